Background: an optimization exercise with open tools, aiming at small area. Do not read the settings as production practice.
Where RTL was checked, it was by simulation tests only, not by an equivalence proof against the original.
Runs are listed by start time; runs that overlapped did not see each other's results, and the first one shown may already differ from the original design.
Some runs may be left out. An edit can pass the tests and still lose a function that they never use.
Function not checked in runs 3 to 5 and 14: the RTL went through the layout flow alone.
The clock cells of runs 9 to 15 come from the design's own scripts or RTL, not from TritonCTS.
The clock input has no modelled driver; a real chip could not lean on it and would need a root buffer or a full tree.
No activity file was given, so power comes from the tool's default toggle rates.

File: flow/design.v
module i4004_dec (
    input  wire        clk,
    input  wire        rst,           
    input  wire [7:0]  prog_byte,     
    input  wire [3:0]  din,           
    input  wire        test,          
    output wire [11:0] fetch_addr,    
    output wire        opcode_next,   
    output reg         ev_valid,      
    output reg         ev_write,      
    output reg  [2:0]  ev_kind,       
    output reg  [2:0]  ev_bank,       
    output reg  [7:0]  ev_data,       
    output reg  [3:0]  acc,
    output reg         cy,
    output reg         fault
);
    localparam PH_START = 3'd0;
    localparam PH_JCN   = 3'd1;    
    localparam PH_ISZ   = 3'd2;    
    localparam PH_JUN   = 3'd3;    
    localparam PH_JMS   = 3'd4;    
    localparam PH_FIM   = 3'd5;    
    localparam PH_FIN   = 3'd6;    
    reg [2:0]  phase;
    reg [3:0]  stash;              
    reg [11:0] ind_addr;           
    reg [11:0] pc;
    reg [3:0]  r [0:15];
    reg [11:0] stk [0:3];
    reg [7:0]  sp;                 
    reg [2:0]  bank;
    assign fetch_addr  = (phase == PH_FIN) ? ind_addr : pc;
    assign opcode_next = (phase == PH_START);
    wire [3:0]  opr = prog_byte[7:4];
    wire [3:0]  opa = prog_byte[3:0];
    wire [11:0] pc1 = pc + 12'd1;
    wire [2:0] pp     = opa[3:1];
    wire [7:0] pair_v = {r[{pp, 1'b0}], r[{pp, 1'b1}]};
    wire [7:0] p0_v   = {r[0], r[1]};
    wire illegal = (opr == 4'h0 && opa != 4'h0) || (prog_byte == 8'hFE) || (prog_byte == 8'hFF);
    reg  [4:0] sum;
    function [3:0] kbp;
        input [3:0] x;
        begin
            case (x)
                4'd0: kbp = 4'd0;
                4'd1: kbp = 4'd1;
                4'd2: kbp = 4'd2;
                4'd4: kbp = 4'd3;
                4'd8: kbp = 4'd4;
                default: kbp = 4'hF;
            endcase
        end
    endfunction
    wire jcn_take = ((stash[2] && acc == 4'd0) || (stash[1] && cy) || (stash[0] && !test)) ^ stash[3];
    integer i;
    reg [4:0] daa_t;
    always @(posedge clk) begin
        if (rst) begin
            phase    <= PH_START;
            stash    <= 4'd0;
            ind_addr <= 12'd0;
            pc       <= 12'd0;
            for (i = 0; i < 16; i = i + 1) r[i] <= 4'd0;
            for (i = 0; i < 4; i = i + 1) stk[i] <= 12'd0;
            sp       <= 8'd0;
            bank     <= 3'd0;
            acc      <= 4'd0;
            cy       <= 1'b0;
            fault    <= 1'b0;
            ev_valid <= 1'b0;
            ev_write <= 1'b0;
            ev_kind  <= 3'd0;
            ev_bank  <= 3'd0;
            ev_data  <= 8'd0;
        end else if (!fault) begin
            ev_valid <= 1'b0;
            case (phase)
                PH_START: begin
                    if (illegal) begin
                        fault <= 1'b1;
                    end else begin
                        pc <= pc1;
                        case (opr)
                            4'h0: ;                                          
                            4'h1: begin phase <= PH_JCN; stash <= opa; end   
                            4'h2: begin
                                if (!opa[0]) begin                           
                                    phase <= PH_FIM;
                                    stash <= {1'b0, pp};
                                end else begin                               
                                    ev_valid <= 1'b1;
                                    ev_write <= 1'b0;
                                    ev_kind  <= 3'd0;
                                    ev_bank  <= bank;
                                    ev_data  <= pair_v;
                                end
                            end
                            4'h3: begin
                                if (!opa[0]) begin                           
                                    phase    <= PH_FIN;
                                    stash    <= {1'b0, pp};
                                    ind_addr <= {pc1[11:8], p0_v};
                                end else begin                               
                                    pc <= {pc1[11:8], pair_v};
                                end
                            end
                            4'h4: begin phase <= PH_JUN; stash <= opa; end   
                            4'h5: begin phase <= PH_JMS; stash <= opa; end   
                            4'h6: r[opa] <= r[opa] + 4'd1;                   
                            4'h7: begin                                      
                                r[opa] <= r[opa] + 4'd1;
                                phase  <= PH_ISZ;
                                stash  <= opa;
                            end
                            4'h8: begin                                      
                                sum = {1'b0, acc} + {1'b0, r[opa]} + {4'd0, cy};
                                acc <= sum[3:0];
                                cy  <= sum[4];
                            end
                            4'h9: begin                                      
                                sum = {1'b0, acc} + {1'b0, ~r[opa]} + {4'd0, ~cy};
                                acc <= sum[3:0];
                                cy  <= sum[4];
                            end
                            4'hA: acc <= r[opa];                             
                            4'hB: begin                                      
                                r[opa] <= acc;
                                acc    <= r[opa];
                            end
                            4'hC: begin                                      
                                acc <= opa;
                                if (sp != 8'd0) begin
                                    sp <= sp - 8'd1;
                                    pc <= stk[sp[1:0] - 2'd1];
                                end
                            end
                            4'hD: acc <= opa;                                
                            4'hE: begin
                                if (!opa[3]) begin                           
                                    ev_valid <= 1'b1;
                                    ev_write <= 1'b1;
                                    ev_kind  <= opa[2:0];
                                    ev_bank  <= bank;
                                    ev_data  <= {4'd0, acc};
                                end else begin
                                    case (opa[2:0])
                                        3'd0: begin                          
                                            sum = {1'b0, acc} + {1'b0, ~din} + {4'd0, ~cy};
                                            acc <= sum[3:0];
                                            cy  <= sum[4];
                                        end
                                        3'd3: begin                          
                                            sum = {1'b0, acc} + {1'b0, din} + {4'd0, cy};
                                            acc <= sum[3:0];
                                            cy  <= sum[4];
                                        end
                                        default: acc <= din;                 
                                    endcase
                                end
                            end
                            4'hF: begin
                                case (opa)
                                    4'h0: begin acc <= 4'd0; cy <= 1'b0; end         
                                    4'h1: cy <= 1'b0;                                
                                    4'h2: begin                                      
                                        sum = {1'b0, acc} + 5'd1;
                                        acc <= sum[3:0];
                                        cy  <= sum[4];
                                    end
                                    4'h3: cy <= !cy;                                 
                                    4'h4: acc <= ~acc;                               
                                    4'h5: begin acc <= {acc[2:0], cy}; cy <= acc[3]; end  
                                    4'h6: begin acc <= {cy, acc[3:1]}; cy <= acc[0]; end  
                                    4'h7: begin acc <= {3'd0, cy}; cy <= 1'b0; end   
                                    4'h8: begin                                      
                                        sum = {1'b0, acc} + 5'h0F;
                                        acc <= sum[3:0];
                                        cy  <= sum[4];
                                    end
                                    4'h9: begin acc <= cy ? 4'd10 : 4'd9; cy <= 1'b0; end  
                                    4'hA: cy <= 1'b1;                                
                                    4'hB: begin                                      
                                        if (acc > 4'd9 || cy) begin
                                            daa_t = {1'b0, acc} + 5'd6;
                                            acc <= daa_t[3:0];
                                            if (daa_t[4]) cy <= 1'b1;
                                        end
                                    end
                                    4'hC: acc <= kbp(acc);                           
                                    4'hD: bank <= acc[2:0];                          
                                    default: ;
                                endcase
                            end
                        endcase
                    end
                end
                PH_JCN: begin
                    if (jcn_take) pc <= {pc1[11:8], prog_byte};
                    else          pc <= pc1;
                    phase <= PH_START;
                end
                PH_ISZ: begin
                    if (r[stash] != 4'd0) pc <= {pc1[11:8], prog_byte};
                    else                  pc <= pc1;
                    phase <= PH_START;
                end
                PH_JUN: begin
                    pc    <= {stash, prog_byte};
                    phase <= PH_START;
                end
                PH_JMS: begin
                    stk[sp[1:0]] <= pc1;
                    sp    <= sp + 8'd1;
                    pc    <= {stash, prog_byte};
                    phase <= PH_START;
                end
                PH_FIM: begin
                    pc <= pc1;
                    r[{stash[2:0], 1'b0}] <= prog_byte[7:4];
                    r[{stash[2:0], 1'b1}] <= prog_byte[3:0];
                    phase <= PH_START;
                end
                PH_FIN: begin
                    r[{stash[2:0], 1'b0}] <= prog_byte[7:4];
                    r[{stash[2:0], 1'b1}] <= prog_byte[3:0];
                    phase <= PH_START;
                end
                default: phase <= PH_START;
            endcase
        end else begin
            ev_valid <= 1'b0;
        end
    end
endmodule
File: flow/config.mk
export PLATFORM = sky130hd
export DESIGN_NAME = i4004_dec
export DESIGN_NICKNAME = i4004_dec
export VERILOG_FILES = /design/flow/design.v
export SDC_FILE = /design/flow/constraint.sdc
export NUM_CORES = 4
export LEC_CHECK = 0
export CAP_MARGIN = 20
export CORE_MARGIN = 2
export CORE_UTILIZATION = 40
export SLEW_MARGIN = 20
File: flow/constraint.sdc
create_clock -name core_clock -period 10.0 [get_ports {clk}]
set_input_delay 2.0000 -clock core_clock [delete_from_list [all_inputs] [get_ports {clk}]]
set_output_delay 2.0000 -clock core_clock [all_outputs]
set_load 0.01 [all_outputs]
File: flow/run.sh
#!/bin/bash
# synth_recipe.tcl (not shown) runs the flow's synth.tcl, then flattens the netlist and writes it again
# the make line also repeats each setting of config.mk as NAME=value (left out here)
make -C /OpenROAD-flow-scripts/flow DESIGN_CONFIG=/design/flow/config.mk WORK_HOME=/design/flow/orfs CLKGATE_MAP_FILE= SYNTH_SCRIPT=/design/flow/synth_recipe.tcl finish
==> flow_summary.toml, run 1 <==
[sta]
tightest_slew_ps = 1080
finalMaxSlewViolations = 0
finalCritPeriodShare_pct = 53.0
final-hold-violation-count = 0
slew_headroom_pct = 27.9
fmax_mhz = 189
setup_viol = 0
fin_skew_ps = 23.8
period_minus_slack_ps = 5300
fin_setup_tns_ps = 0
rsz0062_at_grt = "false"
timing.hold.ws_ps = 481

[setup_path]
cp.required_ps = 10160
r2r-start = "phase[1]"
cp_max_fo = 30
startpoint = "prog_byte[6]"
end_kind = "flop"
crit_arrival_ps = 5460
path_class = "input pin to flop"
worst_setup_path_start_kind = "input pin"

[clock_network]
clkSinkCount = 180
cts_tree = "built"
htree_num_levels = 4
clockBufferDepth = 2
clk_pin_slew_ps = 90
postCtsSetupBuffers = 0
cts_hold_buf = 0
cts_root_buf = "clkbuf_16"
cts.repair.resized = 0
cts_buffers = 17
clk_latency_ps = 450

[route]
routed-via-count = 9895
ant_nets = 0
first_iter_violations = 1278
drtPass1Iterations = 5
drc = 0
via_per_inst = 6.21
wl_mm = 36.9
wl_per_cell_um = 23.2

[floorplanning]
die_x_um = 174
core_sq_um = 28500
num_rows = 62
start_util_pct = 40.5
die_h_um = 174
die_area_sq_um = 30300
ios = 50

[finish]
drive_above_1_share_pct = 10.5
antenna_cells = 0
area_growth_pct = 11.7
fin_nets = 1250

[global_routing]
grt_max_degree = 57
grt_usage_pct = 24.5
antenna_found_initial = 0
grt_pass1_wl_mm = 57.2
grt_overflow_total = 0
grt_pass1_vias = 9397

[power]
combPwrFrac_pct = 22.8
p_clk_share_pct = 34.7
switching_share_pct = 34.4
power_density_nw_per_um2 = 159
pwr-share-seq_pct = 42.6
netSwitchingPower_w = 0.000707
vdd_drop_max_mv = 0.107
leakagePower_nw = 4.66
power.internal_w = 0.00135

[synthesis]
ys_seq_area_share_pct = 40.9
ys.flop_type = "edfxtp_1"
ys_warn_count = 1
syn-num-nets = 1250
ys_async_sr_fraction_pct = 0
synth_edf_count = 112
synth.avg_cell_area_sq_um = 9.66
ys_ff_latch = 180
synth_cells = 1197
syn_area_sq_um = 11600
yosys.cell_types.count = 79

[placed_design]
io_buffers = 49
place.gp.congestion = 0.982
hpwl_mm = 25.8

[min_path]
holdCritStartpoint = "bank[2]"
hold_path_class = "flop to flop"

[run]
maxCapViolCount = 0

[run_status]
status = "complete, no violations"
==> cells in the final DEF (no fill, tap or decap), types with 9 or more instances in the layout <==
master	synthesis	routed
a211oi_1	13	13
a21o_1	12	12
a21oi_1	74	74
a22o_1	32	32
a22oi_1	9	9
buf_4	1	16
clkbuf_16	0	17
clkdlybuf4s50_1	0	44
dfxtp_1	68	68
edfxtp_1	112	112
fa_1	9	9
ha_1	29	29
inv_1	38	38
mux2_2	15	15
mux2i_1	28	28
mux4_2	46	46
nand2_1	113	113
nand2b_1	17	17
nand3_1	28	27
nor2_1	173	173
nor2b_1	14	14
nor3_1	21	21
o211ai_1	9	9
o21ai_0	69	69
o221ai_1	9	9
o22ai_1	11	11
or3_1	9	9
xnor2_1	21	21
xor2_1	10	10
==> critical path: stages <==
cell,delay [ps]
clkdlybuf4s50_1,400
buf_4,260
and4_1,360
a31oi_1,240
nor2_1,100
nor3_2,330
nand4b_1,480
a21oi_1,1020
o21ai_0,230
==> kinds of logic (layout without fill, tap and decap cells) <==
kind of cell	after synthesis	count (layout)	share of synthesized area (%)
fa+ha+maj	38	38	4.70
xor+xnor	31	31	2.35
compound gates	310	310	18.0
buf+inv	123	136	4.39
mux	90	90	13.0
simple gates	425	425	16.7
flops	180	180	40.9
==> through the flow <==
step / power (W) / utilization (%) / instance area [sq um] / std cells / setup WS [ps]
after floorplan: 0.00119 / - / 11600 / 1197 / 5280
after global placement: 0.00135 / 43.0 / 12300 / 1562 / 4390
after detailed placement: 0.00135 / 43.0 / 12300 / 1562 / 4290
after CTS: 0.00205 / 45.2 / 12900 / 1594 / 4730
after global routing: 0.00214 / 45.2 / 12900 / 1594 / 4470
final: 0.00205 / 45.2 / 12900 / 1594 / 4700
==> power by group through the flow <==
stage	Clock, W	Combinational, W	Sequential, W
finish	0.000712	0.000468	0.000875
global placement	0	0.000458	0.000889
floorplan	0	0.000325	0.000861
detailed placement	0	0.000459	0.000889
global route	0.000751	0.000506	0.000878
CTS	0.000720	0.000461	0.000872
==> sequential cells by signal, summed over array words and instances, names as in the netlist, 4 cells and up, named ones only <==
register	count
r	64
stk	48
ind_addr	12
pc	12
ev_data	8
sp	8
acc	4
stash	4
==> synth_stat cells, drive strengths merged, types with 13 or more instances <==
| library cell | count | area share (%) |
|---|---|---|
| buf | 28 | 1.3 |
| a211oi | 13 | 0.84 |
| mux4 | 46 | 9.0 |
| ha | 29 | 3.1 |
| edfxtp | 112 | 29 |
| nand2b | 17 | 0.92 |
| nand2 | 114 | 3.7 |
| nor2b | 14 | 0.76 |
| a22o | 32 | 2.4 |
| mux2 | 15 | 1.5 |
| inv | 38 | 1.2 |
| clkbuf | 56 | 1.8 |
| nand3 | 28 | 1.2 |
| xnor2 | 21 | 1.6 |
| nor2 | 173 | 5.6 |
| dfxtp | 68 | 12 |
| a21oi | 74 | 3.2 |
| mux2i | 29 | 2.5 |
| nor3 | 22 | 1.0 |
| o21ai | 74 | 3.2 |
==> final timing paths <==
| check | end | slack [ps] | cells past startpoint |
|---|---|---|---|
| worst max-delay path | r[10][1] | 4700 | 9 |
| worst min-delay path | ev_bank[2] | 480 | 2 |
| worst max register to register | r[10][1] | 6230 | 6 |
| worst min register to register | ev_bank[2] | 480 | 2 |
==> per-layer routing <==
metal / global-route usage [%] / vias to the layer above / share of wire (%)
li1: - / 4461 / -
met1: 34.8 / 4857 / 42
met2: 37.6 / 506 / 46
met3: 4.48 / 71 / 8.7
met4: 8.65 / 0 / 2.8
met5: 0 / - / 0
==> cell type report <==
cell class | count | area, sq um
inverter | 39 | 146
tap | 384 | 480
fill | 2746 | 15600
timing repair buffer | 65 | 586
clock inverter | 15 | 198
multi-input combinational | 894 | 6350
clock buffer | 17 | 425
sequential | 180 | 4720
==> inputs of run 2 (changes only) <==
==> flow/design.v (replaced) <==
module i4004_dec (
    input  wire        clk,
    input  wire        rst,           
    input  wire [7:0]  prog_byte,     
    input  wire [3:0]  din,           
    input  wire        test,          
    output wire [11:0] fetch_addr,    
    output wire        opcode_next,   
    output reg         ev_valid,      
    output reg         ev_write,      
    output wire [2:0]  ev_kind,       
    output wire [2:0]  ev_bank,       
    output reg  [7:0]  ev_data,       
    output reg  [3:0]  acc,
    output reg         cy,
    output wire        fault
);
    localparam PH_START = 3'b000;
    localparam PH_FAULT = 3'b001;
    localparam PH_FIM   = 3'b010;
    localparam PH_FIN   = 3'b011;
    localparam PH_JCN   = 3'b100;
    localparam PH_ISZ   = 3'b101;
    localparam PH_JUN   = 3'b110;
    localparam PH_JMS   = 3'b111;
    reg [2:0]  phase;
    reg [3:0]  stash;              
    reg [11:0] pc;
    reg [3:0]  r [0:15];
    reg [11:0] stk [0:3];
    reg [7:0]  sp;                 
    reg [2:0]  bank;
    wire [3:0] opr = prog_byte[7:4];
    wire [3:0] opa = prog_byte[3:0];
    wire ph_start = (phase == PH_START);
    wire ph_pair  = (phase[2:1] == 2'b01);     
    wire ph_fin   = (phase == PH_FIN);
    wire ph_cond  = (phase[2:1] == 2'b10);     
    wire ph_far   = (phase[2:1] == 2'b11);     
    wire ph_jms   = (phase == PH_JMS);
    assign fault       = (phase == PH_FAULT);
    assign opcode_next = (phase[2:1] == 2'b00);
    assign fetch_addr  = {pc[11:8], ph_fin ? {r[0], r[1]} : pc[7:0]};
    wire [3:0] rd_e = r[{opa[3:1], 1'b0}];
    wire [3:0] rd_o = r[{opa[3:1], 1'b1}];
    wire [3:0] rd   = opa[0] ? rd_o : rd_e;
    wire illegal = (opr == 4'h0 && opa != 4'h0) || (prog_byte[7:1] == 7'b1111111);
    wire go      = ph_start && !illegal;
    wire i_jin   = (opr == 4'h3) &&  opa[0];
    wire i_src   = (opr == 4'h2) &&  opa[0];
    wire i_wr    = (opr == 4'hE) && !opa[3];
    wire i_incr  = (opr[3:1] == 3'b011);       
    wire i_xch   = (opr == 4'hB);
    wire i_bbl   = (opr == 4'hC);
    wire i_dcl   = (prog_byte == 8'hFD);
    wire sp_nz   = (sp != 8'd0);
    wire [1:0] sp_m1 = sp[1:0] - 2'd1;
    wire [11:0] stk_top = stk[sp_m1];
    reg [2:0] ph_nx;
    always @(*) begin
        ph_nx = PH_START;
        if (fault) ph_nx = PH_FAULT;
        else if (ph_start) begin
            if (illegal) ph_nx = PH_FAULT;
            else case (opr)
                4'h1: ph_nx = PH_JCN;
                4'h2: ph_nx = opa[0] ? PH_START : PH_FIM;
                4'h3: ph_nx = opa[0] ? PH_START : PH_FIN;
                4'h4: ph_nx = PH_JUN;
                4'h5: ph_nx = PH_JMS;
                4'h7: ph_nx = PH_ISZ;
                default: ph_nx = PH_START;
            endcase
        end
    end
    always @(posedge clk) begin
        if (rst) phase <= PH_START;
        else     phase <= ph_nx;
    end
    always @(posedge clk) begin
        stash    <= opa;
        ev_write <= opr[3];
        ev_data  <= opr[3] ? {4'd0, acc} : {rd_e, rd};
        ev_valid <= !rst && go && (i_src || i_wr);
    end
    assign ev_kind = ev_write ? stash[2:0] : 3'd0;
    assign ev_bank = bank;
    wire isz_nz = (ev_data[3:0] != 4'hF);
    wire jcn_take = ((stash[2] && acc == 4'd0) || (stash[1] && cy) || (stash[0] && !test)) ^ stash[3];
    wire take     = phase[0] ? isz_nz : jcn_take;
    wire hold = fault || ph_fin || (ph_start && illegal);
    wire [11:0] pci = pc + {11'd0, !hold};
    reg  [11:0] pc_nx;
    always @(*) begin
        pc_nx = pci;
        if (ph_start) begin
            if (i_jin)                pc_nx[7:0] = {rd_e, rd};
            else if (i_bbl && sp_nz)  pc_nx = stk_top;
        end else if (ph_cond) begin
            if (take)                 pc_nx[7:0] = prog_byte;
        end else if (ph_far) begin
            pc_nx = {stash, prog_byte};
        end
    end
    always @(posedge clk) begin
        if (rst) pc <= 12'd0;
        else     pc <= pc_nx;
    end
    always @(posedge clk) begin
        if (ph_jms) stk[sp[1:0]] <= pci;
    end
    always @(posedge clk) begin
        if (rst)                              sp <= 8'd0;
        else if (ph_jms)                      sp <= sp + 8'd1;
        else if (ph_start && i_bbl && sp_nz)  sp <= sp - 8'd1;
    end
    always @(posedge clk) begin
        if (rst)                   bank <= 3'd0;
        else if (ph_start && i_dcl) bank <= acc[2:0];
    end
    wire [3:0] wd_s = i_xch ? acc : rd + 4'd1;
    wire [3:0] wd_e = rst ? 4'd0 : ph_pair ? prog_byte[7:4] : wd_s;
    wire [3:0] wd_o = rst ? 4'd0 : ph_pair ? prog_byte[3:0] : wd_s;
    wire       w_s  = ph_start && (i_incr || i_xch);
    genvar gi;
    generate
        for (gi = 0; gi < 16; gi = gi + 1) begin : g_r
            wire we = rst ||
                      (ph_pair && stash[3:1] == gi[3:1]) ||
                      (w_s && opa == gi[3:0]);
            always @(posedge clk) begin
                if (we) r[gi] <= gi[0] ? wd_o : wd_e;
            end
        end
    endgenerate
    reg  [3:0] ab;
    reg        ac;
    always @(*) begin
        ab = 4'd0; ac = 1'b0;
        case (opr)
            4'h8: begin ab = rd;  ac = cy;  end
            4'h9: begin ab = ~rd; ac = !cy; end
            4'hE: begin
                if (opa[0]) begin ab = din; ac = cy; end    
                else        begin ab = ~din; ac = !cy; end  
            end
            default: begin                                   
                case (opa[1:0])
                    2'b10:   begin ab = 4'd0; ac = 1'b1; end   
                    2'b00:   begin ab = 4'hF; ac = 1'b0; end   
                    default: begin ab = 4'd6; ac = 1'b0; end   
                endcase
            end
        endcase
    end
    wire [4:0] sum = {1'b0, acc} + {1'b0, ab} + {4'd0, ac};
    function [3:0] kbp;
        input [3:0] x;
        begin
            case (x)
                4'd0: kbp = 4'd0;
                4'd1: kbp = 4'd1;
                4'd2: kbp = 4'd2;
                4'd4: kbp = 4'd3;
                4'd8: kbp = 4'd4;
                default: kbp = 4'hF;
            endcase
        end
    endfunction
    reg [3:0] acc_nx;
    reg       cy_nx;
    always @(*) begin
        acc_nx = acc;
        cy_nx  = cy;
        if (go) begin
            case (opr)
                4'h8, 4'h9: begin acc_nx = sum[3:0]; cy_nx = sum[4]; end
                4'hA, 4'hB: acc_nx = rd;
                4'hC, 4'hD: acc_nx = opa;
                4'hE: begin
                    if (opa[3]) begin
                        if (opa[2:0] == 3'd0 || opa[2:0] == 3'd3) begin
                            acc_nx = sum[3:0]; cy_nx = sum[4];
                        end else acc_nx = din;
                    end
                end
                4'hF: begin
                    case (opa)
                        4'h0: begin acc_nx = 4'd0; cy_nx = 1'b0; end
                        4'h1: cy_nx = 1'b0;
                        4'h2: begin acc_nx = sum[3:0]; cy_nx = sum[4]; end
                        4'h3: cy_nx = !cy;
                        4'h4: acc_nx = ~acc;
                        4'h5: begin acc_nx = {acc[2:0], cy}; cy_nx = acc[3]; end
                        4'h6: begin acc_nx = {cy, acc[3:1]}; cy_nx = acc[0]; end
                        4'h7: begin acc_nx = {3'd0, cy}; cy_nx = 1'b0; end
                        4'h8: begin acc_nx = sum[3:0]; cy_nx = sum[4]; end
                        4'h9: begin acc_nx = cy ? 4'd10 : 4'd9; cy_nx = 1'b0; end
                        4'hA: cy_nx = 1'b1;
                        4'hB: begin
                            if (acc > 4'd9 || cy) begin
                                acc_nx = sum[3:0];
                                cy_nx  = cy | sum[4];
                            end
                        end
                        4'hC: acc_nx = kbp(acc);
                        default: ;
                    endcase
                end
                default: ;
            endcase
        end
    end
    always @(posedge clk) begin
        if (rst) begin
            acc <= 4'd0;
            cy  <= 1'b0;
        end else begin
            acc <= acc_nx;
            cy  <= cy_nx;
        end
    end
endmodule
==> flow_summary.toml, run 2 <==
[sta]
setup_viol = 0
slew_headroom_pct = 29.6
final-hold-violation-count = 0
rsz0062_at_grt = "false"
finalCritPeriodShare_pct = 57.9
timing.hold.ws_ps = 495
fin_setup_tns_ps = 0
fin_skew_ps = 10.3
period_minus_slack_ps = 5790
finalMaxSlewViolations = 0
setup_slack_ps = 4210
tightest_slew_ps = 1050
fmax_mhz = 173

[route]
drc = 0
via_per_inst = 5.92
wl_mm = 23.3
first_iter_violations = 638
wl_per_cell_um = 21.6
ant_nets = 0
routed-via-count = 6369
drtPass1Iterations = 5

[finish]
post-route-util_pct = 45.9
mostFrequentLayoutCell = "edfxtp_1"
postLayoutCellArea_sq_um = 9560
antenna_cells = 0
largest-register = "r"
area_growth_pct = 13.8
largest_reg_flops = 64
drive_above_1_share_pct = 9.99
fin_nets = 822
final_cell_mix = "edfxtp_1 (112), nand2_1 (65), nor2_1 (64)"

[clock_network]
clk_pin_slew_ps = 70
postCtsSetupBuffers = 0
htree_num_levels = 4
cts_hold_buf = 0
clk_latency_ps = 440
clkSinkCount = 157
cts_root_buf = "clkbuf_16"
cts.repair.resized = 0
clockBufferDepth = 2
cts_buffers = 17
cts_tree = "built"

[floorplanning]
core_sq_um = 20800
die_h_um = 149
die_area_sq_um = 22200
die_x_um = 149
start_util_pct = 40.3
num_rows = 53
ios = 50

[synthesis]
ys.flop_type = "edfxtp_1"
synthTopCellsByArea = "edfxtp_1 (40%), dfxtp_1 (11%), mux4_2 (4.3%), nand2_1 (2.9%), mux2i_1 (2.9%)"
synth.avg_cell_area_sq_um = 10.9
ys_ff_latch = 157
yosysTopAreaCell = "edfxtp_1"
ys_async_sr_fraction_pct = 0
ys_top_cells_by_count = "edfxtp_1 (112), nand2_1 (65), nor2_1 (64), dfxtp_1 (45), o21ai_0 (43)"
ys_warn_count = 2
synth_edf_count = 112
syn-num-nets = 804
yosys.cell_types.count = 77
ys_seq_area_share_pct = 50.8
syn_area_sq_um = 8400
synth.most_common_cell = "edfxtp_1"
synth_top_area_share_pct = 40.0
synth_cells = 770

[run]
maxCapViolCount = 0

[run_status]
status = "complete, no violations"

[placed_design]
post-place-ws_ps = 3810
hpwl_mm = 16.3
placed_area_sq_um = 9000
place.gp.congestion = 0.943
io_buffers = 49

[setup_path]
crit_arrival_ps = 6130
worst_setup_path_start_kind = "input pin"
cp_max_fo = 20
path_cells = "clkdlybuf4s50_1 -> nand2_1 -> nor2_1 -> nor3_1 -> o21ai_0 -> o211ai_1 -> fa_1 -> fa_1 -> nand3_1 -> o21ai_0 -> a221oi_1 -> o21a_1 -> o211ai_1 -> a32o_1"
cp.required_ps = 10340
startpoint = "prog_byte[6]"
max_stage_delay_ps = 980
r2r-start = "r[1][0]"
path_class = "input pin to flop"
slowest_stage = "clkdlybuf4s50_1"
end_kind = "flop"

[global_routing]
antenna_found_initial = 0
grt_usage_pct = 21.5
grt_pass1_wl_mm = 36.1
grt_pass1_vias = 6296
grt_overflow_total = 0
grt_max_degree = 56

[power]
vdd_drop_max_mv = 0.141
power_density_nw_per_um2 = 176
leakagePower_nw = 3.37

[min_path]
hold_path_class = "flop to flop"
holdCritStartpoint = "bank[1]"
run 2: where the power goes:
group / switching [W] / internal [W] / total [W]
combinational: 0.000161 / 0.000111 / 0.000271
sequential: 0.0000371 / 0.000759 / 0.000796
clock: 0.000288 / 0.000326 / 0.000613
run 2: cells by family (layout without fill, tap and decap cells):
| family | count (synthesis) | count (layout) | synth area share, % |
|---|---|---|---|
| flip-flops | 157 | 157 | 50.8 |
| multiplexers | 53 | 53 | 8.98 |
| adder cells (fa/ha/maj) | 20 | 20 | 3.22 |
| AND/OR/NAND/NOR | 244 | 244 | 14.4 |
| buffers and inverters | 77 | 108 | 4.23 |
| AO/OA/AOI/OAI | 193 | 193 | 15.7 |
| XOR/XNOR | 26 | 26 | 2.71 |
run 2: final timing paths:
check	to	slack (ps)	cells after the start
worst min register to register	bank[1]	500	2
worst min-delay path	bank[1]	500	2
worst max-delay path	acc[1]	4210	14
worst max register to register	acc[1]	6090	14
run 2: area by class of cell:
cell class,instances,area [sq um]
repair buffers,59,551
multi-input cells,536,3780
inverters,17,63.8
well taps,275,344
clock inverters,15,133
fillers,1940,11300
flip-flops and latches,157,4260
clock buffers,17,425
run 2: critical path, delay by kind of cell:
| kind | cells | cell delay (ps) |
|---|---|---|
| compound gates | 7 | 1260 |
| buf+inv | 1 | 980 |
| fa+ha+maj | 2 | 970 |
| simple gates | 4 | 900 |
run 2: layer usage:
metal / vias to the layer above / track usage (%) / part of all wire [%]
met5: - / 0 / 0
met4: 0 / 7.38 / 1.8
met3: 33 / 4.19 / 6.1
met2: 237 / 35.4 / 49
met1: 3152 / 28.6 / 43
li1: 2947 / - / -
run 2: per-stage QoR:
| stage | instances | power [W] |
|---|---|---|
| floorplan | 770 | 0.000971 |
| global placement | 1044 | 0.00107 |
| detailed placement | 1044 | 0.00108 |
| CTS | 1076 | 0.00169 |
| global route | 1076 | 0.00175 |
| finish | 1076 | 0.00168 |
==> inputs of run 3 (changes only) <==
--- a/flow/design.v
+++ b/flow/design.v
@@ -12,3 +12,3 @@
     output wire [2:0]  ev_bank,       
-    output reg  [7:0]  ev_data,       
+    output wire [7:0]  ev_data,       
     output reg  [3:0]  acc,
@@ -27,2 +27,3 @@
     reg [3:0]  stash;              
+    reg [3:0]  ev_hi;              
     reg [11:0] pc;
@@ -56,4 +57,57 @@
     wire sp_nz   = (sp != 8'd0);
-    wire [1:0] sp_m1 = sp[1:0] - 2'd1;
+    wire [1:0] sp_m1 = {sp[1] ~^ sp[0], !sp[0]};
     wire [11:0] stk_top = stk[sp_m1];
+    function [11:0] inc12;
+        input [11:0] x;
+        input        ci;
+        integer k;
+        reg c;
+        begin
+            c = ci;
+            for (k = 0; k < 12; k = k + 1) begin
+                inc12[k] = x[k] ^ c;
+                c = c & x[k];
+            end
+        end
+    endfunction
+    function [3:0] inc4;
+        input [3:0] x;
+        integer k;
+        reg c;
+        begin
+            c = 1'b1;
+            for (k = 0; k < 4; k = k + 1) begin
+                inc4[k] = x[k] ^ c;
+                c = c & x[k];
+            end
+        end
+    endfunction
+    function [7:0] updn8;
+        input [7:0] x;
+        input       up;
+        integer k;
+        reg c;
+        begin
+            c = 1'b1;
+            for (k = 0; k < 8; k = k + 1) begin
+                updn8[k] = x[k] ^ c;
+                c = c & (x[k] ^ !up);
+            end
+        end
+    endfunction
+    function [4:0] add4;
+        input [3:0] a;
+        input [3:0] b;
+        input       ci;
+        integer k;
+        reg c;
+        begin
+            c = ci;
+            for (k = 0; k < 4; k = k + 1) begin
+                add4[k] = a[k] ^ b[k] ^ c;
+                c = (a[k] & b[k]) | (c & (a[k] ^ b[k]));
+            end
+            add4[4] = c;
+        end
+    endfunction
     reg [2:0] ph_nx;
@@ -79,6 +133,7 @@
     end
-    always @(posedge clk) begin
-        stash    <= opa;
+    wire st_rd = !opr[3] && opr[1] && (opr[2] || (!opr[0] && opa[0]));
+    always @(posedge clk) begin
+        stash    <= st_rd ? rd : opa;
+        ev_hi    <= rd_e;
         ev_write <= opr[3];
-        ev_data  <= opr[3] ? {4'd0, acc} : {rd_e, rd};
         ev_valid <= !rst && go && (i_src || i_wr);
@@ -86,4 +141,5 @@
     assign ev_kind = ev_write ? stash[2:0] : 3'd0;
+    assign ev_data = ev_write ? {4'd0, acc} : {ev_hi, stash};
     assign ev_bank = bank;
-    wire isz_nz = (ev_data[3:0] != 4'hF);
+    wire isz_nz = (stash != 4'hF);
     wire jcn_take = ((stash[2] && acc == 4'd0) || (stash[1] && cy) || (stash[0] && !test)) ^ stash[3];
@@ -91,3 +147,3 @@
     wire hold = fault || ph_fin || (ph_start && illegal);
-    wire [11:0] pci = pc + {11'd0, !hold};
+    wire [11:0] pci = inc12(pc, !hold);
     reg  [11:0] pc_nx;
@@ -112,5 +168,4 @@
     always @(posedge clk) begin
-        if (rst)                              sp <= 8'd0;
-        else if (ph_jms)                      sp <= sp + 8'd1;
-        else if (ph_start && i_bbl && sp_nz)  sp <= sp - 8'd1;
+        if (rst)                                        sp <= 8'd0;
+        else if (ph_jms || (ph_start && i_bbl && sp_nz)) sp <= updn8(sp, ph_jms);
     end
@@ -120,3 +175,3 @@
     end
-    wire [3:0] wd_s = i_xch ? acc : rd + 4'd1;
+    wire [3:0] wd_s = i_xch ? acc : inc4(rd);
     wire [3:0] wd_e = rst ? 4'd0 : ph_pair ? prog_byte[7:4] : wd_s;
@@ -155,3 +210,3 @@
     end
-    wire [4:0] sum = {1'b0, acc} + {1'b0, ab} + {4'd0, ac};
+    wire [4:0] sum = add4(acc, ab, ac);
     function [3:0] kbp;
--- a/flow/config.mk
+++ b/flow/config.mk
@@ -10,2 +10,4 @@
 export CORE_UTILIZATION = 40
+export CTS_BUF_LIST = sky130_fd_sc_hd__clkbuf_8
+export CTS_CLUSTER_SIZE = 30
 export SLEW_MARGIN = 20
==> flow_summary.toml, run 3 <==
[sta]
slew_headroom_pct = 28.2
finalCritPeriodShare_pct = 68.4
fin_skew_ps = 19.1
period_minus_slack_ps = 6840
setup_slack_ps = 3160
finalMaxSlewViolations = 0
final-hold-violation-count = 0
fmax_mhz = 146
setup_viol = 0
fin_setup_tns_ps = 0
tightest_slew_ps = 1070
rsz0062_at_grt = "false"

[finish]
fin_cells = 1026
largest_reg_flops = 64
fillCellCount = 1841
mostFrequentLayoutCell = "edfxtp_1"
antenna_cells = 0
final_cell_mix = "edfxtp_1 (112), nand2_1 (49), o21ai_0 (48)"
largest-register = "r"
fin_nets = 779
drive_above_1_share_pct = 12.6
area_growth_pct = 12.6
post-route-util_pct = 45.7

[floorplanning]
num_rows = 52
die_area_sq_um = 21500
die_h_um = 147
start_util_pct = 40.6
die_x_um = 147
ios = 50
core_sq_um = 20100

[route]
wl_per_cell_um = 23.0
wl_mm = 23.6
wl_met1_mm = 10.6
met3WireLength_mm = 1.53
ant_nets = 0
first_iter_violations = 801
drc = 0
drtPass1Iterations = 6
via_per_inst = 5.90
routed-via-count = 6051
wl_met2_mm = 11.0
top_layer = "met4"

[synthesis]
synth_edf_count = 112
ys_warn_count = 2
ys.flop_type = "edfxtp_1"
synth.avg_cell_area_sq_um = 11.2
synth_cells = 726
yosys.cell_types.count = 72
synth_top_area_share_pct = 41.2
synth.most_common_cell = "edfxtp_1"
syn_area_sq_um = 8160
synthTopCellsByArea = "edfxtp_1 (41%), dfxtp_1 (10%), mux2i_1 (4.1%), mux4_2 (3.9%), mux2_2 (3.3%)"
yosysTopAreaCell = "edfxtp_1"
ys_seq_area_share_pct = 51.3
ys_async_sr_fraction_pct = 0
ys_top_cells_by_count = "edfxtp_1 (112), nand2_1 (49), o21ai_0 (48), nor2_1 (47), dfxtp_1 (41)"
syn-num-nets = 762
ys_ff_latch = 153

[setup_path]
startpoint = "prog_byte[2]"
worst_setup_path_start_kind = "input pin"
path_buf_inv = 4
path_class = "input pin to flop"
cp_top_family = "compound AO/OA/AOI/OAI gates"
critical_path_depth = 17
crit_arrival_ps = 7220
max_stage_delay_ps = 860
worstRegToRegCells = 15
cp-endpoint = "acc[3]"
worstReg2RegEnd = "acc[3]"
r2r_slack_ps = 5710
slowest_stage = "clkdlybuf4s50_1"
path_cells = "clkdlybuf4s50_1 -> buf_4 -> mux2i_1 -> o221ai_1 -> a211oi_1 -> nor2_2 -> xnor2_1 -> o221ai_1 -> fa_1 -> fa_1 -> inv_1 -> fa_1 -> inv_1 -> fa_1 -> a2111oi_0 -> o221ai_1 -> a32o_1"
cp.required_ps = 10380
cp_max_fo = 26
end_kind = "flop"
cpMostUsedCell = "fa_1"
r2r-start = "r[13][0]"

[power]
vdd_drop_max_mv = 0.105
power_density_nw_per_um2 = 168
leakagePower_nw = 3.28
total_power_w = 0.00154

[global_routing]
grt_overflow_total = 0
grt_usage_pct = 22.2
antenna_found_initial = 0
grt_max_degree = 56
grt_pass1_vias = 5901
grt_pass1_wl_mm = 36.1

[min_path]
hold_path_class = "flop to flop"

[clock_network]
cts_hold_buf = 0
cts.repair.resized = 0
cts_buffers = 17
cts_tree = "built"
clk_latency_ps = 480
clkSinkCount = 153
cts_root_buf = "clkbuf_8"
clockBufferDepth = 2
htree_num_levels = 4
postCtsSetupBuffers = 0
clk_pin_slew_ps = 110

[placed_design]
hpwl_mm = 16.7
io_buffers = 49
dp.cells = 994
post-place-ws_ps = 2740
place.gp.congestion = 0.919

[run_status]
status = "complete, no violations"

[run]
maxCapViolCount = 0
## run 3: layout make-up
type	instances	area (sq um)	area share (%)
flip-flops and latches	153	4180	45.6
multi-input cells	492	3630	39.5
repair buffers	57	541	5.89
well taps	270	338	3.68
clock buffers	17	234	2.55
clock inverters	15	175	1.91
inverters	22	82.6	0.899
## run 3: how the worst min path moves through the flow
stage / from / endpoint / slack (ps) / depth (start not counted)
final: bank[0] / bank[0] / 510 / 2
after global routing: bank[0] / bank[0] / 530 / 2
after CTS: bank[0] / bank[0] / 520 / 2
after detailed placement: bank[0] / bank[0] / 490 / 2
after global placement: bank[2] / bank[2] / 480 / 2
after floorplan: sp[7] / sp[7] / 480 / 2
## run 3: worst min-delay path: stages, from the launching register on
cell     delay (ps)
dfxtp_1         340
mux2i_1          70
nor2_1           70
## run 3: logic make-up after synthesis
logic type,count (synthesis),synth area share [%]
adders and majority gates,21,3.59
DFF,153,51.3
buffers and inverters,81,4.27
xor gates and xnor gates,17,1.83
AOI/OAI and AO/OA,182,15.3
muxes,71,11.2
and+or+nand+nor,201,12.4
## run 3: power breakdown
group          total, W  switching [W]  leakage, nW  internal [W]
clock          0.000490       0.000279        0.207      0.000212
sequential     0.000777      0.0000350         1.43      0.000742
combinational  0.000276       0.000164         1.64      0.000111
total           0.00154       0.000478         3.28       0.00106
## run 3: per-layer routing
metal / vias up / GRT usage [%]
met2: 264 / 35.1
li1: 2775 / -
met4: 0 / 5.49
met5: - / 0
met1: 2982 / 31.4
met3: 30 / 4.44
## run 3: per-stage QoR
step | hold slack (ps) | area, sq um
3_3_place_gp | 478 | 8770
3_5_place_dp | 486 | 8770
4_1_cts | 518 | 9180
6_report | 508 | 9180
2_1_floorplan | 480 | 8160
5_1_grt | 526 | 9180
==> inputs of run 4 (changes only) <==
--- a/flow/config.mk
+++ b/flow/config.mk
@@ -11,3 +11,2 @@
 export CTS_BUF_LIST = sky130_fd_sc_hd__clkbuf_8
-export CTS_CLUSTER_SIZE = 30
 export SLEW_MARGIN = 20
==> flow_summary.toml, run 4 <==
[synthesis]
synth_edf_count = 112
ys_ff_latch = 153
synth.most_common_cell = "edfxtp_1"
yosysTopAreaCell = "edfxtp_1"
ys_warn_count = 2
synth.avg_cell_area_sq_um = 11.2
synth_top_area_share_pct = 41.2
ys_seq_area_share_pct = 51.3
ys.flop_type = "edfxtp_1"
synthTopCellsByArea = "edfxtp_1 (41%), dfxtp_1 (10%), mux2i_1 (4.1%), mux4_2 (3.9%), mux2_2 (3.3%)"
ys_top_cells_by_count = "edfxtp_1 (112), nand2_1 (49), o21ai_0 (48), nor2_1 (47), dfxtp_1 (41)"
yosys.cell_types.count = 72
syn-num-nets = 762
syn_area_sq_um = 8160
ys_async_sr_fraction_pct = 0
synth_cells = 726

[floorplanning]
die_x_um = 147
die_h_um = 147
num_rows = 52
core_sq_um = 20100
die_area_sq_um = 21500
start_util_pct = 40.6
ios = 50

[setup_path]
cp_max_fo = 26
r2r_slack_ps = 5710
path_class = "input pin to flop"
worst_setup_path_start_kind = "input pin"
r2r-start = "r[13][0]"
end_kind = "flop"
worstRegToRegCells = 15
startpoint = "prog_byte[2]"
cp.required_ps = 10380
worstReg2RegEnd = "acc[3]"
crit_arrival_ps = 7220

[sta]
tightest_slew_ps = 1070
timing.hold.ws_ps = 508
final-hold-violation-count = 0
slew_headroom_pct = 28.2
finalCritPeriodShare_pct = 68.4
setup_viol = 0
fin_skew_ps = 19.1
period_minus_slack_ps = 6840
finalMaxSlewViolations = 0
fmax_mhz = 146
rsz0062_at_grt = "false"
fin_setup_tns_ps = 0

[finish]
postLayoutCellArea_sq_um = 9180
largest-register = "r"
area_growth_pct = 12.6
fin_nets = 779
final_cell_mix = "edfxtp_1 (112), nand2_1 (49), o21ai_0 (48)"
largest_reg_flops = 64
drive_above_1_share_pct = 12.6
mostFrequentLayoutCell = "edfxtp_1"
antenna_cells = 0

[route]
ant_nets = 0
drc = 0
first_iter_violations = 801
routed-via-count = 6051
drtPass1Iterations = 6
wl_mm = 23.6
via_per_inst = 5.90
wl_per_cell_um = 23.0

[placed_design]
hpwl_mm = 16.7
place.gp.congestion = 0.919
placed_area_sq_um = 8770
io_buffers = 49

[power]
vdd_drop_max_mv = 0.105
leakagePower_nw = 3.28
power_density_nw_per_um2 = 168

[clock_network]
cts_buffers = 17
cts.repair.resized = 0
cts_root_buf = "clkbuf_8"
cts_tree = "built"
cts_hold_buf = 0
postCtsSetupBuffers = 0
clk_latency_ps = 480
htree_num_levels = 4
clkSinkCount = 153
clockBufferDepth = 2
clk_pin_slew_ps = 110

[min_path]
hold_path_class = "flop to flop"
hold_depth = 2
holdCritStartpoint = "bank[0]"
holdPathEnd = "bank[0]"

[global_routing]
grt_max_degree = 56
grt_pass1_vias = 5901
grt_overflow_total = 0
grt_usage_pct = 22.2
antenna_found_initial = 0
grt_pass1_wl_mm = 36.1

[run]
maxCapViolCount = 0

[run_status]
status = "complete, no violations"
==> run 4: cell counts after synthesis <==
Identical to the previous run, type by type.
==> run 4: worst max-delay path by stage <==
stage	end	slack [ps]
3_5_place_dp	acc[3]	2740
5_1_grt	acc[3]	2830
4_1_cts	acc[3]	3250
6_report	acc[3]	3160
3_3_place_gp	acc[3]	2910
2_1_floorplan	acc[3]	4130
==> run 4: area by class of cell <==
cell class	count	area [sq um]
Clock buffer	17	234
Clock inverter	15	175
Fill cell	1841	10900
Inverter	22	82.6
Multi-Input combinational cell	492	3630
Sequential cell	153	4180
Tap cell	270	338
Timing Repair Buffer	57	541
==> run 4: power by group <==
group,internal (W),leakage (nW),switching [W]
clock network,0.000212,0.207,0.000279
logic,0.000111,1.64,0.000164
registers,0.000742,1.43,0.0000350
==> run 4: kinds of logic (layout without fill, tap and decap cells) <==
logic type,Yosys count,after routing,synth area share [%]
xor+xnor,17,17,1.83
mux,71,71,11.2
flops,153,153,51.3
buf+inv,81,111,4.27
compound gates,182,182,15.3
simple gates,201,201,12.4
fa+ha+maj,21,21,3.59
==> run 4: per-layer routing <==
layer	vias up	share of wire [%]	track usage, %
met5	-	0	0
met4	0	1.9	5.49
met3	30	6.5	4.44
met2	264	47	35.1
met1	2982	45	31.4
li1	2775	-	-
==> run 4: critical path, stage by stage <==
cell and delay [ps]:
clkdlybuf4s50_1 860, buf_4 430, mux2i_1 230, o221ai_1 160, a211oi_1 550, nor2_2 170, xnor2_1 170, o221ai_1 170
fa_1 420, fa_1 400, inv_1 80, fa_1 160, inv_1 50, fa_1 480, a2111oi_0 440, o221ai_1 170
a32o_1 230
==> run 4: through the flow <==
stage                     power, W  utilization (%)  setup slack (ps)  cells
after floorplan           0.000947                -              4130    726
final                      0.00154             45.7              3160   1026
after global routing       0.00160             45.7              2830   1026
after detailed placement   0.00106             43.6              2740    994
after global placement     0.00106             43.6              2910    994
after CTS                  0.00155             45.7              3250   1026
==> inputs of run 5 (changes only) <==
==> flow/flow/run.sh (new file) <==
#!/bin/bash
# Own layout flow: the standard flow (standard.sh) with two changes:
#  * synthesis maps the logic with an area-oriented ABC script (abc_area.script,
#    used in place of ORFS's abc_speed.script); everything else in synthesis,
#    including the registers, is the standard synthesis;
#  * the port buffers that global placement inserts are sky130_fd_sc_hd__buf_1.
# Each step's full output goes to a log file in this folder (and ORFS's own
# logs under orfs/logs).
set -euo pipefail
W=$(pwd)
mkdir -p sdir
cp -r "$FLOW_HOME"/scripts/. sdir/
cp flow/abc_area.script sdir/abc_speed.script
SCRIPTS_DIR="$W/sdir" bash standard.sh synth > synth.log 2>&1
BUFFER_PORTS_ARGS="-buffer_cell sky130_fd_sc_hd__buf_1" bash standard.sh > layout.log 2>&1
==> flow/flow/abc_area.script (new file) <==
strash
dch -f
amap
==> flow/standard.sh (new file) <==
#!/bin/bash
# synth_recipe.tcl (not shown) runs the flow's synth.tcl, then flattens the netlist and writes it again
# the make line also repeats each setting of config.mk as NAME=value (left out here)
make -C /OpenROAD-flow-scripts/flow DESIGN_CONFIG=/design/flow/config.mk WORK_HOME=/design/flow/orfs CLKGATE_MAP_FILE= SYNTH_SCRIPT=/design/flow/synth_recipe.tcl "${@:-finish}"
removed: flow/run.sh
==> flow_summary.toml, run 5 <==
[clock_network]
cts.repair.resized = 0
clkSinkCount = 153
cts_root_buf = "clkbuf_8"
postCtsSetupBuffers = 0
clk_pin_slew_ps = 90
cts_hold_buf = 0
clockBufferDepth = 2
htree_num_levels = 4
cts_buffers = 17
cts_tree = "built"
clk_latency_ps = 460

[synthesis]
ys.flop_type = "edfxtp_1"
synthTopCellsByArea = "edfxtp_1 (45%), dfxtp_1 (11%), nor2_1 (5.7%), o22ai_1 (5.4%), clkinv_1 (3.8%)"
synth.area.mux_share_pct = 0
synth_cells = 705
synth_compound_area_share_pct = 24.8
synth_adder_area_share_pct = 3.96
synthXorXnorAreaFrac_pct = 0
ys_ff_latch = 153
synth.most_common_cell = "nor2_1"
syn-num-nets = 741
yosys.cell_types.count = 39
syn_area_sq_um = 7390
ys_warn_count = 2
synth_comb_area_leader = "compound AO/OA/AOI/OAI gates"
ys_async_sr_fraction_pct = 0
ys_seq_area_share_pct = 56.6
yosysTopAreaCell = "edfxtp_1"
synth_top_area_share_pct = 45.5
ys_top_cells_by_count = "nor2_1 (113), edfxtp_1 (112), clkinv_1 (74), o22ai_1 (64), dfxtp_1 (41)"
synth_edf_count = 112
synth.avg_cell_area_sq_um = 10.5
yosys.area_share.simple_pct = 10.5

[power]
power.internal_w = 0.00102
leakagePower_nw = 2.76
pwr-share-seq_pct = 52.2
combPwrFrac_pct = 17.2
vdd_drop_max_mv = 0.0929
netSwitchingPower_w = 0.000456
p_clk_share_pct = 30.6
switching_share_pct = 30.8
power_density_nw_per_um2 = 178

[floorplanning]
die_area_sq_um = 19600
start_util_pct = 41.0
num_rows = 49
ios = 50
die_x_um = 140
die_h_um = 140
core_sq_um = 18000

[route]
wl_per_cell_um = 21.6
routed-via-count = 6257
first_iter_violations = 667
ant_nets = 0
drc = 0
via_per_inst = 6.10
drtPass1Iterations = 6
wl_mm = 22.2

[finish]
largest_reg_flops = 64
postLayoutCellArea_sq_um = 8320
mostFrequentLayoutCell = "nor2_1"
largest-register = "r"
area_growth_pct = 12.5
fin_nets = 819
fillCellCount = 1773
post-route-util_pct = 46.1
antenna_cells = 0
final-seq-area_sq_um = 4180
drive_above_1_share_pct = 5.53
multi_input_area_sq_um = 2900
final_cell_mix = "nor2_1 (113), edfxtp_1 (112), clkinv_1 (75)"

[setup_path]
worstRegToRegCells = 19
startpoint = "prog_byte[1]"
slowest_stage = "o21ai_0"
r2r-start = "r[8][1]"
end_kind = "flop"
cp-endpoint = "acc[3]"
crit_arrival_ps = 7360
r2r_slack_ps = 5340
cp_max_fo = 11
max_stage_delay_ps = 620
cpMostUsedCell = "clkinv_1"
worstReg2RegEnd = "acc[3]"
worst_setup_path_start_kind = "input pin"
cp.required_ps = 10350
path_cells = "buf_1 -> clkinv_1 -> nand2_1 -> clkinv_1 -> a222oi_1 -> o2111ai_1 -> o21ai_0 -> clkinv_1 -> a2111oi_0 -> a21oi_1 -> fa_1 -> clkinv_1 -> fa_1 -> clkinv_1 -> fa_1 -> clkinv_1 -> nor2_1 -> nor3_1 -> a21oi_1 -> a2111oi_0 -> nor2_1 -> a21oi_1 -> nor2_1"
path_class = "input pin to flop"

[placed_design]
io_buffers = 49
place.gp.congestion = 0.936
placed_area_sq_um = 7940
post-place-ws_ps = 2500
hpwl_mm = 16.2

[sta]
finalCritPeriodShare_pct = 70.2
slew_headroom_pct = 43.6
finalMaxSlewViolations = 0
rsz0062_at_grt = "false"
tightest_slew_ps = 837
period_minus_slack_ps = 7020
fin_setup_tns_ps = 0
setup_slack_ps = 2980
timing.hold.ws_ps = 468
final-hold-violation-count = 0
fin_skew_ps = 14.9
setup_viol = 0
fmax_mhz = 143

[min_path]
hold_path_class = "flop to flop"

[run_status]
status = "complete, no violations"

[global_routing]
grt_pass1_vias = 5986
antenna_found_initial = 0
grt_overflow_total = 0
grt_usage_pct = 22.6
grt_max_degree = 34
grt_pass1_wl_mm = 34.1

[run]
maxCapViolCount = 0
run 5: changes by cell type in the layout (fill, tap and decap cells not counted), sizes merged, moves of 15 or more:
cell and delta:
clkdlybuf4s50 -47, o22ai +58, o21ai -15, nand2 -21, nor2 +65, clkinv +74
inv -23, mux2i -33, mux2 -24, a22oi +30, buf +53
run 5: worst min-delay path by stage:
stage          slack [ps]    end   from  cells after the start
2_1_floorplan         430  sp[7]  sp[7]                      1
3_3_place_gp          450  sp[7]  sp[7]                      1
3_5_place_dp          450  sp[7]  sp[7]                      1
4_1_cts               470  sp[7]  sp[7]                      1
5_1_grt               500  sp[7]  sp[7]                      1
6_report              470  sp[7]  sp[7]                      1
run 5: kinds of logic (layout without fill, tap and decap cells):
family	after synthesis	count (layout)
buffers and inverters	78	169
adder cells (fa/ha/maj)	21	21
AO/OA/AOI/OAI	267	267
AND/OR/NAND/NOR	186	186
flip-flops	153	153
run 5: metrics by stage:
| stage | cells | power (W) |
|---|---|---|
| 6_report | 1025 | 0.00148 |
| 4_1_cts | 1025 | 0.00149 |
| 3_3_place_gp | 993 | 0.00103 |
| 5_1_grt | 1025 | 0.00154 |
| 2_1_floorplan | 705 | 0.000933 |
| 3_5_place_dp | 993 | 0.00104 |
run 5: worst max-delay path, delay by kind of cell:
kind	cells	cell delay (ps)
compound gates	8	2310
buf+inv	7	1520
fa+ha+maj	3	1000
simple gates	5	520
run 5: final cells by class:
cell class / instances / share of cell area (%)
Sequential cell: 153 / 50.3
Timing Repair Buffer: 63 / 3.48
Tap cell: 229 / 3.45
Clock inverter: 15 / 1.70
Multi-Input combinational cell: 474 / 34.9
Inverter: 74 / 3.34
Clock buffer: 17 / 2.81
run 5: metal layers:
layer | vias to the layer above | part of all wire (%) | GRT usage (%)
met1 | 3007 | 43 | 30.0
li1 | 2924 | - | -
met3 | 53 | 6.1 | 4.17
met4 | 0 | 2.9 | 8.11
met2 | 273 | 48 | 37.4
met5 | - | 0 | 0
run 5: power by group through the flow:
stage / logic, W / registers [W] / clock network (W)
after floorplan: 0.000159 / 0.000774 / 0
after global placement: 0.000248 / 0.000786 / 0
after detailed placement: 0.000250 / 0.000786 / 0
after CTS: 0.000251 / 0.000772 / 0.000464
after global routing: 0.000278 / 0.000776 / 0.000486
final: 0.000255 / 0.000773 / 0.000453
==> inputs of run 6 (changes only) <==
==> flow/design.v (replaced) <==
module i4004_dec (
    input  wire        clk,
    input  wire        rst,           
    input  wire [7:0]  prog_byte,     
    input  wire [3:0]  din,           
    input  wire        test,          
    output wire [11:0] fetch_addr,    
    output wire        opcode_next,   
    output reg         ev_valid,      
    output reg         ev_write,      
    output wire [2:0]  ev_kind,       
    output wire [2:0]  ev_bank,       
    output wire [7:0]  ev_data,       
    output reg  [3:0]  acc,
    output reg         cy,
    output wire        fault
);
    localparam PH_START = 3'b000;
    localparam PH_FAULT = 3'b001;
    localparam PH_FIM   = 3'b010;
    localparam PH_FIN   = 3'b011;
    localparam PH_JCN   = 3'b100;
    localparam PH_ISZ   = 3'b101;
    localparam PH_JUN   = 3'b110;
    localparam PH_JMS   = 3'b111;
    reg [2:0]  phase;
    reg [3:0]  stash;
    reg [3:0]  ev_hi;              
    reg [11:0] pc;
    reg [3:0]  r [0:15];
    reg [11:0] stk [0:3];
    reg [7:0]  sp;                 
    reg [2:0]  bank;
    wire [3:0] opr = prog_byte[7:4];
    wire [3:0] opa = prog_byte[3:0];
    wire ph_start = (phase == PH_START);
    wire ph_pair  = (phase[2:1] == 2'b01);     
    wire ph_fin   = (phase == PH_FIN);
    wire ph_cond  = (phase[2:1] == 2'b10);     
    wire ph_far   = (phase[2:1] == 2'b11);     
    wire ph_jms   = (phase == PH_JMS);
    assign fault       = (phase == PH_FAULT);
    assign opcode_next = (phase[2:1] == 2'b00);
    assign fetch_addr  = {pc[11:8], ph_fin ? {r[0], r[1]} : pc[7:0]};
    function [11:0] inc12;
        input [11:0] x;
        input        ci;
        integer k;
        reg c;
        begin
            c = ci;
            for (k = 0; k < 12; k = k + 1) begin
                inc12[k] = x[k] ^ c;
                c = c & x[k];
            end
        end
    endfunction
    function [3:0] inc4;
        input [3:0] x;
        integer k;
        reg c;
        begin
            c = 1'b1;
            for (k = 0; k < 4; k = k + 1) begin
                inc4[k] = x[k] ^ c;
                c = c & x[k];
            end
        end
    endfunction
    function [7:0] updn8;
        input [7:0] x;
        input       up;
        integer k;
        reg c;
        begin
            c = 1'b1;
            for (k = 0; k < 8; k = k + 1) begin
                updn8[k] = x[k] ^ c;
                c = c & (x[k] ^ !up);
            end
        end
    endfunction
    function [4:0] add4;
        input [3:0] a;
        input [3:0] b;
        input       ci;
        integer k;
        reg c;
        begin
            c = ci;
            for (k = 0; k < 4; k = k + 1) begin
                add4[k] = a[k] ^ b[k] ^ c;
                c = (a[k] & b[k]) | (c & (a[k] ^ b[k]));
            end
            add4[4] = c;
        end
    endfunction
    reg [3:0] rd_e, rd_o;
    integer q;
    always @(*) begin
        rd_e = 4'd0;
        rd_o = 4'd0;
        for (q = 0; q < 8; q = q + 1) begin
            rd_e = rd_e | ({4{opa[3:1] == q[2:0]}} & r[2*q]);
            rd_o = rd_o | ({4{opa[3:1] == q[2:0]}} & r[2*q+1]);
        end
    end
    wire [3:0] rd = opa[0] ? rd_o : rd_e;
    wire illegal = (opr == 4'h0 && opa != 4'h0) || (prog_byte[7:1] == 7'b1111111);
    wire go      = ph_start && !illegal;
    wire i_jin   = (opr == 4'h3) &&  opa[0];
    wire i_src   = (opr == 4'h2) &&  opa[0];
    wire i_wr    = (opr == 4'hE) && !opa[3];
    wire i_incr  = (opr[3:1] == 3'b011);       
    wire i_xch   = (opr == 4'hB);
    wire i_bbl   = (opr == 4'hC);
    wire i_dcl   = (prog_byte == 8'hFD);
    wire sp_nz   = (sp != 8'd0);
    wire [1:0] sp_m1 = {sp[1] ~^ sp[0], !sp[0]};
    reg [2:0] ph_nx;
    always @(*) begin
        ph_nx = PH_START;
        if (fault) ph_nx = PH_FAULT;
        else if (ph_start) begin
            if (illegal) ph_nx = PH_FAULT;
            else case (opr)
                4'h1: ph_nx = PH_JCN;
                4'h2: ph_nx = opa[0] ? PH_START : PH_FIM;
                4'h3: ph_nx = opa[0] ? PH_START : PH_FIN;
                4'h4: ph_nx = PH_JUN;
                4'h5: ph_nx = PH_JMS;
                4'h7: ph_nx = PH_ISZ;
                default: ph_nx = PH_START;
            endcase
        end
    end
    always @(posedge clk) begin
        if (rst) phase <= PH_START;
        else     phase <= ph_nx;
    end
    wire st_rd = !opr[3] && opr[1] && (opr[2] || (!opr[0] && opa[0]));
    always @(posedge clk) begin
        stash    <= st_rd ? rd : opa;
        ev_hi    <= rd_e;
        ev_write <= opr[3];
        ev_valid <= !rst && go && (i_src || i_wr);
    end
    assign ev_kind = ev_write ? stash[2:0] : 3'd0;
    assign ev_data = ev_write ? {4'd0, acc} : {ev_hi, stash};
    assign ev_bank = bank;
    wire isz_nz   = (stash != 4'hF);
    wire jcn_take = ((stash[2] && acc == 4'd0) || (stash[1] && cy) || (stash[0] && !test)) ^ stash[3];
    wire take     = phase[0] ? isz_nz : jcn_take;
    wire hold = fault || ph_fin || (ph_start && illegal);
    wire [11:0] pci = inc12(pc, !hold);
    wire nr     = !rst;
    wire s_jin  = nr & ph_start & i_jin;
    wire s_bbl  = nr & ph_start & i_bbl & sp_nz;
    wire s_byte = nr & ((ph_cond & take) | ph_far);
    wire s_far  = nr & ph_far;
    wire s_ilo  = nr & !(s_jin | s_bbl | s_byte);
    wire s_ihi  = nr & !(s_bbl | s_far);
    wire [3:0] s_stk = {4{s_bbl}} & {sp_m1 == 2'd3, sp_m1 == 2'd2, sp_m1 == 2'd1, sp_m1 == 2'd0};
    wire [11:0] stk_sel = ({12{s_stk[0]}} & stk[0]) | ({12{s_stk[1]}} & stk[1]) |
                          ({12{s_stk[2]}} & stk[2]) | ({12{s_stk[3]}} & stk[3]);
    wire [11:0] pc_nx;
    assign pc_nx[7:0]  = stk_sel[7:0] | ({8{s_jin}} & {rd_e, rd}) |
                         ({8{s_byte}} & prog_byte) | ({8{s_ilo}} & pci[7:0]);
    assign pc_nx[11:8] = stk_sel[11:8] | ({4{s_far}} & stash) | ({4{s_ihi}} & pci[11:8]);
    always @(posedge clk) pc <= pc_nx;
    always @(posedge clk) begin
        if (ph_jms) stk[sp[1:0]] <= pci;
    end
    always @(posedge clk) begin
        if (rst)                                         sp <= 8'd0;
        else if (ph_jms || (ph_start && i_bbl && sp_nz)) sp <= updn8(sp, ph_jms);
    end
    always @(posedge clk) begin
        if (rst)                    bank <= 3'd0;
        else if (ph_start && i_dcl) bank <= acc[2:0];
    end
    wire [3:0] wd_s = i_xch ? acc : inc4(rd);
    wire [3:0] wd_e = rst ? 4'd0 : ph_pair ? prog_byte[7:4] : wd_s;
    wire [3:0] wd_o = rst ? 4'd0 : ph_pair ? prog_byte[3:0] : wd_s;
    wire       w_s  = ph_start && (i_incr || i_xch);
    genvar gi;
    generate
        for (gi = 0; gi < 16; gi = gi + 1) begin : g_r
            wire we = rst ||
                      (ph_pair && stash[3:1] == gi[3:1]) ||
                      (w_s && opa == gi[3:0]);
            always @(posedge clk) begin
                if (we) r[gi] <= gi[0] ? wd_o : wd_e;
            end
        end
    endgenerate
    wire o_89 = go & (opr[3:1] == 3'b100);       
    wire o_ab = go & (opr[3:1] == 3'b101);       
    wire o_cd = go & (opr[3:1] == 3'b110);       
    wire o_e  = go & (opr == 4'hE);
    wire o_f  = go & (opr == 4'hF);
    wire e_ar = o_e & opa[3] & !opa[2] & (opa[1] ~^ opa[0]);               
    wire e_rd = o_e & opa[3] & ((opa[1] ^ opa[0]) | opa[2]);               
    wire f_clb = o_f & (opa == 4'h0);
    wire f_clc = o_f & (opa == 4'h1);
    wire f_iac = o_f & (opa == 4'h2);
    wire f_cmc = o_f & (opa == 4'h3);
    wire f_cma = o_f & (opa == 4'h4);
    wire f_ral = o_f & (opa == 4'h5);
    wire f_rar = o_f & (opa == 4'h6);
    wire f_tcc = o_f & (opa == 4'h7);
    wire f_dac = o_f & (opa == 4'h8);
    wire f_tcs = o_f & (opa == 4'h9);
    wire f_stc = o_f & (opa == 4'hA);
    wire f_daa = o_f & (opa == 4'hB);
    wire f_kbp = o_f & (opa == 4'hC);
    wire daa_c = (acc[3] & (acc[2] | acc[1])) | cy;
    wire [3:0] a_src = (opr[3:1] == 3'b100) ? rd : (opr == 4'hE) ? din : {1'b0, opa[0], opa[0], 1'b0};
    wire       a_inv = (opr[3:1] == 3'b100) ? opr[0] : (opa[3] & !opa[0]);
    wire       a_cr  = (opr == 4'hF) ? !opa[0] : cy;
    wire [4:0] sum   = add4(acc, a_src ^ {4{a_inv}}, a_cr ^ a_inv);
    reg [3:0] kb;
    always @(*) begin
        case (acc)
            4'd0: kb = 4'd0;
            4'd1: kb = 4'd1;
            4'd2: kb = 4'd2;
            4'd4: kb = 4'd3;
            4'd8: kb = 4'd4;
            default: kb = 4'hF;
        endcase
    end
    wire s_sum  = o_89 | e_ar | f_iac | f_dac | (f_daa & daa_c);
    wire s_hold = !(s_sum | o_ab | o_cd | e_rd | f_clb | f_cma | f_ral | f_rar | f_tcc | f_tcs | f_kbp);
    wire [3:0] acc_nx =
        ({4{s_sum}}  & sum[3:0]) |
        ({4{o_ab}}   & rd) |
        ({4{o_cd}}   & opa) |
        ({4{e_rd}}   & din) |
        ({4{f_cma}}  & ~acc) |
        ({4{f_ral}}  & {acc[2:0], cy}) |
        ({4{f_rar}}  & {cy, acc[3:1]}) |
        ({4{f_tcc}}  & {3'd0, cy}) |
        ({4{f_tcs}}  & {1'b1, 1'b0, cy, !cy}) |
        ({4{f_kbp}}  & kb) |
        ({4{s_hold}} & acc);
    wire c_sum = o_89 | e_ar | f_iac | f_dac;
    wire c_clr = f_clb | f_clc | f_tcc | f_tcs;
    wire cy_nx = c_sum ? sum[4] :
                 (f_daa & daa_c) ? (cy | sum[4]) :
                 c_clr ? 1'b0 : f_cmc ? !cy : f_stc ? 1'b1 :
                 f_ral ? acc[3] : f_rar ? acc[0] : cy;
    always @(posedge clk) begin
        if (rst) begin
            acc <= 4'd0;
            cy  <= 1'b0;
        end else begin
            acc <= acc_nx;
            cy  <= cy_nx;
        end
    end
endmodule
--- a/flow/config.mk
+++ b/flow/config.mk
@@ -7,3 +7,3 @@
 export LEC_CHECK = 0
-export CAP_MARGIN = 20
+export CAP_MARGIN = 0
 export CORE_MARGIN = 2
@@ -11,2 +11,3 @@
 export CTS_BUF_LIST = sky130_fd_sc_hd__clkbuf_8
-export SLEW_MARGIN = 20
+export GPL_TIMING_DRIVEN = 0
+export SLEW_MARGIN = 0
==> flow_summary.toml, run 6 <==
[route]
drtPass1Iterations = 6
via_per_inst = 6.11
wl_per_cell_um = 21.4
first_iter_violations = 738
routed-via-count = 5741
drc = 0
ant_nets = 0
wl_mm = 20.1

[clock_network]
cts.repair.resized = 0
cts_buffers = 17
clkSinkCount = 153
cts_hold_buf = 0
clk_latency_ps = 470
postCtsSetupBuffers = 0
cts_tree = "built"
htree_num_levels = 4
cts_root_buf = "clkbuf_8"
clockBufferDepth = 2
clk_pin_slew_ps = 90

[synthesis]
yosys.cell_types.count = 41
synthTopCellsByArea = "edfxtp_1 (48%), dfxtp_1 (12%), nor2_1 (4.4%), a222oi_1 (4.1%), clkinv_1 (3.7%)"
yosysTopAreaCell = "edfxtp_1"
synth_cells = 630
ys.flop_type = "edfxtp_1"
synth.avg_cell_area_sq_um = 11.2
synth.most_common_cell = "edfxtp_1"
synth_top_area_share_pct = 47.9
synth_edf_count = 112
ys_ff_latch = 153
ys_async_sr_fraction_pct = 0
ys_warn_count = 2
syn_area_sq_um = 7030
syn-num-nets = 666
ys_top_cells_by_count = "edfxtp_1 (112), nor2_1 (83), clkinv_1 (70), nand2_1 (45), dfxtp_1 (41)"
ys_seq_area_share_pct = 59.6

[power]
pwr-share-seq_pct = 53.8
switching_share_pct = 30.4
power.internal_w = 0.000983
leakagePower_nw = 2.68
netSwitchingPower_w = 0.000429
p_clk_share_pct = 33.1
vdd_drop_max_mv = 0.127
combPwrFrac_pct = 13.1
power_density_nw_per_um2 = 177

[min_path]
hold_path_class = "flop to flop"

[sta]
period_minus_slack_ps = 7840
finalCritPeriodShare_pct = 78.4
setup_viol = 0
final-hold-violation-count = 0
fin_skew_ps = 15.5
timing.hold.ws_ps = 462
slew_headroom_pct = 8.73
fin_setup_tns_ps = 0
tightest_slew_ps = 1360
finalMaxSlewViolations = 0
fmax_mhz = 127
rsz0062_at_grt = "false"

[floorplanning]
die_x_um = 137
num_rows = 48
start_util_pct = 40.8
die_h_um = 137
core_sq_um = 17200
die_area_sq_um = 18600
ios = 50

[finish]
antenna_cells = 0
final_cell_mix = "edfxtp_1 (112), nor2_1 (83), clkinv_1 (70)"
area_growth_pct = 13.5
largest_reg_flops = 64
mostFrequentLayoutCell = "edfxtp_1"
post-route-util_pct = 46.2
fin_cells = 940
drive_above_1_share_pct = 6.43
largest-register = "r"
fin_nets = 738

[setup_path]
end_kind = "flop"
cp_max_fo = 9
r2r_slack_ps = 5050
crit_arrival_ps = 8160
path_cells = "buf_1 -> clkinv_1 -> nor2_1 -> clkinv_1 -> nor2_1 -> a222oi_1 -> a32oi_1 -> clkinv_1 -> o21ai_0 -> nand2_1 -> o21ai_0 -> fa_1 -> clkinv_1 -> fa_1 -> fa_1 -> a222oi_1 -> o21ai_0 -> a2111oi_0 -> o221a_1 -> nor2_1"
max_stage_delay_ps = 720
cp.required_ps = 10310
cp_top_family = "compound AO/OA/AOI/OAI gates"
cpMostUsedCell = "clkinv_1"
path_class = "input pin to flop"
worst_setup_path_start_kind = "input pin"
slowest_stage = "a32oi_1"
path_buf_inv = 5

[placed_design]
hpwl_mm = 15.0
dp.cells = 908
io_buffers = 49
place.gp.congestion = 0.931

[global_routing]
grt_max_degree = 25
grt_overflow_total = 0
antenna_found_initial = 0
grt_usage_pct = 22.2
grt_pass1_vias = 5348
grt_pass1_wl_mm = 30.6

[run_status]
status = "complete, no violations"

[run]
maxCapViolCount = 0
[run 6: path summary, 6_finish.rpt]
check | end | start | cells past startpoint
hold / removal | pc[11] | stk[1][11] | 2
setup / recovery | acc[2] | prog_byte[3] | 20
setup reg to reg | acc[2] | r[0][0] | 17
hold reg to reg | pc[11] | stk[1][11] | 2
[run 6: final cells by class]
cell class | instances | area [sq um]
fill | 1601 | 9270
sequential | 153 | 4180
multi-input combinational | 403 | 2580
tap | 225 | 282
inverter | 70 | 263
clock buffer | 17 | 234
timing repair buffer | 53 | 229
clock inverter | 15 | 170
buffer | 4 | 30.0
[run 6: kinds of logic after synthesis]
group,after synthesis,share of synthesized area (%)
AOI/OAI and AO/OA,196,20.7
adders and majority gates,21,4.17
buffers and inverters,74,4.17
DFF,153,59.6
and+or+nand+nor,186,11.4
[run 6: power by group through the flow]
stage / combinational [W] / sequential (W) / clock, W
floorplan: 0.000114 / 0.000765 / 0
global placement: 0.000180 / 0.000771 / 0
detailed placement: 0.000182 / 0.000773 / 0
CTS: 0.000183 / 0.000759 / 0.000475
global route: 0.000201 / 0.000764 / 0.000502
finish: 0.000185 / 0.000759 / 0.000467
[run 6: tightest hold or removal path, stage by stage, from the launching register on]
cell and delay (ps):
edfxtp_1 330, a222oi_1 60, nand2_1 50
[run 6: metal layers]
layer | wire (um) | track usage [%] | vias to the layer above | part of all wire, %
li1 | - | - | 2612 | -
met1 | 8520 | 29.7 | 2815 | 42
met2 | 9650 | 35.6 | 278 | 48
met3 | 1400 | 5.00 | 36 | 7.0
met4 | 533 | 8.10 | 0 | 2.7
met5 | 0 | 0 | - | 0
[run 6: through the flow]
| step | worst slack (ps) | power (W) | area, sq um |
|---|---|---|---|
| after floorplan | 3940 | 0.000879 | 7030 |
| after global placement | 1800 | 0.000951 | 7490 |
| after detailed placement | 1830 | 0.000955 | 7570 |
| after CTS | 2320 | 0.00142 | 7970 |
| after global routing | 1840 | 0.00147 | 7970 |
| final | 2160 | 0.00141 | 7970 |
==> inputs of run 7 (changes only) <==
--- a/flow/config.mk
+++ b/flow/config.mk
@@ -7,3 +7,3 @@
 export LEC_CHECK = 0
-export CAP_MARGIN = 0
+export CAP_MARGIN = 20
 export CORE_MARGIN = 2
@@ -11,3 +11,2 @@
 export CTS_BUF_LIST = sky130_fd_sc_hd__clkbuf_8
-export GPL_TIMING_DRIVEN = 0
-export SLEW_MARGIN = 0
+export SLEW_MARGIN = 20
==> flow_summary.toml, run 7 <==
[sta]
setup_viol = 0
timing.hold.ws_ps = 457
rsz0062_at_grt = "false"
slew_headroom_pct = 38.1
finalCritPeriodShare_pct = 73.3
fin_skew_ps = 12.6
period_minus_slack_ps = 7330
finalMaxSlewViolations = 0
fmax_mhz = 136
final-hold-violation-count = 0
tightest_slew_ps = 917
fin_setup_tns_ps = 0

[clock_network]
clkSinkCount = 153
cts.repair.resized = 0
clockBufferDepth = 2
postCtsSetupBuffers = 0
cts_root_buf = "clkbuf_8"
cts_buffers = 17
htree_num_levels = 4
cts_hold_buf = 0
clk_pin_slew_ps = 90
clk_latency_ps = 450
cts_tree = "built"

[finish]
area_growth_pct = 12.9
mostFrequentLayoutCell = "edfxtp_1"
largest_reg_flops = 64
fillCellCount = 1577
largest-register = "r"
final_cell_mix = "edfxtp_1 (112), nor2_1 (82), clkinv_1 (72)"
fin_nets = 740
drive_above_1_share_pct = 6.00
antenna_cells = 0

[synthesis]
synth_top_area_share_pct = 47.9
synth.avg_cell_area_sq_um = 11.2
syn-num-nets = 666
yosysTopAreaCell = "edfxtp_1"
ys_async_sr_fraction_pct = 0
yosys.cell_types.count = 41
synth_edf_count = 112
ys_seq_area_share_pct = 59.6
synth_cells = 630
ys_ff_latch = 153
ys_top_cells_by_count = "edfxtp_1 (112), nor2_1 (83), clkinv_1 (70), nand2_1 (45), dfxtp_1 (41)"
synth.most_common_cell = "edfxtp_1"
ys_warn_count = 2
synthTopCellsByArea = "edfxtp_1 (48%), dfxtp_1 (12%), nor2_1 (4.4%), a222oi_1 (4.1%), clkinv_1 (3.7%)"
ys.flop_type = "edfxtp_1"
syn_area_sq_um = 7030

[route]
drc = 0
via_per_inst = 6.16
ant_nets = 0
wl_mm = 20.8
drtPass1Iterations = 6
wl_per_cell_um = 22.1
first_iter_violations = 946
routed-via-count = 5802

[setup_path]
crit_arrival_ps = 7660
worst_setup_path_start_kind = "input pin"
path_class = "input pin to flop"
end_kind = "flop"
cp.required_ps = 10330
max_stage_delay_ps = 740
cpMostUsedCell = "clkinv_1"
path_cells = "buf_1 -> clkinv_1 -> nor2_1 -> clkinv_1 -> nor2_1 -> a222oi_1 -> a32oi_1 -> clkinv_1 -> o21ai_0 -> nand2_1 -> o21ai_0 -> fa_1 -> clkinv_1 -> fa_1 -> fa_1 -> a222oi_1 -> o21ai_0 -> a2111oi_0 -> o221a_1 -> nor2_1"
path_buf_inv = 5
cp_max_fo = 9
cp_top_family = "compound AO/OA/AOI/OAI gates"
slowest_stage = "a32oi_1"

[floorplanning]
start_util_pct = 40.8
ios = 50
die_h_um = 137
num_rows = 48
core_sq_um = 17200
die_area_sq_um = 18600
die_x_um = 137

[global_routing]
use_met2_pct = 36.7
antenna_found_initial = 0
gr-usage-met1_pct = 30.2
grt_pass1_wl_mm = 31.5
grt_overflow_total = 0
grt_most_used_layer = "met2"
grt_max_degree = 25
grt_pass1_vias = 5540
grt_usage_pct = 22.8
met3_usage_pct = 5.30

[power]
power_density_nw_per_um2 = 177
vdd_drop_max_mv = 0.101
leakagePower_nw = 2.67

[min_path]
hold_path_class = "flop to flop"

[placed_design]
io_buffers = 49
hpwl_mm = 15.2
place.gp.congestion = 0.942

[run_status]
status = "complete, no violations"

[run]
maxCapViolCount = 0
-- run 7: changes by cell type in the layout (fill, tap and decap cells not counted), moves of 2 or more --
cell        delta
clkinv_8       -4
buf_6          -4
inv_8          -2
clkinvlp_4     +2
buf_4          +6
nor3_2         -4
clkinv_1       +2
nor3_1         +4
-- run 7: cells by family (layout without fill, tap and decap cells) --
group / count (synthesis) / after routing / synth area share [%]
and+or+nand+nor: 186 / 186 / 11.4
adders and majority gates: 21 / 21 / 4.17
DFF: 153 / 153 / 59.6
buffers and inverters: 74 / 161 / 4.17
AOI/OAI and AO/OA: 196 / 196 / 20.7
-- run 7: final cells by class --
cell class	count	area (sq um)	share of cell area, %
well taps	225	282	3.55
clock inverters	15	143	1.80
inverters	70	263	3.31
repair buffers	59	259	3.27
clock buffers	17	234	2.95
flip-flops and latches	153	4180	52.8
multi-input cells	403	2570	32.4
-- run 7: power by group --
part           internal (W)  total (W)  leakage, nW  switching, W
Combinational     0.0000578   0.000188         1.02      0.000130
Sequential         0.000736   0.000762         1.46     0.0000254
Clock              0.000202   0.000454        0.189      0.000252
Total              0.000996    0.00140         2.67      0.000407
-- run 7: final timing paths --
path / start / to / slack [ps] / cells past startpoint
setup / recovery: prog_byte[3] / acc[2] / 2670 / 20
setup reg to reg: r[0][0] / acc[2] / 5220 / 17
hold / removal: stk[1][8] / pc[8] / 460 / 2
hold reg to reg: stk[1][8] / pc[8] / 460 / 2
-- run 7: metal layers --
metal	share of wire [%]	up-vias
met5	0	-
met4	2.8	0
met3	7.6	53
met2	47	317
met1	42	2800
li1	-	2632
-- run 7: worst min-delay path, stage by stage, from the launching register on --
cell	delay (ps)
edfxtp_1	320
a222oi_1	50
nand2_1	50
-- run 7: through the flow --
stage	instances	cell area (sq um)	util [%]	power (W)	worst slack (ps)
after global placement	910	7550	43.8	0.000961	2620
after global routing	942	7930	46.0	0.00146	2130
after detailed placement	910	7550	43.8	0.000959	2390
final	942	7930	46.0	0.00140	2670
after floorplan	630	7030	-	0.000879	3940
after CTS	942	7930	46.0	0.00141	2870
==> inputs of run 8 (changes only) <==
--- a/flow/config.mk
+++ b/flow/config.mk
@@ -9,3 +9,3 @@
 export CORE_MARGIN = 2
-export CORE_UTILIZATION = 40
+export CORE_UTILIZATION = 65
 export CTS_BUF_LIST = sky130_fd_sc_hd__clkbuf_8
==> flow_summary.toml, run 8 <==
[run_status]
status = "complete, no violations"

[placed_design]
place.gp.congestion = 1.02
post-place-ws_ps = 2100
io_buffers = 49
hpwl_mm = 15.1

[sta]
fmax_mhz = 130
fin_skew_ps = 15.6
rsz0062_at_grt = "false"
fin_setup_tns_ps = 0
setup_slack_ps = 2300
final-hold-violation-count = 0
tightest_slew_ps = 991
slew_headroom_pct = 33.7
finalMaxSlewViolations = 0
finalCritPeriodShare_pct = 77.0
period_minus_slack_ps = 7700
setup_viol = 0

[finish]
multi_input_area_sq_um = 2560
largest-register = "r"
final_cell_mix = "edfxtp_1 (112), nor2_1 (82), clkinv_1 (71)"
drive_above_1_share_pct = 6.01
largest_reg_flops = 64
final-seq-area_sq_um = 4180
fin_nets = 739
area_growth_pct = 11.9
antenna_cells = 0
mostFrequentLayoutCell = "edfxtp_1"
fillCellCount = 700

[clock_network]
clk_latency_ps = 460
cts_buffers = 17
htree_num_levels = 4
cts.repair.resized = 0
cts_root_buf = "clkbuf_8"
cts_tree = "built"
clockBufferDepth = 2
cts_hold_buf = 0
clk_pin_slew_ps = 80
clkSinkCount = 153
postCtsSetupBuffers = 0

[synthesis]
syn_area_sq_um = 7030
synth.most_common_cell = "edfxtp_1"
ys_seq_area_share_pct = 59.6
synth_edf_count = 112
synthTopCellsByArea = "edfxtp_1 (48%), dfxtp_1 (12%), nor2_1 (4.4%), a222oi_1 (4.1%), clkinv_1 (3.7%)"
ys_ff_latch = 153
ys_async_sr_fraction_pct = 0
synth_top_area_share_pct = 47.9
ys_warn_count = 2
ys_top_cells_by_count = "edfxtp_1 (112), nor2_1 (83), clkinv_1 (70), nand2_1 (45), dfxtp_1 (41)"
synth.avg_cell_area_sq_um = 11.2
synth_cells = 630
yosysTopAreaCell = "edfxtp_1"
ys.flop_type = "edfxtp_1"
syn-num-nets = 666
yosys.cell_types.count = 41

[floorplanning]
ios = 50
start_util_pct = 67.4
num_rows = 37
die_h_um = 108
die_area_sq_um = 11700
core_sq_um = 10400
die_x_um = 108

[setup_path]
end_kind = "flop"
cp_max_fo = 9
worstRegToRegCells = 17
crit_arrival_ps = 8030
r2r_slack_ps = 4960
cp.required_ps = 10330
r2r-start = "r[0][0]"
worstReg2RegEnd = "acc[2]"
worst_setup_path_start_kind = "input pin"
path_class = "input pin to flop"

[route]
drc = 0
routed-via-count = 6096
wl_mm = 21.2
via_per_inst = 7.15
ant_nets = 0
first_iter_violations = 1078
wl_per_cell_um = 24.9
drtPass1Iterations = 9

[min_path]
holdCritStartpoint = "stk[2][10]"
holdPathEnd = "pc[10]"
hold_path_class = "flop to flop"
hold_depth = 2

[global_routing]
grt_pass1_wl_mm = 32.8
antenna_found_initial = 0
grt_max_degree = 25
grt_pass1_vias = 5826
grt_overflow_total = 0
grt_usage_pct = 38.6

[power]
leakagePower_nw = 2.69
power_density_nw_per_um2 = 186
vdd_drop_max_mv = 0.121

[run]
maxCapViolCount = 0
run 8: changes by cell type in the layout (fill, tap and decap cells not counted):
cell,change
buf_4,-1
bufinv_16,+2
clkbuf_8,+1
clkinv_1,-1
clkinv_4,-1
inv_1,-1
inv_6,+1
inv_8,-1
nor4_1,+1
nor4_2,-1
run 8: worst max-delay path by stage:
stage                             from      to  slack, ps  depth (start not counted)
final                     prog_byte[3]  acc[2]       2300                         20
after floorplan           prog_byte[2]  acc[2]       3940                         22
after global placement    prog_byte[3]  acc[2]       2250                         20
after CTS                 prog_byte[3]  acc[2]       2540                         20
after global routing      prog_byte[3]  acc[2]       1980                         20
after detailed placement  prog_byte[3]  acc[2]       2100                         20
run 8: power breakdown:
part           switching, W  internal, W  leakage (nW)  total (W)
sequential        0.0000271     0.000737          1.46   0.000764
combinational      0.000134    0.0000576          1.02   0.000191
clock              0.000246     0.000260         0.212   0.000505
total              0.000407      0.00105          2.69    0.00146
run 8: cell type report:
class,count,share of cell area [%]
Sequential cell,153,53.2
Clock inverter,14,2.34
Clock buffer,18,3.15
Multi-Input combinational cell,403,32.6
Timing Repair Buffer,58,3.20
Inverter,70,3.34
Tap cell,136,2.16
run 8: kinds of logic after synthesis:
| logic type | count (synthesis) | synth area share [%] |
|---|---|---|
| AOI/OAI and AO/OA | 196 | 20.7 |
| DFF | 153 | 59.6 |
| adders and majority gates | 21 | 4.17 |
| and+or+nand+nor | 186 | 11.4 |
| buffers and inverters | 74 | 4.17 |
run 8: per-stage QoR:
step / total power (W) / hold slack (ps) / instances / area [sq um] / utilization (%)
global route: 0.00150 / 500 / 852 / 7860 / 75.5
detailed placement: 0.000958 / 451 / 820 / 7430 / 71.3
finish: 0.00146 / 480 / 852 / 7860 / 75.5
floorplan: 0.000879 / 431 / 630 / 7030 / -
global placement: 0.000950 / 435 / 820 / 7430 / 71.3
CTS: 0.00145 / 473 / 852 / 7860 / 75.4
run 8: critical path, cell delays in order:
cell       delay [ps]
buf_1             310
clkinv_1          370
nor2_1            340
clkinv_1          200
nor2_1            710
a221oi_1          270
a32oi_1           680
clkinv_1          290
o21ai_0           280
nand2_1            70
o21ai_0           130
fa_1              220
clkinv_1          100
fa_1              420
fa_1              470
a222oi_1          280
o21ai_0           160
a2111oi_0         420
o221a_1           260
nor2_1             40
run 8: routing by layer:
metal | track usage [%] | part of all wire [%]
met5 | 0 | 0
met4 | 17.9 | 4.5
met3 | 10.1 | 13
met2 | 59.4 | 46
met1 | 51.7 | 37
==> inputs of run 9 (changes only) <==
==> flow/flow/run.sh (replaced) <==
#!/bin/bash
# Own layout flow: the standard flow (standard.sh) with three changes:
#  * synthesis maps the logic with an area-oriented ABC script (abc_area.script,
#    used in place of ORFS's abc_speed.script); everything else in synthesis,
#    including the registers, is the standard synthesis;
#  * the port buffers that global placement inserts are sky130_fd_sc_hd__buf_1;
#  * the clock tree is built by clock_tree.tcl (sourced before ORFS's CTS
#    step): the clock port drives one root clock buffer, which drives a few
#    clock buffers, each driving one balanced cluster of registers; the rest
#    of ORFS's CTS step (legalisation, timing repair) runs as usual.
# Each step's full output goes to a log file in this folder (and ORFS's own
# logs under orfs/logs).
set -euo pipefail
W=$(pwd)
mkdir -p sdir
cp -r "$FLOW_HOME"/scripts/. sdir/
cp flow/abc_area.script sdir/abc_speed.script
SCRIPTS_DIR="$W/sdir" bash standard.sh synth > synth.log 2>&1
export BUFFER_PORTS_ARGS="-buffer_cell sky130_fd_sc_hd__buf_1"
export PRE_CTS_TCL="$W/flow/clock_tree.tcl"
export CTS_M_N=6
export CTS_M_ROOT=sky130_fd_sc_hd__clkbuf_8
export CTS_M_BUF=sky130_fd_sc_hd__clkbuf_16
bash standard.sh > layout.log 2>&1
==> flow/flow/clock_tree.tcl (new file) <==
# Manual clock tree: the clock port drives CTS_M_N clock buffers; each drives
# the registers of one cluster (k-means on register positions). Replaces
# clock_tree_synthesis for this step.
set nbuf [expr {[info exists ::env(CTS_M_N)] ? $::env(CTS_M_N) : 4}]
set bufm [expr {[info exists ::env(CTS_M_BUF)] ? $::env(CTS_M_BUF) : "sky130_fd_sc_hd__clkbuf_16"}]
set db [ord::get_db]
set block [[$db getChip] getBlock]
set clknet [$block findNet clk]
set sinks {}
foreach it [$clknet getITerms] {
  set inst [$it getInst]
  set bb [$inst getBBox]
  lappend sinks [list $it [expr {([$bb xMin] + [$bb xMax]) / 2.0}] [expr {([$bb yMin] + [$bb yMax]) / 2.0}]]
}
set n [llength $sinks]
# initial centres: spread along sorted x then y
set cx {}; set cy {}
set sx [lsort -real -index 1 $sinks]
for {set k 0} {$k < $nbuf} {incr k} {
  set s [lindex $sx [expr {int(($k + 0.5) * $n / $nbuf)}]]
  lappend cx [lindex $s 1]; lappend cy [lindex $s 2]
}
# balanced k-means: assign each sink to the nearest centre with room
set cap [expr {int(ceil(double($n) / $nbuf))}]
for {set iter 0} {$iter < 30} {incr iter} {
  set pairs {}
  set i 0
  foreach s $sinks {
    for {set k 0} {$k < $nbuf} {incr k} {
      set d [expr {abs([lindex $s 1] - [lindex $cx $k]) + abs([lindex $s 2] - [lindex $cy $k])}]
      lappend pairs [list $d $i $k]
    }
    incr i
  }
  set pairs [lsort -real -index 0 $pairs]
  set assign [lrepeat $n -1]
  set cnt [lrepeat $nbuf 0]
  foreach p $pairs {
    lassign $p d i k
    if {[lindex $assign $i] >= 0} continue
    if {[lindex $cnt $k] >= $cap} continue
    lset assign $i $k
    lset cnt $k [expr {[lindex $cnt $k] + 1}]
  }
  set sumx [lrepeat $nbuf 0.0]; set sumy [lrepeat $nbuf 0.0]
  set i 0
  foreach s $sinks {
    set k [lindex $assign $i]
    lset sumx $k [expr {[lindex $sumx $k] + [lindex $s 1]}]
    lset sumy $k [expr {[lindex $sumy $k] + [lindex $s 2]}]
    incr i
  }
  for {set k 0} {$k < $nbuf} {incr k} {
    if {[lindex $cnt $k] > 0} {
      lset cx $k [expr {[lindex $sumx $k] / [lindex $cnt $k]}]
      lset cy $k [expr {[lindex $sumy $k] / [lindex $cnt $k]}]
    }
  }
}
set master [$db findMaster $bufm]
# optional root buffer between the clock port and the cluster buffers
set rootm [expr {[info exists ::env(CTS_M_ROOT)] ? $::env(CTS_M_ROOT) : ""}]
set srcnet $clknet
if {$rootm ne ""} {
  set sx 0.0; set sy 0.0
  for {set k 0} {$k < $nbuf} {incr k} { set sx [expr {$sx + [lindex $cx $k]}]; set sy [expr {$sy + [lindex $cy $k]}] }
  set rinst [odb::dbInst_create $block [$db findMaster $rootm] "clkbuf_m_root"]
  $rinst setLocation [expr {int($sx / $nbuf)}] [expr {int($sy / $nbuf)}]
  $rinst setPlacementStatus PLACED
  set srcnet [odb::dbNet_create $block "clknet_m_root"]
  $srcnet setSigType CLOCK
  [$rinst findITerm A] connect $clknet
  [$rinst findITerm X] connect $srcnet
}
for {set k 0} {$k < $nbuf} {incr k} {
  set inst [odb::dbInst_create $block $master "clkbuf_m_$k"]
  $inst setLocation [expr {int([lindex $cx $k])}] [expr {int([lindex $cy $k])}]
  $inst setPlacementStatus PLACED
  set net [odb::dbNet_create $block "clknet_m_$k"]
  $net setSigType CLOCK
  [$inst findITerm A] connect $srcnet
  [$inst findITerm X] connect $net
  set nets($k) $net
}
set i 0
foreach s $sinks {
  set it [lindex $s 0]
  $it disconnect
  $it connect $nets([lindex $assign $i])
  incr i
}
$clknet setSigType CLOCK
puts "manual clock tree: $nbuf x $bufm for $n sinks"
rename clock_tree_synthesis _orfs_clock_tree_synthesis
proc clock_tree_synthesis {args} {
  set_propagated_clock [all_clocks]
}
==> flow_summary.toml, run 9 <==
[synthesis]
ys_async_sr_fraction_pct = 0
yosysTopAreaCell = "edfxtp_1"
synth_top_area_share_pct = 47.9
synth.avg_cell_area_sq_um = 11.2
yosys.cell_types.count = 41
synth_cells = 630
ys_top_cells_by_count = "edfxtp_1 (112), nor2_1 (83), clkinv_1 (70), nand2_1 (45), dfxtp_1 (41)"
ys.flop_type = "edfxtp_1"
synthTopCellsByArea = "edfxtp_1 (48%), dfxtp_1 (12%), nor2_1 (4.4%), a222oi_1 (4.1%), clkinv_1 (3.7%)"
ys_seq_area_share_pct = 59.6
synth.most_common_cell = "edfxtp_1"
syn_area_sq_um = 7030
ys_warn_count = 2
ys_ff_latch = 153
synth_edf_count = 112
syn-num-nets = 666

[route]
first_iter_violations = 965
drtPass1Iterations = 9
wl_mm = 20.4
via_per_inst = 7.22
wl_per_cell_um = 24.6
drc = 0
routed-via-count = 5975
ant_nets = 0

[setup_path]
cp.required_ps = 10310
worst_setup_path_start_kind = "input pin"
cp_max_fo = 9
path_class = "input pin to flop"
path_buf_inv = 5
crit_arrival_ps = 8070
slowest_stage = "nor2_1"
path_cells = "buf_1 -> clkinv_1 -> nor2_1 -> clkinv_1 -> nor2_1 -> a221oi_1 -> a32oi_1 -> clkinv_1 -> o21ai_0 -> nand2_1 -> o21ai_0 -> fa_1 -> clkinv_1 -> fa_1 -> fa_1 -> a222oi_1 -> o21ai_0 -> a2111oi_0 -> o221a_1 -> nor2_1"
cpMostUsedCell = "clkinv_1"
max_stage_delay_ps = 720
end_kind = "flop"
cp_top_family = "compound AO/OA/AOI/OAI gates"

[clock_network]
clk_latency_ps = 420
postCtsSetupBuffers = 0
cts.repair.resized = 0
clk_pin_slew_ps = 100
cts_hold_buf = 0

[finish]
area_growth_pct = 8.09
largest_reg_flops = 64
largest-register = "r"
fin_nets = 729
mostFrequentLayoutCell = "edfxtp_1"
fillCellCount = 733
fin_cells = 827
final_cell_mix = "edfxtp_1 (112), nor2_1 (82), clkinv_1 (70)"
drive_above_1_share_pct = 2.75
antenna_cells = 0
post-route-util_pct = 72.9

[sta]
setup_viol = 0
fin_skew_ps = 11.4
tightest_slew_ps = 1010
slew_headroom_pct = 32.5
period_minus_slack_ps = 7760
fin_setup_tns_ps = 0
finalCritPeriodShare_pct = 77.6
final-hold-violation-count = 0
finalMaxSlewViolations = 0
rsz0062_at_grt = "false"
fmax_mhz = 129

[power]
power_density_nw_per_um2 = 165
vdd_drop_max_mv = 0.148
total_power_w = 0.00125
leakagePower_nw = 2.56
p_clk_share_pct = 23.8
netSwitchingPower_w = 0.000339
combPwrFrac_pct = 15.2
power.internal_w = 0.000911
switching_share_pct = 27.1
pwr-share-seq_pct = 61.0

[placed_design]
io_buffers = 49
place.gp.congestion = 1.02
hpwl_mm = 15.1
dp.cells = 820

[run]
maxCapViolCount = 0

[global_routing]
grt_usage_pct = 35.7
antenna_found_initial = 0
grt_max_degree = 27
grt_overflow_total = 0
grt_pass1_wl_mm = 31.5
grt_pass1_vias = 5599

[floorplanning]
die_area_sq_um = 11700
core_sq_um = 10400
ios = 50
start_util_pct = 67.4
die_x_um = 108
die_h_um = 108
num_rows = 37

[min_path]
hold_path_class = "flop to flop"

[run_status]
status = "complete, no violations"
run 9: cell counts after synthesis:
Identical to the previous run, type by type.
run 9: kinds of logic after synthesis:
family | count (synthesis) | share of synthesized area (%)
flops | 153 | 59.6
simple gates | 186 | 11.4
fa+ha+maj | 21 | 4.17
buf+inv | 74 | 4.17
compound gates | 196 | 20.7
run 9: per-layer routing:
layer,GRT usage [%],wire [um],vias to the layer above
met2,58.2,9480,497
met5,0,0,-
li1,-,-,2593
met4,10.4,861,0
met3,4.58,2360,91
met1,51.0,7680,2794
run 9: layout make-up:
class | instances | area [sq um] | share of cell area (%)
sequential | 153 | 4180 | 55.1
multi-input combinational | 403 | 2560 | 33.7
inverter | 70 | 263 | 3.46
timing repair buffer | 58 | 251 | 3.31
buffer | 7 | 164 | 2.16
tap | 136 | 170 | 2.24
run 9: power groups by stage:
stage | Clock (W) | Sequential [W] | Combinational, W
detailed placement | 0 | 0.000775 | 0.000182
finish | 0.000297 | 0.000763 | 0.000190
floorplan | 0 | 0.000765 | 0.000114
CTS | 0.000295 | 0.000761 | 0.000183
global route | 0.000312 | 0.000766 | 0.000204
global placement | 0 | 0.000772 | 0.000178
run 9: stage by stage:
stage / setup slack [ps] / instance area (sq um) / hold slack, ps
finish: 2240 / 7590 / 467
global route: 1900 / 7590 / 494
CTS: 2530 / 7590 / 472
detailed placement: 2100 / 7430 / 451
global placement: 2250 / 7430 / 435
floorplan: 3940 / 7030 / 431
run 9: worst paths after layout:
| path | start | endpoint | slack (ps) | cells past startpoint |
|---|---|---|---|---|
| max | prog_byte[3] | acc[2] | 2240 | 20 |
| min | stk[1][9] | pc[9] | 470 | 2 |
| max reg2reg | r[0][0] | acc[2] | 5090 | 17 |
| min reg2reg | stk[1][9] | pc[9] | 470 | 2 |
run 9: worst register-to-register path: cells and delay by family, from the launching register on:
family                   cells  cell delay [ps]
adder cells (fa/ha/maj)      3             1090
buffers and inverters        2              290
flip-flops                   1              430
AND/OR/NAND/NOR              2              140
AO/OA/AOI/OAI               10             2850
==> inputs of run 10 (changes only) <==
--- a/flow/design.v
+++ b/flow/design.v
@@ -145,3 +145,3 @@
         ev_write <= opr[3];
-        ev_valid <= !rst && go && (i_src || i_wr);
+        ev_valid <= !rst && ph_start && (i_src || i_wr);
     end
@@ -196,7 +196,7 @@
     endgenerate
-    wire o_89 = go & (opr[3:1] == 3'b100);       
-    wire o_ab = go & (opr[3:1] == 3'b101);       
-    wire o_cd = go & (opr[3:1] == 3'b110);       
-    wire o_e  = go & (opr == 4'hE);
-    wire o_f  = go & (opr == 4'hF);
+    wire o_89 = ph_start & (opr[3:1] == 3'b100);       
+    wire o_ab = ph_start & (opr[3:1] == 3'b101);       
+    wire o_cd = ph_start & (opr[3:1] == 3'b110);       
+    wire o_e  = ph_start & (opr == 4'hE);
+    wire o_f  = ph_start & (opr == 4'hF);
     wire e_ar = o_e & opa[3] & !opa[2] & (opa[1] ~^ opa[0]);               
==> flow/flow/abc_area.script (replaced) <==
strash
&get -n
&deepsyn -T 60
&put
dc2
dc2
dch -f
amap
--- a/flow/config.mk
+++ b/flow/config.mk
@@ -10,3 +10,2 @@
 export CORE_UTILIZATION = 65
-export CTS_BUF_LIST = sky130_fd_sc_hd__clkbuf_8
 export SLEW_MARGIN = 20
==> flow_summary.toml, run 10 <==
[synthesis]
ys_top_cells_by_count = "edfxtp_1 (112), clkinv_1 (90), nor2_1 (82), o21ai_0 (47), dfxtp_1 (41)"
syn_area_sq_um = 6940
ys_async_sr_fraction_pct = 0
synth_top_area_share_pct = 48.5
yosys.cell_types.count = 40
yosysTopAreaCell = "edfxtp_1"
synth_cells = 621
ys_ff_latch = 153
ys_seq_area_share_pct = 60.3
syn-num-nets = 657
synthTopCellsByArea = "edfxtp_1 (48%), dfxtp_1 (12%), clkinv_1 (4.9%), nor2_1 (4.4%), a222oi_1 (4.3%)"
synth_edf_count = 112
ys_warn_count = 2
synth.most_common_cell = "edfxtp_1"
ys.flop_type = "edfxtp_1"
synth.avg_cell_area_sq_um = 11.2

[setup_path]
crit_arrival_ps = 7160
worst_setup_path_start_kind = "input pin"
max_stage_delay_ps = 640
r2r_slack_ps = 5120
path_cells = "buf_1 -> clkinv_1 -> nor2_1 -> clkinv_1 -> nor2_1 -> a222oi_1 -> o2111ai_1 -> clkinv_1 -> a32oi_1 -> clkinv_1 -> o22ai_1 -> o21ai_0 -> fa_1 -> fa_1 -> clkinv_1 -> fa_1 -> clkinv_1 -> fa_1 -> o221ai_1"
cp.required_ps = 10310
slowest_stage = "nor2_1"
end_kind = "flop"
cpMostUsedCell = "clkinv_1"
cp_max_fo = 11
path_class = "input pin to flop"
worstRegToRegCells = 18

[global_routing]
grt_overflow_total = 0
grt_pass1_vias = 5501
grt_pass1_wl_mm = 31.0
antenna_found_initial = 0
grt_usage_pct = 35.5
grt_max_degree = 27

[route]
via_per_inst = 7.16
wl_per_cell_um = 25.0
first_iter_violations = 1040
ant_nets = 0
wl_mm = 20.4
drtPass1Iterations = 8
routed-via-count = 5828
drc = 0

[finish]
postLayoutCellArea_sq_um = 7470
area_growth_pct = 7.68
largest_reg_flops = 64
largest-register = "r"
drive_above_1_share_pct = 2.21
antenna_cells = 0
fin_nets = 716
final_cell_mix = "edfxtp_1 (112), clkinv_1 (90), nor2_1 (79)"
mostFrequentLayoutCell = "edfxtp_1"
post-route-util_pct = 72.4

[clock_network]
cts_hold_buf = 0
clk_pin_slew_ps = 120
clk_latency_ps = 440
postCtsSetupBuffers = 0
cts.repair.resized = 0

[floorplanning]
num_rows = 37
start_util_pct = 67.2
die_area_sq_um = 11500
core_sq_um = 10300
die_x_um = 107
ios = 50
die_h_um = 107

[placed_design]
placed_area_sq_um = 7300
place.gp.congestion = 1.02
hpwl_mm = 14.9
io_buffers = 49

[sta]
slew_headroom_pct = 17.7
final-hold-violation-count = 0
finalCritPeriodShare_pct = 68.5
period_minus_slack_ps = 6850
fin_skew_ps = 30.9
tightest_slew_ps = 1230
fmax_mhz = 146
rsz0062_at_grt = "false"
setup_viol = 0
fin_setup_tns_ps = 0
finalMaxSlewViolations = 0

[min_path]
hold_depth = 2
hold_path_class = "flop to flop"

[run_status]
status = "complete, no violations"

[power]
leakagePower_nw = 2.49
p_clk_share_pct = 24.2
pwr-share-seq_pct = 61.3
power_density_nw_per_um2 = 167
power.internal_w = 0.000906
vdd_drop_max_mv = 0.153
combPwrFrac_pct = 14.4
switching_share_pct = 27.5
netSwitchingPower_w = 0.000343

[run]
maxCapViolCount = 0
[run 10: cell count changes after synthesis, sizes merged, moves of 5 or more]
cell / previous run / this run
o221ai: 5 / 16
clkinv: 70 / 90
o22a: 8 / 3
o21ai: 29 / 47
nor3: 25 / 9
a31o: 6 / 0
a221oi: 13 / 6
nand2: 45 / 30
o21a: 9 / 2
[run 10: power by group through the flow]
| stage | Sequential, W | Combinational (W) | Clock [W] |
|---|---|---|---|
| 3_3_place_gp | 0.000777 | 0.000169 | 0 |
| 2_1_floorplan | 0.000766 | 0.000107 | 0 |
| 5_1_grt | 0.000768 | 0.000194 | 0.000319 |
| 3_5_place_dp | 0.000778 | 0.000172 | 0 |
| 4_1_cts | 0.000764 | 0.000173 | 0.000299 |
| 6_report | 0.000766 | 0.000180 | 0.000303 |
[run 10: area by class of cell]
cell class / instances / area [sq um]
Buffer: 7 / 164
Fill cell: 732 / 2850
Inverter: 90 / 338
Multi-Input combinational cell: 374 / 2390
Sequential cell: 153 / 4180
Tap cell: 136 / 170
Timing Repair Buffer: 54 / 221
[run 10: through the flow]
step                      worst slack, ps  std cells  power (W)  hold slack (ps)
after floorplan                      4300        621   0.000874              431
after global placement               3160        806   0.000945              439
after detailed placement             2830        807   0.000951              451
after CTS                            3300        814    0.00124              467
after global routing                 2890        814    0.00128              502
final                                3150        814    0.00125              469
[run 10: critical path, delay by kind of cell]
| kind | cells | cell delay (ps) |
|---|---|---|
| simple gates | 2 | 890 |
| fa+ha+maj | 4 | 1460 |
| compound gates | 6 | 1290 |
| buf+inv | 7 | 1510 |
[run 10: per-layer routing]
metal | share of wire [%] | track usage, %
met5 | 0 | 0
met4 | 3.1 | 9.18
met3 | 12 | 7.57
met2 | 48 | 58.0
met1 | 37 | 48.8
[run 10: worst paths after layout]
| kind | to | startpoint |
|---|---|---|
| hold reg to reg | sp[7] | sp[7] |
| setup reg to reg | pc[10] | phase[1] |
| setup / recovery | acc[3] | prog_byte[3] |
| hold / removal | sp[7] | sp[7] |
[run 10: cell families (layout without fill, tap and decap cells)]
kind of cell / Yosys count / after routing / share of synthesized area [%]
AO/OA/AOI/OAI: 201 / 201 / 20.8
adder cells (fa/ha/maj): 21 / 21 / 4.22
buffers and inverters: 94 / 151 / 5.30
flip-flops: 153 / 153 / 60.3
AND/OR/NAND/NOR: 152 / 152 / 9.34
==> inputs of run 11 (changes only) <==
--- a/flow/config.mk
+++ b/flow/config.mk
@@ -7,5 +7,5 @@
 export LEC_CHECK = 0
-export CAP_MARGIN = 20
+export CAP_MARGIN = 0
 export CORE_MARGIN = 2
 export CORE_UTILIZATION = 65
-export SLEW_MARGIN = 20
+export SLEW_MARGIN = 0
==> flow_summary.toml, run 11 <==
[finish]
largest_reg_flops = 64
fin_cells = 813
fin_nets = 715
drive_above_1_share_pct = 1.62
mostFrequentLayoutCell = "edfxtp_1"
largest-register = "r"
post-route-util_pct = 72.2
antenna_cells = 0
area_growth_pct = 7.47
final_cell_mix = "edfxtp_1 (112), clkinv_1 (90), nor2_1 (82)"

[setup_path]
crit_arrival_ps = 6970
cpMostUsedCell = "nor2_1"
slowest_stage = "a211oi_1"
r2r_slack_ps = 4870
critical_path_depth = 16
cp_max_fo = 11
cp.required_ps = 10020
worst_setup_path_start_kind = "input pin"
end_kind = "flop"
worstReg2RegEnd = "pc[10]"
path_buf_inv = 4
cp_top_family = "compound AO/OA/AOI/OAI gates"
max_stage_delay_ps = 1080
r2r-start = "phase[1]"
path_cells = "buf_1 -> clkinv_1 -> nor2_1 -> clkinv_1 -> nor2_1 -> a222oi_1 -> o21ai_0 -> a2111oi_0 -> buf_4 -> o22ai_1 -> ha_1 -> ha_1 -> nor2_1 -> a21oi_1 -> a221oi_1 -> a211oi_1"
path_class = "input pin to flop"
worstRegToRegCells = 18

[synthesis]
synth_comb_area_leader = "compound AO/OA/AOI/OAI gates"
ys_ff_latch = 153
yosys.area_share.simple_pct = 9.34
yosys.cell_types.count = 40
ys_warn_count = 2
ys.flop_type = "edfxtp_1"
ys_seq_area_share_pct = 60.3
syn-num-nets = 657
synth.avg_cell_area_sq_um = 11.2
synth_compound_area_share_pct = 20.8
synthTopCellsByArea = "edfxtp_1 (48%), dfxtp_1 (12%), clkinv_1 (4.9%), nor2_1 (4.4%), a222oi_1 (4.3%)"
syn_area_sq_um = 6940
synth.area.mux_share_pct = 0
ys_top_cells_by_count = "edfxtp_1 (112), clkinv_1 (90), nor2_1 (82), o21ai_0 (47), dfxtp_1 (41)"
synth_edf_count = 112
synth_adder_area_share_pct = 4.22
synth.most_common_cell = "edfxtp_1"
synth_top_area_share_pct = 48.5
synthXorXnorAreaFrac_pct = 0
synth_cells = 621
yosysTopAreaCell = "edfxtp_1"
ys_async_sr_fraction_pct = 0

[clock_network]
cts_hold_buf = 0
cts.repair.resized = 0
clk_latency_ps = 420
clk_pin_slew_ps = 110
postCtsSetupBuffers = 0

[floorplanning]
die_area_sq_um = 11500
start_util_pct = 67.2
die_h_um = 107
die_x_um = 107
core_sq_um = 10300
num_rows = 37
ios = 50

[run_status]
status = "complete, no violations"

[sta]
tightest_slew_ps = 1370
period_minus_slack_ps = 6950
finalMaxSlewViolations = 0
final-hold-violation-count = 0
finalCritPeriodShare_pct = 69.5
timing.hold.ws_ps = 465
slew_headroom_pct = 8.39
fin_setup_tns_ps = 0
fmax_mhz = 144
fin_skew_ps = 16.4
rsz0062_at_grt = "false"
setup_slack_ps = 3050
setup_viol = 0

[min_path]
hold_depth = 2
hold_path_class = "flop to flop"
holdCritStartpoint = "sp[7]"
holdPathEnd = "sp[7]"

[route]
drtPass1Iterations = 9
ant_nets = 0
wl_per_cell_um = 25.2
first_iter_violations = 1220
via_per_inst = 7.17
drc = 0
wl_mm = 20.5
routed-via-count = 5832

[power]
vdd_drop_max_mv = 0.144
leakagePower_nw = 2.49
power_density_nw_per_um2 = 167

[placed_design]
place.gp.congestion = 1.02
hpwl_mm = 14.7
post-place-ws_ps = 2870
dp.cells = 806
io_buffers = 49

[run]
maxCapViolCount = 0

[global_routing]
grt_pass1_vias = 5461
grt_overflow_total = 0
antenna_found_initial = 0
grt_pass1_wl_mm = 30.8
grt_max_degree = 27
grt_usage_pct = 35.6
run 11: cell types whose count changed in the layout (fill, tap and decap cells not counted):
cell and delta:
nor2_1 +3, nor2_2 -3, buf_4 -1
run 11: worst reg2reg max path, cell delays in order, from the launching register on:
cell      delay, ps
dfxtp_1         480
clkinv_1        170
nor2_1          390
clkinv_1        200
nor2_1          850
a21oi_1          90
ha_1            240
ha_1            190
ha_1            190
ha_1            210
ha_1            200
ha_1            200
ha_1            190
ha_1            200
ha_1            200
ha_1            190
ha_1            330
a222oi_1        340
nand2_1         130
run 11: kinds of logic (layout without fill, tap and decap cells):
logic type,count (synthesis),count (layout)
compound gates,201,201
flops,153,153
buf+inv,94,150
fa+ha+maj,21,21
simple gates,152,152
run 11: how the worst max path moves through the flow:
stage | start | end | slack (ps)
4_1_cts | prog_byte[3] | acc[3] | 3270
2_1_floorplan | prog_byte[3] | acc[3] | 4300
6_report | prog_byte[3] | r[11][3] | 3050
5_1_grt | prog_byte[3] | acc[3] | 2850
3_3_place_gp | prog_byte[3] | acc[3] | 3160
3_5_place_dp | prog_byte[3] | acc[3] | 2870
run 11: final cells by class:
class | instances | area (sq um)
Sequential cell | 153 | 4180
Fill cell | 714 | 2870
Multi-Input combinational cell | 374 | 2380
Inverter | 90 | 338
Timing Repair Buffer | 53 | 214
Tap cell | 136 | 170
Buffer | 7 | 164
run 11: layer usage:
layer	vias to the layer above	global-route usage, %	wire [um]
li1	2524	-	-
met1	2708	48.1	7420
met2	497	58.6	9550
met3	103	6.36	2460
met4	0	12.2	1030
met5	-	1.43	0
run 11: power breakdown:
part | internal, W | switching, W | total [W]
combinational | 0.0000504 | 0.000131 | 0.000182
sequential | 0.000738 | 0.0000278 | 0.000766
clock | 0.000117 | 0.000180 | 0.000297
total | 0.000906 | 0.000339 | 0.00124
run 11: stage by stage:
stage	area (sq um)	total power [W]
detailed placement	7290	0.000950
floorplan	6940	0.000874
global route	7450	0.00127
CTS	7450	0.00123
global placement	7290	0.000945
finish	7450	0.00124
==> inputs of run 12 (changes only) <==
--- a/flow/flow/run.sh
+++ b/flow/flow/run.sh
@@ -20,3 +20,4 @@
 export PRE_CTS_TCL="$W/flow/clock_tree.tcl"
-export CTS_M_N=6
+export CTS_M_N=7
+export CTS_M_CAPF=1.25
 export CTS_M_ROOT=sky130_fd_sc_hd__clkbuf_8
--- a/flow/flow/clock_tree.tcl
+++ b/flow/flow/clock_tree.tcl
@@ -1,4 +1,7 @@
-# Manual clock tree: the clock port drives CTS_M_N clock buffers; each drives
-# the registers of one cluster (k-means on register positions). Replaces
-# clock_tree_synthesis for this step.
+# Manual clock tree, sourced before ORFS's CTS step (PRE_CTS_TCL): the clock
+# port drives one root buffer (CTS_M_ROOT), which drives CTS_M_N clock buffers
+# (CTS_M_BUF); each of those drives the registers of one cluster (k-means on
+# register positions, at most CTS_M_CAPF times the average cluster size).
+# clock_tree_synthesis is then replaced by a no-op that sets propagated
+# clocks; the rest of the CTS step (legalisation, timing repair) runs as usual.
 set nbuf [expr {[info exists ::env(CTS_M_N)] ? $::env(CTS_M_N) : 4}]
@@ -23,3 +26,4 @@
 # balanced k-means: assign each sink to the nearest centre with room
-set cap [expr {int(ceil(double($n) / $nbuf))}]
+set capf [expr {[info exists ::env(CTS_M_CAPF)] ? $::env(CTS_M_CAPF) : 1.0}]
+set cap [expr {int(ceil($capf * double($n) / $nbuf))}]
 for {set iter 0} {$iter < 30} {incr iter} {
--- a/flow/config.mk
+++ b/flow/config.mk
@@ -7,5 +7,5 @@
 export LEC_CHECK = 0
-export CAP_MARGIN = 0
+export CAP_MARGIN = 20
 export CORE_MARGIN = 2
 export CORE_UTILIZATION = 65
-export SLEW_MARGIN = 0
+export SLEW_MARGIN = 20
==> flow_summary.toml, run 12 <==
[finish]
multi_input_area_sq_um = 2390
final-seq-area_sq_um = 4180
largest_reg_flops = 64
fin_cells = 816
fin_nets = 718
drive_above_1_share_pct = 2.35
antenna_cells = 0
largest-register = "r"
final_cell_mix = "edfxtp_1 (112), clkinv_1 (90), nor2_1 (80)"
post-route-util_pct = 72.6
fillCellCount = 729
area_growth_pct = 8.08
mostFrequentLayoutCell = "edfxtp_1"

[placed_design]
place.gp.congestion = 1.02
io_buffers = 49
hpwl_mm = 14.9
dp.cells = 807

[power]
vdd_drop_max_mv = 0.148
power_density_nw_per_um2 = 168
leakagePower_nw = 2.51

[sta]
tightest_slew_ps = 1140
fin_skew_ps = 14.1
fmax_mhz = 146
setup_viol = 0
period_minus_slack_ps = 6860
final-hold-violation-count = 0
finalCritPeriodShare_pct = 68.6
finalMaxSlewViolations = 0
fin_setup_tns_ps = 0
rsz0062_at_grt = "false"
slew_headroom_pct = 23.3

[global_routing]
grt_max_degree = 27
antenna_found_initial = 0
grt_pass1_wl_mm = 30.8
grt_overflow_total = 0
grt_pass1_vias = 5556
grt_usage_pct = 35.4

[floorplanning]
start_util_pct = 67.2
die_x_um = 107
ios = 50
die_area_sq_um = 11500
num_rows = 37
die_h_um = 107
core_sq_um = 10300

[synthesis]
synth.avg_cell_area_sq_um = 11.2
ys_seq_area_share_pct = 60.3
synth_comb_area_leader = "compound AO/OA/AOI/OAI gates"
synth_edf_count = 112
synth.area.mux_share_pct = 0
synth.most_common_cell = "edfxtp_1"
synthTopCellsByArea = "edfxtp_1 (48%), dfxtp_1 (12%), clkinv_1 (4.9%), nor2_1 (4.4%), a222oi_1 (4.3%)"
synth_top_area_share_pct = 48.5
synth_adder_area_share_pct = 4.22
yosys.cell_types.count = 40
ys_top_cells_by_count = "edfxtp_1 (112), clkinv_1 (90), nor2_1 (82), o21ai_0 (47), dfxtp_1 (41)"
synthXorXnorAreaFrac_pct = 0
syn-num-nets = 657
synth_cells = 621
ys_warn_count = 2
yosys.area_share.simple_pct = 9.34
yosysTopAreaCell = "edfxtp_1"
syn_area_sq_um = 6940
ys_async_sr_fraction_pct = 0
ys.flop_type = "edfxtp_1"
ys_ff_latch = 153
synth_compound_area_share_pct = 20.8

[clock_network]
postCtsSetupBuffers = 0
cts.repair.resized = 0
clk_latency_ps = 420
clk_pin_slew_ps = 70
cts_hold_buf = 0

[setup_path]
crit_arrival_ps = 7140
path_class = "input pin to flop"
path_cells = "buf_1 -> clkinv_1 -> nor2_1 -> clkinv_1 -> nor2_1 -> a222oi_1 -> o2111ai_1 -> clkinv_1 -> a32oi_1 -> clkinv_1 -> o22ai_1 -> o21ai_0 -> fa_1 -> fa_1 -> clkinv_1 -> fa_1 -> clkinv_1 -> fa_1 -> o221ai_1"
cp.required_ps = 10280
cp_max_fo = 11
worst_setup_path_start_kind = "input pin"
max_stage_delay_ps = 630
cpMostUsedCell = "clkinv_1"
end_kind = "flop"
slowest_stage = "nor2_1"

[run_status]
status = "complete, no violations"

[route]
via_per_inst = 7.18
routed-via-count = 5860
ant_nets = 0
wl_per_cell_um = 24.8
wl_mm = 20.3
drc = 0
first_iter_violations = 946
drtPass1Iterations = 11

[run]
maxCapViolCount = 0

[min_path]
hold_path_class = "flop to flop"
-- run 12: changes by cell type in the layout (fill, tap and decap cells not counted) --
| cell | before | now |
|---|---|---|
| nor2_1 | 82 | 80 |
| clkbuf_16 | 6 | 7 |
| buf_4 | 4 | 5 |
| nor2_2 | 0 | 2 |
| buf_2 | 0 | 1 |
-- run 12: critical path, delay by kind of cell --
family | cells | cell delay [ps]
adder cells (fa/ha/maj) | 4 | 1460
buffers and inverters | 7 | 1490
AO/OA/AOI/OAI | 6 | 1290
AND/OR/NAND/NOR | 2 | 880
-- run 12: where the power goes --
group	internal [W]	switching [W]
logic	0.0000506	0.000129
clock network	0.000134	0.000178
registers	0.000738	0.0000278
-- run 12: cells by family after synthesis --
kind of cell / count (synthesis)
and+or+nand+nor: 152
adders and majority gates: 21
DFF: 153
AOI/OAI and AO/OA: 201
buffers and inverters: 94
-- run 12: path summary, 6_finish.rpt --
path                start      to  slack, ps  depth (start not counted)
min                 sp[7]   sp[7]        470                          2
max          prog_byte[3]  acc[3]       3140                         19
min reg2reg         sp[7]   sp[7]        470                          2
max reg2reg      phase[1]  pc[10]       4820                         18
-- run 12: final cells by class --
type | count | share of cell area, %
Tap cell | 136 | 2.27
Multi-Input combinational cell | 374 | 31.9
Buffer | 8 | 2.52
Inverter | 90 | 4.51
Timing Repair Buffer | 55 | 3.02
Sequential cell | 153 | 55.8
-- run 12: per-layer routing --
layer / routed length (um) / vias to the layer above / track usage (%)
met1: 7520 / 2773 / 48.0
met3: 2350 / 97 / 7.14
li1: - / 2538 / -
met4: 1040 / 0 / 12.7
met2: 9340 / 452 / 57.2
met5: 0 / - / 1.43
-- run 12: per-stage QoR --
step	cell area (sq um)	setup slack [ps]	total power [W]	hold WS [ps]
detailed placement	7300	2830	0.000951	451
finish	7500	3140	0.00126	468
global route	7500	2890	0.00130	501
CTS	7490	3260	0.00125	462
floorplan	6940	4300	0.000874	431
global placement	7290	3160	0.000945	439
==> inputs of run 13 (changes only) <==
==> flow/flow/abc_area.script (replaced) <==
strash
&get -n
&deepsyn -T 60
&put
dc2
dc2
dch -f
amap -A 10 -F 3
==> flow_summary.toml, run 13 <==
[setup_path]
cpMostUsedCell = "ha_1"
worst_setup_path_start_kind = "input pin"
path_buf_inv = 2
r2r_slack_ps = 4970
max_stage_delay_ps = 860
slowest_stage = "nor3_1"
path_cells = "buf_1 -> clkinv_1 -> nor3_1 -> nand2_1 -> nand3_1 -> a21oi_1 -> ha_1 -> ha_1 -> ha_1 -> ha_1 -> ha_1 -> ha_1 -> ha_1 -> ha_1 -> ha_1 -> ha_1 -> ha_1 -> nor2_1 -> a21oi_1 -> a222oi_1 -> nand2_1"
worstRegToRegCells = 20
cp.required_ps = 10310
critical_path_depth = 21
end_kind = "flop"
crit_arrival_ps = 6810
cp_max_fo = 8
cp_top_family = "adder cells"
path_class = "input pin to flop"

[synthesis]
synth_cells = 588
syn_area_sq_um = 6830
ys.flop_type = "edfxtp_1"
ys_ff_latch = 153
ys_async_sr_fraction_pct = 0
ys_seq_area_share_pct = 61.3
ys_warn_count = 2
yosys.cell_types.count = 36
synth.most_common_cell = "edfxtp_1"
ys_top_cells_by_count = "edfxtp_1 (112), clkinv_1 (72), nor2_1 (65), o21ai_0 (42), dfxtp_1 (41)"
synth.avg_cell_area_sq_um = 11.6
synth_edf_count = 112
synthTopCellsByArea = "edfxtp_1 (49%), dfxtp_1 (12%), a222oi_1 (5.9%), clkinv_1 (4.0%), nor2_1 (3.6%)"
synth_top_area_share_pct = 49.2
syn-num-nets = 624
yosysTopAreaCell = "edfxtp_1"

[sta]
final-hold-violation-count = 0
finalMaxSlewViolations = 0
tightest_slew_ps = 1240
rsz0062_at_grt = "false"
fin_skew_ps = 26.6
period_minus_slack_ps = 6490
setup_slack_ps = 3510
setup_viol = 0
slew_headroom_pct = 16.2
finalCritPeriodShare_pct = 64.9
fmax_mhz = 154
fin_setup_tns_ps = 0

[route]
first_iter_violations = 1089
drc = 0
via_per_inst = 7.32
wl_per_cell_um = 26.5
ant_nets = 0
routed-via-count = 5745
drtPass1Iterations = 7
wl_mm = 20.8

[finish]
fin_cells = 785
drive_above_1_share_pct = 3.08
area_growth_pct = 8.57
antenna_cells = 0
largest-register = "r"
largest_reg_flops = 64
mostFrequentLayoutCell = "edfxtp_1"
fin_nets = 687
final_cell_mix = "edfxtp_1 (112), clkinv_1 (72), nor2_1 (63)"

[global_routing]
grt_overflow_total = 0
grt_max_degree = 35
antenna_found_initial = 0
grt_pass1_vias = 5412
grt_usage_pct = 36.2
grt_pass1_wl_mm = 30.9

[min_path]
hold_depth = 1
hold_path_class = "flop to flop"

[run_status]
status = "complete, no violations"

[floorplanning]
die_area_sq_um = 11300
core_sq_um = 10300
ios = 50
start_util_pct = 66.4
die_h_um = 107
num_rows = 37
die_x_um = 107

[clock_network]
clk_pin_slew_ps = 100
cts.repair.resized = 0
postCtsSetupBuffers = 0
cts_hold_buf = 0
clk_latency_ps = 430

[power]
vdd_drop_max_mv = 0.143
power_density_nw_per_um2 = 171
leakagePower_nw = 2.47

[placed_design]
post-place-ws_ps = 3190
place.gp.congestion = 1.04
dp.cells = 776
io_buffers = 49
hpwl_mm = 15.2

[run]
maxCapViolCount = 0
run 13: worst paths after layout:
| check | end | start |
|---|---|---|
| worst min-delay path | sp[7] | sp[7] |
| worst max register to register | pc[11] | phase[1] |
| worst min register to register | sp[7] | sp[7] |
| worst max-delay path | pc[11] | prog_byte[4] |
run 13: where the power goes:
group / switching [W] / internal [W] / total (W)
Sequential: 0.0000279 / 0.000739 / 0.000767
Clock: 0.000182 / 0.000134 / 0.000315
Combinational: 0.000133 / 0.0000506 / 0.000184
run 13: final cells by class:
cell class	instances	area, sq um
tap	136	170
sequential	153	4180
inverter	72	270
multi-input combinational	359	2360
buffer	8	189
timing repair buffer	57	241
fill	724	2860
run 13: logic make-up after synthesis:
logic type	Yosys count	share of synthesized area, %
buffers and inverters	76	4.40
DFF	153	61.3
AOI/OAI and AO/OA	194	20.9
adders and majority gates	21	4.29
and+or+nand+nor	144	9.11
run 13: metal layers:
metal  GRT usage (%)  up-vias  part of all wire [%]
met5               0        -                     0
met4            10.9        0                   4.0
met3            7.73       82                    13
met2            60.9      479                    48
met1            47.8     2716                    36
li1                -     2468                     -
run 13: stage by stage:
| stage | cell area [sq um] | total power (W) | hold WS, ps | utilization (%) |
|---|---|---|---|---|
| finish | 7410 | 0.00127 | 456 | 72.1 |
| global route | 7410 | 0.00130 | 488 | 72.1 |
| CTS | 7400 | 0.00125 | 458 | 72.0 |
| detailed placement | 7210 | 0.000952 | 446 | 70.2 |
| global placement | 7200 | 0.000948 | 436 | 70.1 |
| floorplan | 6830 | 0.000870 | 424 | - |
==> inputs of run 14 (changes only) <==
--- a/flow/design.v
+++ b/flow/design.v
@@ -8,4 +8,4 @@
     output wire        opcode_next,   
-    output reg         ev_valid,      
-    output reg         ev_write,      
+    output wire        ev_valid,      
+    output wire        ev_write,      
     output wire [2:0]  ev_kind,       
@@ -17,11 +17,13 @@
 );
-    localparam PH_START = 3'b000;
-    localparam PH_FAULT = 3'b001;
-    localparam PH_FIM   = 3'b010;
-    localparam PH_FIN   = 3'b011;
-    localparam PH_JCN   = 3'b100;
-    localparam PH_ISZ   = 3'b101;
-    localparam PH_JUN   = 3'b110;
-    localparam PH_JMS   = 3'b111;
-    reg [2:0]  phase;
+    localparam PH_START = 4'b0000;
+    localparam PH_FAULT = 4'b0001;
+    localparam PH_SRC   = 4'b0010;
+    localparam PH_WR    = 4'b0011;
+    localparam PH_FIM   = 4'b1010;
+    localparam PH_FIN   = 4'b1011;
+    localparam PH_JCN   = 4'b1100;
+    localparam PH_ISZ   = 4'b1101;
+    localparam PH_JUN   = 4'b1110;
+    localparam PH_JMS   = 4'b1111;
+    reg [3:0]  phase;
     reg [3:0]  stash;
@@ -35,10 +37,12 @@
     wire [3:0] opa = prog_byte[3:0];
-    wire ph_start = (phase == PH_START);
-    wire ph_pair  = (phase[2:1] == 2'b01);     
-    wire ph_fin   = (phase == PH_FIN);
-    wire ph_cond  = (phase[2:1] == 2'b10);     
-    wire ph_far   = (phase[2:1] == 2'b11);     
-    wire ph_jms   = (phase == PH_JMS);
-    assign fault       = (phase == PH_FAULT);
-    assign opcode_next = (phase[2:1] == 2'b00);
+    wire ph_start = !phase[3] && (phase[1] || !phase[0]);    
+    wire ph_pair  = phase[3] && (phase[2:1] == 2'b01);       
+    wire ph_fin   = phase[3] && (phase[2:0] == 3'b011);
+    wire ph_cond  = phase[3] && (phase[2:1] == 2'b10);       
+    wire ph_far   = phase[3] && (phase[2:1] == 2'b11);       
+    wire ph_jms   = phase[3] && (phase[2:0] == 3'b111);
+    assign fault       = !phase[3] && !phase[1] && phase[0];
+    assign opcode_next = !phase[3];
+    assign ev_valid    = !phase[3] && phase[1];
+    assign ev_write    = phase[0];
     assign fetch_addr  = {pc[11:8], ph_fin ? {r[0], r[1]} : pc[7:0]};
@@ -119,3 +123,3 @@
     wire [1:0] sp_m1 = {sp[1] ~^ sp[0], !sp[0]};
-    reg [2:0] ph_nx;
+    reg [3:0] ph_nx;
     always @(*) begin
@@ -127,4 +131,5 @@
                 4'h1: ph_nx = PH_JCN;
-                4'h2: ph_nx = opa[0] ? PH_START : PH_FIM;
+                4'h2: ph_nx = opa[0] ? PH_SRC : PH_FIM;
                 4'h3: ph_nx = opa[0] ? PH_START : PH_FIN;
+                4'hE: ph_nx = opa[3] ? PH_START : PH_WR;
                 4'h4: ph_nx = PH_JUN;
@@ -144,4 +149,2 @@
         ev_hi    <= rd_e;
-        ev_write <= opr[3];
-        ev_valid <= !rst && ph_start && (i_src || i_wr);
     end
==> flow_summary.toml, run 14 <==
[run_status]
status = "complete, no violations"

[placed_design]
dp.cells = 786
io_buffers = 49
post-place-ws_ps = 3000
hpwl_mm = 13.7
place.gp.congestion = 0.974
placed_area_sq_um = 7250

[sta]
fin_setup_tns_ps = 0
finalCritPeriodShare_pct = 67.7
finalMaxSlewViolations = 0
setup_slack_ps = 3230
tightest_slew_ps = 1180
final-hold-violation-count = 0
period_minus_slack_ps = 6770
fin_skew_ps = 30.5
setup_viol = 0
rsz0062_at_grt = "false"
fmax_mhz = 148
slew_headroom_pct = 19.3

[synthesis]
yosys.cell_types.count = 39
synth_top_area_share_pct = 49.0
ys_seq_area_share_pct = 60.7
ys_ff_latch = 152
synth.avg_cell_area_sq_um = 11.5
ys_warn_count = 2
syn-num-nets = 634
synth_edf_count = 112
ys_async_sr_fraction_pct = 0
synthTopCellsByArea = "edfxtp_1 (49%), dfxtp_1 (12%), a222oi_1 (5.0%), nor2_1 (3.7%), clkinv_1 (3.4%)"
ys.flop_type = "edfxtp_1"
syn_area_sq_um = 6870
synth_cells = 598
yosysTopAreaCell = "edfxtp_1"
ys_top_cells_by_count = "edfxtp_1 (112), nor2_1 (68), clkinv_1 (63), o21ai_0 (47), dfxtp_1 (40)"
synth.most_common_cell = "edfxtp_1"

[clock_network]
clk_pin_slew_ps = 80
cts.repair.resized = 0
postCtsSetupBuffers = 0
clk_latency_ps = 430
cts_hold_buf = 0

[setup_path]
end_kind = "flop"
worst_setup_path_start_kind = "input pin"
worstReg2RegEnd = "pc[11]"
r2r-start = "phase[3]"
r2r_slack_ps = 5180
path_class = "input pin to flop"
worstRegToRegCells = 19
cp_max_fo = 10
crit_arrival_ps = 7120
cp.required_ps = 10350

[global_routing]
grt_overflow_total = 0
grt_pass1_wl_mm = 29.1
grt_usage_pct = 33.3
antenna_found_initial = 0
grt_max_degree = 29
grt_pass1_vias = 5400

[finish]
fillCellCount = 757
mostFrequentLayoutCell = "edfxtp_1"
largest_reg_flops = 64
antenna_cells = 0
fin_nets = 696
postLayoutCellArea_sq_um = 7440
largest-register = "r"
drive_above_1_share_pct = 2.74
area_growth_pct = 8.44
final_cell_mix = "edfxtp_1 (112), nor2_1 (67), clkinv_1 (63)"
post-route-util_pct = 72.4
fin_cells = 794

[min_path]
holdPathEnd = "bank[0]"
hold_path_class = "flop to flop"
hold_depth = 2
holdCritStartpoint = "bank[0]"

[power]
leakagePower_nw = 2.53
vdd_drop_max_mv = 0.132
power_density_nw_per_um2 = 165

[run]
maxCapViolCount = 0

[route]
drtPass1Iterations = 9
routed-via-count = 5638
via_per_inst = 7.10
drc = 0
wl_per_cell_um = 23.7
wl_mm = 18.8
ant_nets = 0
first_iter_violations = 836

[floorplanning]
num_rows = 37
die_x_um = 107
die_area_sq_um = 11400
core_sq_um = 10300
start_util_pct = 66.8
die_h_um = 107
ios = 50
==> run 14: changes by cell type after synthesis, moves of 5 or more <==
cell / previous run / this run
nand3_1: 14 / 23
a222oi_1: 40 / 34
a22oi_1: 6 / 17
o21ai_0: 42 / 47
clkinv_1: 72 / 63
o21a_1: 0 / 10
o221ai_1: 7 / 1
==> run 14: logic make-up after synthesis <==
family,count (synthesis),share of synthesized area (%)
adders and majority gates,21,4.26
AOI/OAI and AO/OA,201,21.3
and+or+nand+nor,157,9.95
DFF,152,60.7
buffers and inverters,67,3.88
==> run 14: layout make-up <==
class | instances | area (sq um) | share of cell area [%]
timing repair buffer | 56 | 236 | 3.18
sequential | 152 | 4160 | 55.9
multi-input combinational | 379 | 2450 | 32.9
inverter | 63 | 236 | 3.18
buffer | 8 | 189 | 2.54
tap | 136 | 170 | 2.29
==> run 14: worst max-delay path by stage <==
stage | end | slack (ps) | start
finish | acc[3] | 3230 | prog_byte[3]
global route | acc[3] | 3010 | prog_byte[2]
CTS | acc[3] | 3410 | prog_byte[2]
detailed placement | acc[3] | 3000 | prog_byte[2]
global placement | acc[3] | 3370 | prog_byte[3]
floorplan | acc[3] | 4300 | prog_byte[2]
==> run 14: per-stage QoR <==
stage	total power [W]	hold slack (ps)
2_1_floorplan	0.000854	418
3_3_place_gp	0.000923	423
3_5_place_dp	0.000926	447
4_1_cts	0.00122	469
5_1_grt	0.00127	487
6_report	0.00123	464
==> run 14: critical path, cell delays in order <==
cell,delay [ps]
buf_1,420
clkinv_1,310
nand2_1,280
nor2_1,210
a222oi_1,400
nand3_1,240
o21ai_0,640
clkinv_1,280
a22oi_1,240
o21ai_0,140
fa_1,390
clkinv_1,70
fa_1,160
clkinv_1,80
fa_1,390
clkinv_1,70
fa_1,410
o22ai_1,170
nor2_1,60
o22ai_1,130
==> run 14: power by group <==
part | total, W | internal [W] | switching [W]
Sequential | 0.000755 | 0.000728 | 0.0000262
Clock | 0.000306 | 0.000133 | 0.000173
Combinational | 0.000165 | 0.0000492 | 0.000116
Total | 0.00123 | 0.000911 | 0.000315
==> run 14: layer usage <==
layer	vias up	share of wire, %	global-route usage [%]
met5	-	0	0
met4	0	4.5	11.9
met3	96	11	5.53
met2	399	48	56.1
met1	2657	36	43.9
li1	2486	-	-
==> inputs of run 15 (changes only) <==
==> flow/design.v: back to that of run 10 <==
--- a/flow/config.mk
+++ b/flow/config.mk
@@ -7,5 +7,5 @@
 export LEC_CHECK = 0
-export CAP_MARGIN = 20
+export CAP_MARGIN = 0
 export CORE_MARGIN = 2
 export CORE_UTILIZATION = 65
-export SLEW_MARGIN = 20
+export SLEW_MARGIN = 0
==> flow_summary.toml, run 15 <==
[clock_network]
postCtsSetupBuffers = 0
clk_pin_slew_ps = 80
clk_latency_ps = 440
cts.repair.resized = 0
cts_hold_buf = 0

[setup_path]
worst_setup_path_start_kind = "input pin"
worstReg2RegEnd = "pc[11]"
path_cells = "buf_1 -> clkinv_1 -> nand2_1 -> nor2_1 -> a222oi_1 -> nand4_1 -> o21ai_0 -> clkinv_1 -> ha_1 -> nand2_1 -> o21ai_0 -> o221a_1 -> a211oi_1"
worstRegToRegCells = 20
crit_arrival_ps = 6670
cp_max_fo = 9
path_buf_inv = 3
r2r_slack_ps = 5150
path_class = "input pin to flop"
cp_top_family = "compound AO/OA/AOI/OAI gates"
cp.required_ps = 10050
end_kind = "flop"
slowest_stage = "a211oi_1"
max_stage_delay_ps = 990
r2r-start = "phase[1]"

[sta]
finalCritPeriodShare_pct = 66.2
fmax_mhz = 151
fin_skew_ps = 26.2
final-hold-violation-count = 0
fin_setup_tns_ps = 0
setup_viol = 0
period_minus_slack_ps = 6620
tightest_slew_ps = 1320
slew_headroom_pct = 11.3
rsz0062_at_grt = "false"
finalMaxSlewViolations = 0

[synthesis]
ys_warn_count = 2
synthTopCellsByArea = "edfxtp_1 (49%), dfxtp_1 (12%), a222oi_1 (5.9%), clkinv_1 (4.0%), nor2_1 (3.6%)"
synth_cells = 588
syn-num-nets = 624
synth_edf_count = 112
yosysTopAreaCell = "edfxtp_1"
ys.flop_type = "edfxtp_1"
synth.avg_cell_area_sq_um = 11.6
ys_top_cells_by_count = "edfxtp_1 (112), clkinv_1 (72), nor2_1 (65), o21ai_0 (42), dfxtp_1 (41)"
synth_top_area_share_pct = 49.2
yosys.cell_types.count = 36
ys_seq_area_share_pct = 61.3
synth.most_common_cell = "edfxtp_1"
syn_area_sq_um = 6830
ys_ff_latch = 153
ys_async_sr_fraction_pct = 0

[power]
power_density_nw_per_um2 = 172
vdd_drop_max_mv = 0.140
leakagePower_nw = 2.46

[finish]
largest-register = "r"
final_cell_mix = "edfxtp_1 (112), clkinv_1 (72), nor2_1 (65)"
antenna_cells = 0
drive_above_1_share_pct = 2.32
area_growth_pct = 8.24
fin_nets = 685
post-route-util_pct = 71.9
final-seq-area_sq_um = 4180
fillCellCount = 735
mostFrequentLayoutCell = "edfxtp_1"
largest_reg_flops = 64
multi_input_area_sq_um = 2350

[run]
maxCapViolCount = 0

[min_path]
hold_depth = 1
holdCritStartpoint = "sp[7]"
holdPathEnd = "sp[7]"
hold_path_class = "flop to flop"

[floorplanning]
start_util_pct = 66.4
core_sq_um = 10300
die_x_um = 107
die_h_um = 107
ios = 50
num_rows = 37
die_area_sq_um = 11300

[route]
ant_nets = 0
routed-via-count = 5880
drtPass1Iterations = 7
via_per_inst = 7.51
wl_mm = 21.0
wl_per_cell_um = 26.8
first_iter_violations = 1035
drc = 0

[global_routing]
grt_usage_pct = 36.8
grt_pass1_wl_mm = 31.6
grt_max_degree = 35
antenna_found_initial = 0
grt_overflow_total = 0
grt_pass1_vias = 5550

[placed_design]
place.gp.congestion = 1.04
hpwl_mm = 15.3
io_buffers = 49

[run_status]
status = "complete, no violations"
run 15: changes by cell type after synthesis, sizes merged, moves of 4 or more:
cell	change
a22oi	-11
o21a	-10
clkinv	+9
nand3	-9
a222oi	+6
o221ai	+6
o21ai	-5
a211oi	+4
a31oi	+4
o211ai	+4
run 15: logic make-up (layout without fill, tap and decap cells):
kind of cell | Yosys count | after routing | synth area share [%]
compound gates | 194 | 194 | 20.9
fa+ha+maj | 21 | 21 | 4.29
buf+inv | 76 | 135 | 4.40
flops | 153 | 153 | 61.3
simple gates | 144 | 144 | 9.11
run 15: layout make-up:
| type | count | area share, % |
|---|---|---|
| Inverter | 72 | 3.66 |
| Multi-Input combinational cell | 359 | 31.8 |
| Buffer | 8 | 2.56 |
| Timing Repair Buffer | 55 | 3.10 |
| Tap cell | 136 | 2.30 |
| Sequential cell | 153 | 56.6 |
run 15: stage by stage:
step / setup slack, ps / instances / hold slack, ps / total power (W) / area, sq um
final: 3380 / 783 / 460 / 0.00127 / 7390
after global routing: 3170 / 783 / 490 / 0.00130 / 7390
after CTS: 3620 / 783 / 458 / 0.00125 / 7390
after detailed placement: 3190 / 775 / 446 / 0.000952 / 7200
after global placement: 3290 / 775 / 436 / 0.000948 / 7200
after floorplan: 4560 / 588 / 424 / 0.000870 / 6830
run 15: metal layers:
layer | GRT usage [%] | vias to the layer above | part of all wire (%)
met4 | 12.2 | 0 | 5.0
met1 | 48.7 | 2783 | 34
met3 | 9.14 | 112 | 14
met5 | 0 | - | 0
li1 | - | 2453 | -
met2 | 60.0 | 532 | 47
run 15: worst max-delay path by stage:
stage / startpoint / to / cells after the start
2_1_floorplan: prog_byte[3] / acc[3] / 20
3_3_place_gp: prog_byte[3] / acc[3] / 21
3_5_place_dp: prog_byte[3] / acc[3] / 21
4_1_cts: prog_byte[3] / acc[3] / 21
5_1_grt: prog_byte[3] / acc[3] / 21
6_report: prog_byte[3] / r[5][3] / 13
run 15: where the power goes:
group / internal, W / total [W] / switching [W]
Sequential: 0.000739 / 0.000767 / 0.0000284
Clock: 0.000134 / 0.000317 / 0.000183
Combinational: 0.0000499 / 0.000184 / 0.000134
Total: 0.000922 / 0.00127 / 0.000346

-- port drivers added, routing unchanged --
Ports are ideal in the flow. The routed layouts listed here were re-timed in OpenROAD.
Step 1 (the two cells are an assumption about what drives the block):
set clk [get_ports {clk}]
set_driving_cell -lib_cell sky130_fd_sc_hd__clkbuf_16 $clk
set_driving_cell -lib_cell sky130_fd_sc_hd__buf_2 [delete_from_list [all_inputs] $clk]
Step 2 also shifts input and output timing later by t, the mid clock arrival at the registers, as if the neighbouring blocks saw the same clock.
Three values: ideal ports, drivers, drivers and shift; two values: the first two.
run	t, ns	slack for setup (ns)	slew at the worst register clock pin (ns)	worst data-port slew with drivers (ns)
run 1	0.493	4.700 / 4.730 / 4.237	0.09 / 0.09	0.03
run 2	0.477	4.206 / 4.224 / 3.746	0.07 / 0.07	0.03
run 3	0.506	3.160 / 3.176 / 2.670	0.11 / 0.11	0.03
run 4	0.506	3.160 / 3.176 / 2.670	0.11 / 0.11	0.03
run 5	0.493	2.984 / 2.999 / 2.505	0.10 / 0.10	0.04
run 6	0.504	2.157 / 2.174 / 1.670	0.10 / 0.10	0.07
run 7	0.481	2.673 / 2.680 / 2.199	0.09 / 0.09	0.03
run 8	0.484	2.298 / 2.301 / 1.817	0.09 / 0.09	0.03
run 9	0.455	2.244 / 2.254 / 1.799	0.10 / 0.10	0.04
run 10	0.461	3.147 / 3.160 / 2.700	0.12 / 0.12	0.05
run 11	0.445	3.052 / 3.063 / 2.618	0.11 / 0.11	0.05
run 12	0.454	3.138 / 3.151 / 2.697	0.09 / 0.09	0.05
run 13	0.457	3.505 / 3.515 / 3.058	0.10 / 0.10	0.03
run 14	0.452	3.226 / 3.233 / 2.782	0.10 / 0.10	0.03
run 15	0.467	3.383 / 3.399 / 2.932	0.10 / 0.10	0.03
After both steps setup and hold are still met in every run listed.
